Source: an optimization exercise on an open RTL-to-GDS flow (aim: small area). Production flows keep margins and buffers that such runs may drop. At most, simulation tests tie the RTL to the original design; equivalence was not proved. Order is by start time. A run may have started before the one above it ended, and the first run may already hold edits. Some runs may be left out. An edit can pass the tests and still lose a function that they never use. The RTL of run 9 was laid out without a check of its function. No activity file was given, so power comes from the tool's default toggle rates.

==> flow/design.v <==
module kps_core #(
    parameter [7:0]  SENTINEL        = 8'hA5,
    parameter [3:0]  P_POS           = 4'b1001,
    parameter [3:0]  P_NEG           = 4'b0110,
    parameter [16:0] INIT_TICKS_FAST = 17'd50,
    parameter [16:0] INIT_TICKS_SLOW = 17'd1000
) (
    input  wire        clk,
    input  wire        rst,           
    input  wire        rx_valid,
    input  wire [39:0] rx_frame,
    output wire        rx_ready,
    input  wire        tick_fast,
    input  wire        tick_slow,
    output wire [3:0]  legs,
    output wire        tx_valid,
    output wire [39:0] tx_frame
);
    reg        full;         
    reg        rbq;          
    reg        mch;          
    reg [9:0]  fast_p;       
    reg [13:0] slow_p;
    reg [7:0]  fast_f;
    reg [7:0]  slow_f;
    reg        run;          
    reg        exit_req;     
    reg        ph;           
    reg        pos, neg;     
    reg        armed_f, armed_s;
    reg [8:0]  fcnt;
    reg [3:0]  slo;
    reg [13:0] shi;
    assign rx_ready = !full;
    assign tx_valid = rbq && !full;
    assign legs     = {pos, neg, neg, pos};
    assign tx_frame = {mch ? slow_f : fast_f,
                       2'b00, mch ? slow_p : {4'b0000, fast_p},
                       7'h20, mch, SENTINEL};
    wire        take    = !full && rx_valid && rx_frame[7:0] == SENTINEL && !rst;
    wire [3:0]  op      = rx_frame[15:12];
    wire        chan    = rx_frame[8];
    wire [15:0] value   = rx_frame[31:16];
    wire        t_set   = take && op == 4'h1;
    wire        t_start = take && op == 4'h2;
    wire        t_stop  = take && op == 4'h3;
    wire        t_rb    = take && op == 4'h4;
    wire        t_set_f = t_set && !chan;
    wire        t_set_s = t_set && chan;
    wire [9:0]  fp_new = (value < 16'd10)   ? 10'd10   :
                         (value > 16'd1000) ? 10'd1000 : value[9:0];
    wire [13:0] sp_new = (value == 16'd0)    ? 14'd1     :
                         (value > 16'd10000) ? 14'd10000 : value[13:0];
    wire        fz     = fast_p == 10'd0;
    wire [8:0]  f_load = fz ? 9'd250 : fast_p[9:1];
    wire        f_last = fcnt[8:3] == 6'd0 && (fcnt[2:0] != 3'd7 || !fast_p[0]);
    wire        f_wrap = tick_fast && f_last;
    wire        f_ev   = armed_f && f_wrap && run;
    wire        sz     = slow_p == 14'd0;
    wire [13:0] s_load = sz ? 14'd100 : slow_p;
    wire        s_lo9  = slo == 4'd9;
    wire        s_wrap = tick_slow && s_lo9 && shi == 14'd1;
    wire        s_ev   = armed_s && s_wrap && run;
    wire        s_stop  = s_ev && exit_req;
    wire        s_rearm = s_ev && !exit_req;
    wire        start   = t_start && !(run && !s_stop);
    always @(posedge clk) begin
        full <= take;
        rbq  <= take ? (op == 4'h4) : (full && rbq && !rst);
        if (!full)
            mch <= chan;
        if (rst) begin
            fast_p <= 10'd0;
            fast_f <= 8'd0;
        end else if (t_set_f) begin
            fast_p <= fp_new;
            fast_f <= rx_frame[39:32];
        end
        if (rst) begin
            slow_p <= 14'd0;
            slow_f <= 8'd0;
        end else if (t_set_s) begin
            slow_p <= sp_new;
            slow_f <= rx_frame[39:32];
        end
        if (start || s_rearm || f_wrap)
            fcnt <= f_load;
        else if (tick_fast)
            fcnt <= fcnt - 9'd5;
        if (start || s_wrap) begin
            shi <= s_load;
            slo <= 4'd0;
        end else if (tick_slow) begin
            if (s_lo9) begin
                slo <= 4'd0;
                shi <= shi - 14'd1;
            end else begin
                slo <= slo + 4'd1;
            end
        end
        if (f_ev) begin
            if (!ph) begin
                pos <= 1'b1;
                neg <= 1'b0;
            end else begin
                pos <= 1'b0;
                neg <= pos;
            end
        end
        if (start || s_rearm)
            ph <= 1'b0;
        else if (f_ev)
            ph <= 1'b1;
        if (t_set_f)
            armed_f <= 1'b0;
        else if (start || s_rearm)
            armed_f <= 1'b1;
        else if (f_ev && ph && !pos)
            armed_f <= 1'b0;
        if (start)
            armed_s <= 1'b1;
        else if (t_set_s)
            armed_s <= 1'b0;
        if (start)
            exit_req <= 1'b0;
        else if (t_stop)
            exit_req <= 1'b1;
        if (start)
            run <= 1'b1;
        else if (s_stop)
            run <= 1'b0;
        if (rst) begin
            run <= 1'b0;
            pos <= 1'b0;
            neg <= 1'b0;
        end
    end
endmodule
==> flow/run.sh <==
#!/bin/bash
# synth_recipe.tcl (not shown) runs the flow's synth.tcl, then flattens the netlist and writes it again
# the make line also repeats each setting of config.mk as NAME=value (left out here)
make -C /OpenROAD-flow-scripts/flow DESIGN_CONFIG=/design/flow/config.mk WORK_HOME=/design/flow/orfs CLKGATE_MAP_FILE= SYNTH_SCRIPT=/design/flow/synth_recipe.tcl finish
==> flow/config.mk <==
export PLATFORM = sky130hd
export DESIGN_NAME = kps_core
export DESIGN_NICKNAME = kps_core
export VERILOG_FILES = /design/flow/design.v
export SDC_FILE = /design/flow/constraint.sdc
export NUM_CORES = 4
export LEC_CHECK = 0
export CAP_MARGIN = 20
export CORE_MARGIN = 2
export CORE_UTILIZATION = 40
export SLEW_MARGIN = 20
==> flow/constraint.sdc <==
create_clock -name core_clock -period 8.0 [get_ports {clk}]
set_input_delay 1.6000 -clock core_clock [delete_from_list [all_inputs] [get_ports {clk}]]
set_output_delay 1.6000 -clock core_clock [all_outputs]
set_load 0.01 [all_outputs]
==> results.sh, run 1 <==
export IMPL_outcome="no timing/DRC/antenna violations"
export IMPL_root_buffer="clkbuf_8"
export IMPL_netSwitchingFraction_pct=25.2
export IMPL_cts_setup_buffers=0
export IMPL_internal_power_mw=0.652
export IMPL_netlist_area_sq_um=4080
export IMPL_hp_class="reg -> reg"
export IMPL_clockBufferDepth=2
export IMPL_vdd_drop_max_mv=0.0769
export IMPL_p_per_area_nw_per_um2=174
export IMPL_worstSetupPathType="in -> reg"
export IMPL_p_sw_mw=0.219
export IMPL_ys_ff_latch=77
export IMPL_layout_common_cells="clkdlybuf4s50_1 (70), nand2_1 (66), dfxtp_1 (53)"
export IMPL_cts_tree="done"
export IMPL_wl_per_cell_um=15.4
export IMPL_pwr_share_comb_pct=12.6
export IMPL_die_h_um=105
export IMPL_fin_crit_sh_pct=49.9
export IMPL_drive_gt1_share_pct=9.23
export IMPL_cts_buffers_inserted=9
export IMPL_cp_end_kind="flip-flop"
export IMPL_critPathMaxStageDelay_ns=0.79
export IMPL_timing_fmax_mhz=251
export IMPL_finalMaxSlewViolations=0
export IMPL_power_mw=0.872
export IMPL_first_global_vias=3392
export IMPL_layout_commonest_cell="clkdlybuf4s50_1"
export IMPL_clk_latency_ns=0.35
export IMPL_cap_violations=0
export IMPL_cp_slowest_cell="and2_1"
export IMPL_diodes=0
export IMPL_slew_headroom_pct=33.9
export IMPL_power_frac_clock_pct=35.4
export IMPL_p_leak_nw=1.79
export IMPL_critPathRequiredTime_ns=8.29
export IMPL_post_cts_resized=0
export IMPL_skew_ns=0.0132
export IMPL_groute_usage_overall_pct=18.6
export IMPL_holdBufCountCts=0
export IMPL_worstMarginPinSlew_ns=0.992
export IMPL_crit_chain="clkdlybuf4s50_1 > buf_4 > nor3b_1 > and4_1 > and2_1 > o21ai_0 > a21oi_1"
export IMPL_period_needed_ns=3.99
export IMPL_synthArstFlopShare_pct=0
export IMPL_gp_congestion=0.795
export IMPL_p_seq_share_pct=52.1
export IMPL_hold_violations=0
export IMPL_drc=0
export IMPL_gr_total_overflow=0
export IMPL_clock_sinks=77
export IMPL_arrival_ns=4.28
export IMPL_fin_tns_setup_ns=0
export IMPL_drtAntennaViolNets=0
export IMPL_n_fill_cell=950
export IMPL_grt_max_degree=46
export IMPL_yosysSeqAreaShare_pct=43.6
export IMPL_clk_pin_slew_ns=0.08
export IMPL_rsz0062_at_grt="false"
export IMPL_rrSetupSlack_ns=5.20
export IMPL_fp_row_count=36
export IMPL_critPathLaunchType="input port"
export IMPL_antenna_found_initial=0
export IMPL_syn2layout_area_growth_pct=22.9
export IMPL_port_buffers=70
export IMPL_synth_ff_type="dfxtp_1"
export IMPL_grt_pass1_wl_mm=16.4
export IMPL_synth_distinct_cells=51
export IMPL_setup_viol=0
export IMPL_cp_max_fo=45
export IMPL_htree_levels=3
export IMPL_synth_edff_count=24
export IMPL_wl_mm=10.1
export IMPL_die_area_sq_um=11000
export IMPL_dpl_hpwl_mm=7.18
export IMPL_vias=3417
export IMPL_yosysWarnings=1
export IMPL_via_per_inst=5.23
export IMPL_boundaryPins=91
export IMPL_first_pass_iters=5
export IMPL_nets=564
export IMPL_drt_iter0_drc=111
export IMPL_start_util_pct=41.4
export IMPL_core_area_sq_um=9860
export IMPL_synth_cells=457
export IMPL_avgSynthCellArea_sq_um=8.94
export IMPL_die_w_um=105
-- power groups by stage --
stage | Sequential [mW] | Clock, mW | Combinational (mW)
after detailed placement | 0.464 | 0 | 0.106
after floorplan | 0.457 | 0 | 0.0766
after CTS | 0.455 | 0.316 | 0.108
after global placement | 0.463 | 0 | 0.104
final | 0.454 | 0.308 | 0.109
after global routing | 0.458 | 0.333 | 0.121
-- final cells by class --
cell class / instances / area, sq um / share of cell area, %
Timing Repair Buffer: 74 / 738 / 14.7
Clock inverter: 3 / 43.8 / 0.872
Inverter: 8 / 30.0 / 0.598
Multi-Input combinational cell: 345 / 2100 / 41.8
Clock buffer: 13 / 160 / 3.19
Sequential cell: 77 / 1780 / 35.5
Tap cell: 133 / 166 / 3.32
-- layer usage --
layer | up-vias | track usage (%) | wire (um)
li1 | 1709 | - | -
met1 | 1588 | 23.2 | 4610
met2 | 105 | 30.8 | 4690
met3 | 15 | 5.80 | 602
met4 | 0 | 5.81 | 172
met5 | - | 0 | 0
-- state kept, by name, indices dropped and copies added (netlist names) --
register / count
armed_s: 1
fcnt: 9
mch: 1
ph: 1
slow_f: 8
shi: 14
neg: 1
rbq: 1
fast_p: 10
exit_req: 1
run: 1
slow_p: 14
armed_f: 1
slo: 4
full: 1
pos: 1
fast_f: 8
-- cell usage after synthesis (4+ instances only) --
library cell | instances | share of area [%]
and2_1 | 5 | 0.77
edfxtp_1 | 24 | 18
nor3b_1 | 8 | 1.5
nor4_1 | 10 | 1.5
or4_1 | 8 | 1.5
inv_1 | 8 | 0.74
clkbuf_1 | 17 | 1.6
o21ai_1 | 15 | 1.8
mux2_2 | 17 | 4.7
o21ai_0 | 10 | 1.2
dfxtp_1 | 53 | 26
ha_1 | 4 | 1.2
a211oi_1 | 4 | 0.74
nor4b_1 | 4 | 0.86
a21oi_1 | 34 | 4.2
nand3_1 | 11 | 1.3
nor2_1 | 35 | 3.2
nor2b_1 | 5 | 0.77
nor3_1 | 18 | 2.2
buf_4 | 22 | 4.0
a31o_2 | 4 | 0.86
nand2_1 | 66 | 6.1
xor2_1 | 7 | 1.5
mux2i_1 | 7 | 1.7
xnor2_1 | 13 | 2.8
-- through the flow --
step | utilization [%] | setup slack [ns] | cells | cell area [sq um] | hold slack (ns)
after CTS | 50.7 | 3.97 | 652 | 5000 | 0.457
after detailed placement | 48.6 | 3.63 | 636 | 4790 | 0.445
after global routing | 50.9 | 3.74 | 653 | 5020 | 0.475
final | 50.9 | 4.01 | 653 | 5020 | 0.453
after global placement | 48.6 | 3.65 | 636 | 4790 | 0.435
after floorplan | - | 4.13 | 472 | 4140 | 0.428
-- worst max-delay path, delay by kind of cell --
family / cells / cell delay (ns)
simple gates: 3 / 1.53
buf+inv: 2 / 0.68
compound gates: 2 / 0.45
-- kinds of logic (layout without fill, tap and decap cells) --
family          count (synthesis)  in the layout  share of synthesized area, %
simple gates                  196            196                          24.7
compound gates                 82             82                          12.1
flops                          77             77                          43.6
buf+inv                        50             98                          6.68
mux                            26             26                          7.14
xor+xnor                       20             20                          4.29
fa+ha+maj                       4              4                          1.23
other cells                     2             17                         0.184
-- path summary, 6_finish.rpt --
check / cells past startpoint / startpoint / endpoint
worst max-delay path: 7 / rst / slow_p[10]$_SDFFE_PP0P_
worst min-delay path: 2 / slow_f[7]$_SDFFE_PP0P_ / slow_f[7]$_SDFFE_PP0P_
worst max register to register: 7 / shi[1]$_DFFE_PP_ / fcnt[4]$_DFFE_PP_
worst min register to register: 2 / slow_f[7]$_SDFFE_PP0P_ / slow_f[7]$_SDFFE_PP0P_
==> run 2: changes to the inputs <==
--- a/flow/design.v
+++ b/flow/design.v
@@ -84,19 +84,8 @@
             slow_f <= rx_frame[39:32];
         end
-        if (start || s_rearm || f_wrap)
-            fcnt <= f_load;
-        else if (tick_fast)
-            fcnt <= fcnt - 9'd5;
-        if (start || s_wrap) begin
-            shi <= s_load;
-            slo <= 4'd0;
-        end else if (tick_slow) begin
-            if (s_lo9) begin
-                slo <= 4'd0;
-                shi <= shi - 14'd1;
-            end else begin
-                slo <= slo + 4'd1;
-            end
-        end
+        fcnt <= (start || s_rearm || f_wrap) ? f_load
+                                              : fcnt - {6'd0, tick_fast, 1'b0, tick_fast};
+        shi <= (start || s_wrap) ? s_load : shi - {13'd0, tick_slow && s_lo9};
+        slo <= (start || s_wrap || (tick_slow && s_lo9)) ? 4'd0 : slo + {3'd0, tick_slow};
         if (f_ev) begin
             if (!ph) begin
==> flow/flow/run.sh (new file) <==
#!/bin/bash
# Own layout flow: the standard synthesis, then every logic cell set to the
# smallest drive of its family (the layout's repair steps size up what timing,
# slew or capacitance need), then the standard layout with the ports
# buffered by sky130_fd_sc_hd__buf_1 instead of the default buffer.
set -euo pipefail
here=$(pwd)
bash standard.sh synth > "$here/flow_synth.log" 2>&1
openroad -no_init -exit flow/downsize.tcl > "$here/flow_downsize.log" 2>&1
export BUFFER_PORTS_ARGS="-buffer_cell sky130_fd_sc_hd__buf_1"
bash standard.sh > "$here/flow_layout.log" 2>&1
==> flow/flow/downsize.tcl (new file) <==
# Set each combinational cell of the synthesized netlist to the smallest-area
# cell of its family (same function and pins, another drive strength).
set odb orfs/results/sky130hd/kps_core/base/1_synth.odb
read_db $odb
set db [ord::get_db]
set block [ord::get_db_block]
array set best {}
foreach lib [$db getLibs] {
  foreach m [$lib getMasters] {
    set n [$m getName]
    if {![regexp {^(sky130_fd_sc_hd__[a-z0-9_]+?)_([0-9]+)$} $n -> fam drv]} { continue }
    if {[string match "*lpflow*" $n] || [string match "*probe*" $n]} { continue }
    if {[$m getType] ne "CORE"} { continue }
    set a [expr {[$m getWidth] * [$m getHeight]}]
    if {![info exists best($fam)] || $a < [lindex $best($fam) 1]} {
      set best($fam) [list $m $a]
    }
  }
}
set swapped 0
foreach inst [$block getInsts] {
  set m [$inst getMaster]
  set n [$m getName]
  if {![regexp {^(sky130_fd_sc_hd__[a-z0-9_]+?)_([0-9]+)$} $n -> fam drv]} { continue }
  if {[regexp {df|dl|sdf|edf|conb|tap|fill|decap|diode} $fam]} { continue }
  if {![info exists best($fam)]} { continue }
  set nm [lindex $best($fam) 0]
  if {[$nm getName] ne $n} {
    if {[$inst swapMaster $nm]} { incr swapped } else { puts "could not swap [$inst getName] $n" }
  }
}
puts "downsized $swapped cells"
write_db $odb
==> flow/standard.sh (new file) <==
#!/bin/bash
# synth_recipe.tcl (not shown) runs the flow's synth.tcl, then flattens the netlist and writes it again
# the make line also repeats each setting of config.mk as NAME=value (left out here)
make -C /OpenROAD-flow-scripts/flow DESIGN_CONFIG=/design/flow/config.mk WORK_HOME=/design/flow/orfs CLKGATE_MAP_FILE= SYNTH_SCRIPT=/design/flow/synth_recipe.tcl "${@:-finish}"
removed: flow/run.sh
==> results.sh, run 2 <==
export IMPL_outcome="no timing/DRC/antenna violations"
export IMPL_drt_iter0_drc=149
export IMPL_cp_end_kind="flip-flop"
export IMPL_first_global_vias=3001
export IMPL_cts_setup_buffers=0
export IMPL_placed_area_sq_um=4090
export IMPL_start_util_pct=40.8
export IMPL_clock_sinks=77
export IMPL_port_buffers=70
export IMPL_cts_tree="done"
export IMPL_groute_usage_overall_pct=18.6
export IMPL_arrival_ns=4.04
export IMPL_post_place_ws_ns=3.83
export IMPL_critPathBufInv=1
export IMPL_critPathLaunchType="input port"
export IMPL_synth_cells=467
export IMPL_fin_tns_setup_ns=0
export IMPL_grt_pass1_wl_mm=14.9
export IMPL_clockBufferDepth=2
export IMPL_yosysWarnings=1
export IMPL_vdd_drop_max_mv=0.113
export IMPL_avgSynthCellArea_sq_um=8.00
export IMPL_drive_gt1_share_pct=4.51
export IMPL_setup_viol=0
export IMPL_gp_congestion=0.766
export IMPL_crit_family="compound AO/OA/AOI/OAI gates"
export IMPL_antenna_found_initial=0
export IMPL_cts_buffers_inserted=9
export IMPL_post_cts_resized=0
export IMPL_dpl_hpwl_mm=6.65
export IMPL_skew_ns=0.0100
export IMPL_n_fill_cell=917
export IMPL_holdBufCountCts=0
export IMPL_htree_levels=3
export IMPL_p_per_area_nw_per_um2=243
export IMPL_nets=579
export IMPL_crit_start="rst"
export IMPL_place_inst=627
export IMPL_worstMarginPinSlew_ns=1.04
export IMPL_crit_chain="clkbuf_2 > nor3b_1 > nand4_1 > o21ai_0 > a21oi_2 > mux2_1"
export IMPL_wl_mm=9.21
export IMPL_drc=0
export IMPL_timing_fmax_mhz=263
export IMPL_finalMaxSlewViolations=0
export IMPL_cp_slowest_cell="clkbuf_2"
export IMPL_layout_common_cells="dfxtp_1 (76), nand2_1 (71), buf_1 (69)"
export IMPL_critPathMaxStageDelay_ns=0.69
export IMPL_vias=3306
export IMPL_hp_class="reg -> reg"
export IMPL_die_h_um=101
export IMPL_fin_ws_ns=4.19
export IMPL_rsz0062_at_grt="false"
export IMPL_clk_pin_slew_ns=0.08
export IMPL_cp_max_fo=45
export IMPL_holdWs_ns=0.447
export IMPL_layout_commonest_cell="dfxtp_1"
export IMPL_p_leak_nw=1.69
export IMPL_first_pass_iters=4
export IMPL_netlist_area_sq_um=3740
export IMPL_final_cells=643
export IMPL_hold_violations=0
export IMPL_grt_max_degree=46
export IMPL_worstSetupPathType="in -> reg"
export IMPL_cap_violations=0
export IMPL_period_needed_ns=3.81
export IMPL_via_per_inst=5.14
export IMPL_gr_total_overflow=0
export IMPL_hold_start="fast_f[7]$_SDFFE_PP0P_"
export IMPL_design_area_sq_um=4310
export IMPL_fin_crit_sh_pct=47.6
export IMPL_diodes=0
export IMPL_die_area_sq_um=10100
export IMPL_drtAntennaViolNets=0
export IMPL_critPathRequiredTime_ns=8.23
export IMPL_syn2layout_area_growth_pct=15.5
export IMPL_rr_startpoint="shi[6]$_DFF_P_"
export IMPL_boundaryPins=91
export IMPL_core_area_sq_um=9150
export IMPL_slew_headroom_pct=30.1
export IMPL_clk_latency_ns=0.34
export IMPL_die_w_um=101
export IMPL_fp_row_count=35
export IMPL_largestRegisters="shi: 14 flops, slow_p: 14 flops, fast_p: 10 flops"
export IMPL_root_buffer="clkbuf_8"
export IMPL_wl_per_cell_um=14.3
## run 2: changes by cell type in the layout (fill, tap and decap cells not counted), moves of 9 or more
cell             delta
dfxtp_1            +23
buf_1              +69
o21ai_0            +10
clkdlybuf4s50_1    -70
o21ai_1            -16
mux2_1             +19
edfxtp_1           -23
mux2_2             -17
nor2_1              +9
nor3_1              +9
## run 2: where the power goes
| part | leakage, nW | internal (mW) | switching [mW] | total (mW) |
|---|---|---|---|---|
| clock | 0.113 | 0.177 | 0.149 | 0.326 |
| combinational | 0.945 | 0.103 | 0.120 | 0.223 |
| sequential | 0.629 | 0.447 | 0.0507 | 0.498 |
| total | 1.69 | 0.727 | 0.320 | 1.05 |
## run 2: tightest hold or removal path, delay by kind of cell (launching register included)
kind | cells | cell delay, ns
AO/OA/AOI/OAI | 1 | 0.05
AND/OR/NAND/NOR | 1 | 0.05
flip-flops | 1 | 0.31
## run 2: final cells by class
| cell class | count | area [sq um] | share of cell area [%] |
|---|---|---|---|
| flip-flops and latches | 77 | 1550 | 36.0 |
| multi-input cells | 352 | 2050 | 47.6 |
| clock inverters | 7 | 100 | 2.32 |
| clock buffers | 9 | 124 | 2.87 |
| well taps | 111 | 139 | 3.22 |
| repair buffers | 75 | 302 | 6.99 |
| inverters | 12 | 45.0 | 1.04 |
## run 2: path summary, 6_finish.rpt
| kind | to | depth (start not counted) | slack (ns) |
|---|---|---|---|
| worst min register to register | fast_f[7]$_SDFFE_PP0P_ | 2 | 0.45 |
| worst max-delay path | fcnt[8]$_DFF_P_ | 6 | 4.19 |
| worst min-delay path | fast_f[7]$_SDFFE_PP0P_ | 2 | 0.45 |
| worst max register to register | fcnt[8]$_DFF_P_ | 5 | 5.49 |
## run 2: per-stage QoR
step / utilization [%] / total power, mW
2_1_floorplan: - / 0.663
3_3_place_gp: 44.6 / 0.720
3_5_place_dp: 44.7 / 0.728
4_1_cts: 47.1 / 1.06
5_1_grt: 47.1 / 1.12
6_report: 47.1 / 1.05
## run 2: layer usage
layer	share of wire [%]	track usage, %
met1	46	24.1
met2	49	30.8
met3	4.1	4.51
met4	0.59	5.58
met5	0	0
==> run 3: changes to the inputs <==
==> flow/flow/run.sh (replaced) <==
#!/bin/bash
# Own layout flow: the standard synthesis, then every logic cell set to the
# smallest drive of its family (the layout's repair steps size up what timing,
# slew or capacitance need), then the standard layout with the settings in
# knobs.sh (port buffer cell, clock tree options).
set -euo pipefail
here=$(pwd)
source flow/knobs.sh
bash standard.sh synth > "$here/flow_synth.log" 2>&1
openroad -no_init -exit flow/downsize.tcl > "$here/flow_downsize.log" 2>&1
bash standard.sh > "$here/flow_layout.log" 2>&1
==> flow/flow/knobs.sh (new file) <==
export BUFFER_PORTS_ARGS="-buffer_cell sky130_fd_sc_hd__buf_1"
export CTS_ARGS="-sink_clustering_enable -repair_clock_nets -dont_use_dummy_load -buf_list {sky130_fd_sc_hd__clkbuf_4 sky130_fd_sc_hd__clkbuf_8} -sink_clustering_size 25 -sink_clustering_max_diameter 60"
==> results.sh, run 3 <==
export IMPL_outcome="no timing/DRC/antenna violations"
export IMPL_die_h_um=101
export IMPL_gr_total_overflow=0
export IMPL_netlist_area_sq_um=3740
export IMPL_diodes=0
export IMPL_hold_start="fast_f[7]$_SDFFE_PP0P_"
export IMPL_fin_crit_sh_pct=47.6
export IMPL_fin_tns_setup_ns=0
export IMPL_r2r_end="fcnt[8]$_DFF_P_"
export IMPL_gp_congestion=0.766
export IMPL_cp_max_fo=45
export IMPL_grt_pass1_wl_mm=14.7
export IMPL_die_w_um=101
export IMPL_hp_class="reg -> reg"
export IMPL_start_util_pct=40.8
export IMPL_holdBufCountCts=0
export IMPL_cts_tree="done"
export IMPL_period_needed_ns=3.81
export IMPL_clock_sinks=77
export IMPL_post_cts_resized=0
export IMPL_nets=579
export IMPL_skew_ns=0.0242
export IMPL_clk_pin_slew_ns=0.07
export IMPL_holdWs_ns=0.445
export IMPL_clockBufferDepth=2
export IMPL_avgSynthCellArea_sq_um=8.00
export IMPL_n_fill_cell=922
export IMPL_first_pass_iters=4
export IMPL_p_seq_share_pct=52.9
export IMPL_die_area_sq_um=10100
export IMPL_root_buffer="clkbuf_8"
export IMPL_wl_per_cell_um=14.3
export IMPL_critPathRequiredTime_ns=8.22
export IMPL_setup_viol=0
export IMPL_first_global_vias=2983
export IMPL_dpl_hpwl_mm=6.65
export IMPL_core_area_sq_um=9150
export IMPL_groute_usage_overall_pct=18.4
export IMPL_cts_setup_buffers=0
export IMPL_cts_buffers_inserted=9
export IMPL_finalMaxSlewViolations=0
export IMPL_critPathMaxStageDelay_ns=0.69
export IMPL_vias=3297
export IMPL_p_leak_nw=1.64
export IMPL_crit_chain="clkbuf_2 > nor3b_1 > nand4_1 > o21ai_0 > a21oi_2 > mux2_1"
export IMPL_fin_util_pct=46.0
export IMPL_rr_startpoint="shi[6]$_DFF_P_"
export IMPL_boundaryPins=91
export IMPL_hold_violations=0
export IMPL_syn2layout_area_growth_pct=12.8
export IMPL_grt_max_degree=46
export IMPL_layout_commonest_cell="dfxtp_1"
export IMPL_slew_headroom_pct=31.9
export IMPL_synth_cells=467
export IMPL_vdd_drop_max_mv=0.103
export IMPL_arrival_ns=4.03
export IMPL_pwr_share_comb_pct=23.5
export IMPL_fp_row_count=35
export IMPL_rsz0062_at_grt="false"
export IMPL_worstMarginPinSlew_ns=1.02
export IMPL_yosysWarnings=1
export IMPL_crit_start="rst"
export IMPL_power_mw=0.941
export IMPL_r2r_cells=5
export IMPL_drc=0
export IMPL_internal_power_mw=0.651
export IMPL_power_frac_clock_pct=23.6
export IMPL_hold_end="fast_f[7]$_SDFFE_PP0P_"
export IMPL_rrSetupSlack_ns=5.50
export IMPL_wl_mm=9.08
export IMPL_placed_area_sq_um=4090
export IMPL_clk_latency_ns=0.35
export IMPL_worstSetupPathType="in -> reg"
export IMPL_p_sw_mw=0.290
export IMPL_drt_iter0_drc=140
export IMPL_cap_violations=0
export IMPL_design_area_sq_um=4210
export IMPL_cp_end_kind="flip-flop"
export IMPL_critPathLaunchType="input port"
export IMPL_largestRegisters="shi: 14 flops, slow_p: 14 flops, fast_p: 10 flops"
export IMPL_timing_fmax_mhz=262
export IMPL_port_buffers=70
export IMPL_htree_levels=3
export IMPL_via_per_inst=5.18
export IMPL_whs_path_depth=2
export IMPL_antenna_found_initial=0
export IMPL_drive_gt1_share_pct=3.24
export IMPL_p_per_area_nw_per_um2=223
export IMPL_layout_common_cells="dfxtp_1 (76), nand2_1 (71), buf_1 (69)"
export IMPL_netSwitchingFraction_pct=30.8
export IMPL_cp_slowest_cell="clkbuf_2"
export IMPL_drtAntennaViolNets=0
[run 3: cell count changes in the layout (fill, tap and decap cells not counted)]
cell / change
clkinv_4: -4
bufinv_16: -2
clkinv_2: -1
[run 3: area by class of cell]
type	count	area, sq um	share of cell area (%)
multi-input cells	352	2050	48.7
clock buffers	9	124	2.94
inverters	12	45.0	1.07
flip-flops and latches	77	1550	36.8
well taps	111	139	3.30
repair buffers	75	302	7.16
[run 3: how the worst max path moves through the flow]
stage | endpoint
floorplan | fcnt[2]$_DFF_P_
global placement | fcnt[2]$_DFF_P_
detailed placement | fcnt[8]$_DFF_P_
CTS | fcnt[8]$_DFF_P_
global route | fcnt[8]$_DFF_P_
finish | fcnt[8]$_DFF_P_
[run 3: power groups by stage]
stage	registers (mW)	logic, mW	clock network (mW)
after global placement	0.504	0.216	0
final	0.498	0.221	0.222
after CTS	0.498	0.225	0.229
after floorplan	0.493	0.169	0
after global routing	0.506	0.259	0.244
after detailed placement	0.506	0.221	0
[run 3: critical path, delay by kind of cell]
kind,cells,cell delay (ns)
AO/OA/AOI/OAI,2,0.86
buffers and inverters,1,0.69
multiplexers,1,0.39
AND/OR/NAND/NOR,2,0.49
[run 3: routing by layer]
| layer | GRT usage (%) | routed length, um | vias to the layer above |
|---|---|---|---|
| li1 | - | - | 1689 |
| met1 | 23.6 | 4090 | 1534 |
| met2 | 30.7 | 4480 | 65 |
| met3 | 3.68 | 387 | 9 |
| met4 | 6.85 | 117 | 0 |
| met5 | 0 | 0 | - |
[run 3: through the flow]
stage,worst slack [ns],instances
CTS,4.21,636
detailed placement,3.83,627
global placement,3.58,627
finish,4.19,636
floorplan,4.64,482
global route,3.97,636
==> run 4: changes to the inputs <==
==> flow/flow/knobs.sh (replaced) <==
export BUFFER_PORTS_ARGS="-buffer_cell sky130_fd_sc_hd__buf_1"
export CTS_ARGS="-sink_clustering_enable -repair_clock_nets -dont_use_dummy_load"
==> results.sh, run 4 <==
export IMPL_outcome="no timing/DRC/antenna violations"
export IMPL_clk_pin_slew_ns=0.07
export IMPL_dpl_hpwl_mm=6.65
export IMPL_holdBufCountCts=0
export IMPL_groute_usage_overall_pct=18.4
export IMPL_clockBufferDepth=2
export IMPL_cp_end_kind="flip-flop"
export IMPL_boundaryPins=91
export IMPL_largestRegisters="shi: 14 flops, slow_p: 14 flops, fast_p: 10 flops"
export IMPL_netSwitchingFraction_pct=30.8
export IMPL_fin_tns_setup_ns=0
export IMPL_first_global_vias=2983
export IMPL_setup_viol=0
export IMPL_first_pass_iters=4
export IMPL_wl_mm=9.08
export IMPL_period_needed_ns=3.81
export IMPL_r2r_end="fcnt[8]$_DFF_P_"
export IMPL_root_buffer="clkbuf_8"
export IMPL_cap_violations=0
export IMPL_timing_fmax_mhz=262
export IMPL_htree_levels=3
export IMPL_fin_util_pct=46.0
export IMPL_skew_ns=0.0242
export IMPL_gp_congestion=0.766
export IMPL_n_fill_cell=922
export IMPL_hold_violations=0
export IMPL_post_cts_resized=0
export IMPL_internal_power_mw=0.651
export IMPL_diodes=0
export IMPL_p_seq_share_pct=52.9
export IMPL_arrival_ns=4.03
export IMPL_slew_headroom_pct=31.9
export IMPL_power_frac_clock_pct=23.6
export IMPL_netlist_area_sq_um=3740
export IMPL_final_cells=636
export IMPL_cp_max_fo=45
export IMPL_start_util_pct=40.8
export IMPL_avgSynthCellArea_sq_um=8.00
export IMPL_r2r_cells=5
export IMPL_cts_setup_buffers=0
export IMPL_p_sw_mw=0.290
export IMPL_wl_per_cell_um=14.3
export IMPL_regArea_sq_um=1550
export IMPL_worstSetupPathType="in -> reg"
export IMPL_drc=0
export IMPL_port_buffers=70
export IMPL_cp_depth=6
export IMPL_critPathLaunchType="input port"
export IMPL_layout_common_cells="dfxtp_1 (76), nand2_1 (71), buf_1 (69)"
export IMPL_cts_tree="done"
export IMPL_crit_chain="clkbuf_2 > nor3b_1 > nand4_1 > o21ai_0 > a21oi_2 > mux2_1"
export IMPL_cts_buffers_inserted=9
export IMPL_layout_commonest_cell="dfxtp_1"
export IMPL_die_w_um=101
export IMPL_rrSetupSlack_ns=5.50
export IMPL_cp_slowest_cell="clkbuf_2"
export IMPL_crit_family="compound AO/OA/AOI/OAI gates"
export IMPL_antenna_found_initial=0
export IMPL_p_per_area_nw_per_um2=223
export IMPL_clock_sinks=77
export IMPL_yosysWarnings=1
export IMPL_via_per_inst=5.18
export IMPL_drt_iter0_drc=140
export IMPL_core_area_sq_um=9150
export IMPL_p_leak_nw=1.64
export IMPL_rr_startpoint="shi[6]$_DFF_P_"
export IMPL_grt_max_degree=46
export IMPL_vdd_drop_max_mv=0.103
export IMPL_synth_cells=467
export IMPL_critPathRequiredTime_ns=8.22
export IMPL_die_h_um=101
export IMPL_rsz0062_at_grt="false"
export IMPL_clk_latency_ns=0.35
export IMPL_pwr_share_comb_pct=23.5
export IMPL_drtAntennaViolNets=0
export IMPL_vias=3297
export IMPL_drive_gt1_share_pct=3.24
export IMPL_nets=579
export IMPL_hp_class="reg -> reg"
export IMPL_multi_input_area_sq_um=2050
export IMPL_finalMaxSlewViolations=0
export IMPL_die_area_sq_um=10100
export IMPL_fin_crit_sh_pct=47.6
export IMPL_fp_row_count=35
export IMPL_worstMarginPinSlew_ns=1.02
export IMPL_gr_total_overflow=0
export IMPL_critPathMaxStageDelay_ns=0.69
export IMPL_place_inst=627
export IMPL_syn2layout_area_growth_pct=12.8
export IMPL_cp_endpoint="fcnt[8]$_DFF_P_"
export IMPL_grt_pass1_wl_mm=14.7
export IMPL_critPathBufInv=1
export IMPL_crit_start="rst"
==> run 4: stage by stage <==
step                hold slack, ns  cell area [sq um]  setup WS (ns)  power [mW]
finish                       0.445               4210           4.19       0.941
global route                 0.468               4210           3.97        1.01
CTS                          0.449               4210           4.21       0.951
detailed placement           0.441               4090           3.83       0.728
global placement             0.434               4090           3.58       0.720
floorplan                    0.428               3790           4.64       0.663
==> run 4: worst register-to-register path, stage by stage, from the launching register on <==
cell     delay [ns]
dfxtp_1        0.34
nor3_1         0.47
nand3_1        0.25
o31ai_1        0.60
a21oi_2        0.34
mux2_1         0.39
==> run 4: power by group through the flow <==
stage | Sequential, mW | Combinational (mW) | Clock [mW]
finish | 0.498 | 0.221 | 0.222
global route | 0.506 | 0.259 | 0.244
CTS | 0.498 | 0.225 | 0.229
detailed placement | 0.506 | 0.221 | 0
global placement | 0.504 | 0.216 | 0
floorplan | 0.493 | 0.169 | 0
==> run 4: worst min-delay path by stage <==
stage	slack (ns)	endpoint	cells after the start	startpoint
finish	0.45	fast_f[7]$_SDFFE_PP0P_	2	fast_f[7]$_SDFFE_PP0P_
global placement	0.43	fast_f[6]$_SDFFE_PP0P_	2	fast_f[6]$_SDFFE_PP0P_
floorplan	0.43	fast_f[0]$_SDFFE_PP0P_	2	fast_f[0]$_SDFFE_PP0P_
global route	0.47	fast_f[1]$_SDFFE_PP0P_	2	fast_f[1]$_SDFFE_PP0P_
detailed placement	0.44	fast_f[7]$_SDFFE_PP0P_	2	fast_f[7]$_SDFFE_PP0P_
CTS	0.45	fast_f[7]$_SDFFE_PP0P_	2	fast_f[7]$_SDFFE_PP0P_
==> run 4: cell type report <==
class                      count  area share (%)
sequential                    77            36.8
multi-input combinational    352            48.7
inverter                      12            1.07
tap                          111            3.30
clock buffer                   9            2.94
timing repair buffer          75            7.16
==> run 4: per-layer routing <==
metal,vias up,global-route usage (%),share of wire (%)
met4,0,6.85,1.3
met3,9,3.68,4.3
met2,65,30.7,49
li1,1689,-,-
met1,1534,23.6,45
met5,-,0,0
==> run 5: changes to the inputs <==
==> flow/flow/knobs.sh (replaced) <==
export BUFFER_PORTS_ARGS="-buffer_cell sky130_fd_sc_hd__buf_1"
export CTS_ARGS="-sink_clustering_enable -repair_clock_nets -dont_use_dummy_load -buf_list sky130_fd_sc_hd__clkbuf_4 -root_buf sky130_fd_sc_hd__clkbuf_4"
--- a/flow/config.mk
+++ b/flow/config.mk
@@ -8,4 +8,4 @@
 export CAP_MARGIN = 20
 export CORE_MARGIN = 2
-export CORE_UTILIZATION = 40
+export CORE_UTILIZATION = 70
 export SLEW_MARGIN = 20
==> results.sh, run 5 <==
export IMPL_vdd_drop_max_mv=0.138
export IMPL_whs_path_depth=2
export IMPL_cap_violations=0
export IMPL_fin_tns_setup_ns=0
export IMPL_drt_iter0_drc=220
export IMPL_drive_gt1_share_pct=3.05
export IMPL_hold_violations=0
export IMPL_groute_usage_overall_pct=30.0
export IMPL_worstMarginPinSlew_ns=1.04
export IMPL_use_met2_pct=49.6
export IMPL_finalMaxSlewViolations=0
export IMPL_place_inst=585
export IMPL_dpl_hpwl_mm=6.22
export IMPL_port_buffers=70
export IMPL_critPathBufInv=1
export IMPL_post_cts_resized=0
export IMPL_cp_slowest_cell="nand4_1"
export IMPL_via_per_inst=5.73
export IMPL_outcome="no timing/DRC/antenna violations"
export IMPL_nets=578
export IMPL_critPathMaxStageDelay_ns=0.75
export IMPL_clk_latency_ns=0.42
export IMPL_worstSetupPathType="in -> reg"
export IMPL_antenna_found_initial=0
export IMPL_first_pass_iters=4
export IMPL_timing_fmax_mhz=254
export IMPL_final_cells=594
export IMPL_largestRegisters="shi: 14 flops, slow_p: 14 flops, fast_p: 10 flops"
export IMPL_yosysWarnings=1
export IMPL_die_h_um=77.1
export IMPL_period_needed_ns=3.94
export IMPL_r2r_end="fcnt[8]$_DFF_P_"
export IMPL_r2r_cells=5
export IMPL_syn2layout_area_growth_pct=9.71
export IMPL_met1_usage_pct=38.8
export IMPL_cts_tree="done"
export IMPL_slew_headroom_pct=30.8
export IMPL_critPathRequiredTime_ns=8.26
export IMPL_cp_end_kind="flip-flop"
export IMPL_cts_buffers_inserted=9
export IMPL_layout_common_cells="dfxtp_1 (76), nand2_1 (71), buf_1 (69)"
export IMPL_htree_levels=3
export IMPL_diodes=0
export IMPL_drtAntennaViolNets=0
export IMPL_clk_pin_slew_ns=0.11
export IMPL_hp_class="reg -> reg"
export IMPL_clock_sinks=77
export IMPL_grtUsageMet3_pct=5.41
export IMPL_avgSynthCellArea_sq_um=8.00
export IMPL_fp_row_count=26
export IMPL_rr_startpoint="shi[6]$_DFF_P_"
export IMPL_critPathLaunchType="input port"
export IMPL_p_per_area_nw_per_um2=217
export IMPL_die_w_um=77.1
export IMPL_top_usage_layer="met2"
export IMPL_setup_viol=0
export IMPL_drc=0
export IMPL_synth_cells=467
export IMPL_fin_crit_sh_pct=49.2
export IMPL_gp_congestion=0.878
export IMPL_wl_mm=8.42
export IMPL_skew_ns=0.0240
export IMPL_arrival_ns=4.19
export IMPL_hold_end="fast_f[4]$_SDFFE_PP0P_"
export IMPL_rsz0062_at_grt="false"
export IMPL_wl_per_cell_um=14.2
export IMPL_grt_max_degree=46
export IMPL_cts_setup_buffers=0
export IMPL_clockBufferDepth=2
export IMPL_netlist_area_sq_um=3740
export IMPL_holdWs_ns=0.454
export IMPL_first_global_vias=3188
export IMPL_die_area_sq_um=5940
export IMPL_n_fill_cell=410
export IMPL_vias=3404
export IMPL_root_buffer="clkbuf_4"
export IMPL_grt_pass1_wl_mm=14.3
export IMPL_hold_start="fast_f[4]$_SDFFE_PP0P_"
export IMPL_gr_total_overflow=0
export IMPL_core_area_sq_um=5140
export IMPL_layout_commonest_cell="dfxtp_1"
export IMPL_start_util_pct=72.7
export IMPL_design_area_sq_um=4100
export IMPL_cp_max_fo=45
export IMPL_crit_family="simple AND/OR/NAND/NOR gates"
export IMPL_crit_chain="clkbuf_2 > nor3b_1 > and2_0 > nand4_1 > nor4_1 > nor3_1"
export IMPL_holdBufCountCts=0
export IMPL_placed_area_sq_um=4030
export IMPL_boundaryPins=91
export IMPL_p_leak_nw=1.61
export IMPL_rrSetupSlack_ns=5.57
export IMPL_fin_util_pct=79.7
==> run 5: how the worst max path moves through the flow <==
stage,start,end,slack (ns),depth (start not counted)
floorplan,rst,fcnt[2]$_DFF_P_,4.64,6
global placement,rst,fcnt[8]$_DFF_P_,3.59,6
detailed placement,rst,slow_p[4]$_SDFFE_PP0P_,3.69,6
CTS,rst,slow_p[4]$_SDFFE_PP0P_,4.10,6
global route,rst,slow_p[0]$_SDFFE_PP0P_,3.77,6
finish,rst,slow_p[4]$_SDFFE_PP0P_,4.06,6
==> run 5: tightest hold or removal path: cells and delay by family (launching register included) <==
family,cells,cell delay (ns)
simple gates,1,0.05
flops,1,0.32
compound gates,1,0.05
==> run 5: cell type report <==
type / instances / area (sq um) / share of cell area, %
multi-input cells: 352 / 2050 / 50.1
flip-flops and latches: 77 / 1550 / 37.9
repair buffers: 74 / 294 / 7.17
well taps: 70 / 87.6 / 2.14
clock buffers: 9 / 67.6 / 1.65
inverters: 12 / 45.0 / 1.10
==> run 5: power breakdown <==
| part | switching, mW | total (mW) | internal [mW] |
|---|---|---|---|
| Clock | 0.113 | 0.165 | 0.0523 |
| Sequential | 0.0506 | 0.498 | 0.447 |
| Combinational | 0.121 | 0.225 | 0.103 |
| Total | 0.285 | 0.888 | 0.603 |
==> run 5: metal layers <==
layer  up-vias  wire length, um
met5         -                0
met1      1577             3640
met3        18              543
met4         0              202
met2       120             4030
li1       1689                -
==> run 5: per-stage QoR <==
| stage | setup WS (ns) | total power [mW] |
|---|---|---|
| final | 4.06 | 0.888 |
| after global routing | 3.77 | 0.946 |
| after CTS | 4.10 | 0.890 |
| after detailed placement | 3.69 | 0.729 |
| after global placement | 3.59 | 0.714 |
| after floorplan | 4.64 | 0.663 |
==> run 6: changes to the inputs <==
--- a/flow/config.mk
+++ b/flow/config.mk
@@ -8,4 +8,4 @@
 export CAP_MARGIN = 20
 export CORE_MARGIN = 2
-export CORE_UTILIZATION = 70
+export CORE_UTILIZATION = 55
 export SLEW_MARGIN = 20
==> results.sh, run 6 <==
export IMPL_outcome="no timing/DRC/antenna violations"
export IMPL_p_sw_mw=0.286
export IMPL_clk_latency_ns=0.42
export IMPL_fin_tns_setup_ns=0
export IMPL_holdBufCountCts=0
export IMPL_yosysWarnings=1
export IMPL_layout_common_cells="dfxtp_1 (76), nand2_1 (71), buf_1 (69)"
export IMPL_cap_violations=0
export IMPL_cts_setup_buffers=0
export IMPL_internal_power_mw=0.603
export IMPL_clk_pin_slew_ns=0.09
export IMPL_root_buffer="clkbuf_4"
export IMPL_drtAntennaViolNets=0
export IMPL_drive_gt1_share_pct=3.05
export IMPL_clock_sinks=77
export IMPL_first_pass_iters=4
export IMPL_power_frac_clock_pct=19.1
export IMPL_vdd_drop_max_mv=0.102
export IMPL_holdWs_ns=0.453
export IMPL_first_global_vias=2947
export IMPL_antenna_found_initial=0
export IMPL_clockBufferDepth=2
export IMPL_nets=579
export IMPL_layout_commonest_cell="dfxtp_1"
export IMPL_critPathRequiredTime_ns=8.25
export IMPL_gr_total_overflow=0
export IMPL_diodes=0
export IMPL_netlist_area_sq_um=3740
export IMPL_hold_violations=0
export IMPL_cts_buffers_inserted=9
export IMPL_whs_path_depth=2
export IMPL_largestRegisters="shi: 14 flops, slow_p: 14 flops, fast_p: 10 flops"
export IMPL_rsz0062_at_grt="false"
export IMPL_slew_headroom_pct=28.9
export IMPL_p_per_area_nw_per_um2=216
export IMPL_avgSynthCellArea_sq_um=8.00
export IMPL_critPathLaunchType="input port"
export IMPL_wl_mm=8.66
export IMPL_fin_crit_sh_pct=49.4
export IMPL_die_w_um=86.4
export IMPL_start_util_pct=55.9
export IMPL_pwr_share_comb_pct=25.0
export IMPL_die_area_sq_um=7470
export IMPL_hp_class="reg -> reg"
export IMPL_drc=0
export IMPL_setup_viol=0
export IMPL_period_needed_ns=3.95
export IMPL_timing_fmax_mhz=253
export IMPL_met1_usage_pct=31.9
export IMPL_worstMarginPinSlew_ns=1.07
export IMPL_synth_cells=467
export IMPL_vias=3268
export IMPL_grt_max_degree=46
export IMPL_p_leak_nw=1.61
export IMPL_via_per_inst=5.40
export IMPL_boundaryPins=91
export IMPL_netSwitchingFraction_pct=32.2
export IMPL_worstSetupPathType="in -> reg"
export IMPL_use_met2_pct=37.1
export IMPL_core_area_sq_um=6680
export IMPL_fp_row_count=30
export IMPL_cp_end_kind="flip-flop"
export IMPL_p_seq_share_pct=55.9
export IMPL_groute_usage_overall_pct=23.4
export IMPL_die_h_um=86.4
export IMPL_syn2layout_area_growth_pct=10.1
export IMPL_top_usage_layer="met2"
export IMPL_port_buffers=70
export IMPL_arrival_ns=4.20
export IMPL_fin_util_pct=61.6
export IMPL_skew_ns=0.0267
export IMPL_grt_pass1_wl_mm=13.8
export IMPL_grtUsageMet3_pct=4.86
export IMPL_gp_congestion=0.856
export IMPL_cp_max_fo=45
export IMPL_post_cts_resized=0
export IMPL_cts_tree="done"
export IMPL_drt_iter0_drc=162
export IMPL_dpl_hpwl_mm=6.28
export IMPL_htree_levels=3
export IMPL_finalMaxSlewViolations=0
export IMPL_r2r_cells=5
export IMPL_wl_per_cell_um=14.3
run 6: power by group through the flow:
stage | Clock (mW) | Combinational [mW] | Sequential (mW)
after global placement | 0 | 0.214 | 0.504
after CTS | 0.176 | 0.225 | 0.497
after floorplan | 0 | 0.169 | 0.493
final | 0.170 | 0.223 | 0.497
after global routing | 0.191 | 0.252 | 0.506
after detailed placement | 0 | 0.222 | 0.506
run 6: area by class of cell:
class | count | area, sq um
inverter | 12 | 45.0
timing repair buffer | 75 | 302
multi-input combinational | 352 | 2050
clock buffer | 9 | 67.6
tap | 80 | 100
fill | 648 | 2570
sequential | 77 | 1550
run 6: path summary, 6_finish.rpt:
check	startpoint	end	slack, ns
worst max-delay path	rst	slow_p[0]$_SDFFE_PP0P_	4.05
worst min-delay path	fast_f[4]$_SDFFE_PP0P_	fast_f[4]$_SDFFE_PP0P_	0.45
worst max register to register	full$_DFF_P_	slow_p[0]$_SDFFE_PP0P_	5.56
worst min register to register	fast_f[4]$_SDFFE_PP0P_	fast_f[4]$_SDFFE_PP0P_	0.45
run 6: per-layer routing:
metal	share of wire, %	vias to the layer above
met5	0	-
met4	0.95	0
met3	4.7	9
met2	47	64
met1	48	1500
li1	-	1695
run 6: worst max-delay path: stages:
cell and delay [ns]:
clkbuf_2 0.49, nor3b_1 0.54, and2_0 0.21, nand4_1 0.76, a221oi_1 0.51, nor3_1 0.08
run 6: metrics by stage:
step	setup WS, ns	power, mW	instance area [sq um]	instances
3_5_place_dp	3.58	0.728	4050	596
6_report	4.05	0.889	4120	605
3_3_place_gp	3.61	0.718	4050	596
4_1_cts	4.03	0.898	4120	605
2_1_floorplan	4.64	0.663	3790	482
5_1_grt	3.64	0.949	4120	605
==> run 7: changes to the inputs <==
==> flow/flow/run.sh (replaced) <==
#!/bin/bash
# Own layout flow: the standard synthesis; its logic re-mapped for area
# (flow/resyn.sh, registers untouched); every logic cell set to the smallest
# drive of its family (the layout's repair steps size up what timing, slew or
# capacitance need); then the standard layout with the settings in
# knobs.sh (port buffer cell, clock tree options).
set -euo pipefail
here=$(pwd)
source flow/knobs.sh
R=orfs/results/sky130hd/kps_core/base
bash standard.sh synth > "$here/flow_synth.log" 2>&1
cp $R/1_2_yosys.v "$here/std_1_2_yosys.v"
bash flow/resyn.sh "$here/std_1_2_yosys.v" "$here/resyn_1_2_yosys.v" > "$here/flow_resyn.log" 2>&1
cp "$here/resyn_1_2_yosys.v" $R/1_2_yosys.v
rm -f $R/1_synth.odb $R/1_synth.sdc
bash standard.sh synth > "$here/flow_synth_odb.log" 2>&1
openroad -no_init -exit flow/downsize.tcl > "$here/flow_downsize.log" 2>&1
bash standard.sh > "$here/flow_layout.log" 2>&1
==> flow/flow/area.abc (new file) <==
strash
&get -n
&deepsyn -T 60
&put
dch -f
amap
topo
==> flow/flow/dontuse.txt (new file) <==
sky130_fd_sc_hd__probe_p_8 sky130_fd_sc_hd__probec_p_8 sky130_fd_sc_hd__lpflow_bleeder_1 sky130_fd_sc_hd__lpflow_clkbufkapwr_1 sky130_fd_sc_hd__lpflow_clkbufkapwr_16 sky130_fd_sc_hd__lpflow_clkbufkapwr_2 sky130_fd_sc_hd__lpflow_clkbufkapwr_4 sky130_fd_sc_hd__lpflow_clkbufkapwr_8 sky130_fd_sc_hd__lpflow_clkinvkapwr_1 sky130_fd_sc_hd__lpflow_clkinvkapwr_16 sky130_fd_sc_hd__lpflow_clkinvkapwr_2 sky130_fd_sc_hd__lpflow_clkinvkapwr_4 sky130_fd_sc_hd__lpflow_clkinvkapwr_8 sky130_fd_sc_hd__lpflow_decapkapwr_12 sky130_fd_sc_hd__lpflow_decapkapwr_3 sky130_fd_sc_hd__lpflow_decapkapwr_4 sky130_fd_sc_hd__lpflow_decapkapwr_6 sky130_fd_sc_hd__lpflow_decapkapwr_8 sky130_fd_sc_hd__lpflow_inputiso0n_1 sky130_fd_sc_hd__lpflow_inputiso0p_1 sky130_fd_sc_hd__lpflow_inputiso1n_1 sky130_fd_sc_hd__lpflow_inputiso1p_1 sky130_fd_sc_hd__lpflow_inputisolatch_1 sky130_fd_sc_hd__lpflow_isobufsrc_1 sky130_fd_sc_hd__lpflow_isobufsrc_16 sky130_fd_sc_hd__lpflow_isobufsrc_2 sky130_fd_sc_hd__lpflow_isobufsrc_4 sky130_fd_sc_hd__lpflow_isobufsrc_8 sky130_fd_sc_hd__lpflow_isobufsrckapwr_16 sky130_fd_sc_hd__lpflow_lsbuf_lh_hl_isowell_tap_1 sky130_fd_sc_hd__lpflow_lsbuf_lh_hl_isowell_tap_2 sky130_fd_sc_hd__lpflow_lsbuf_lh_hl_isowell_tap_4 sky130_fd_sc_hd__lpflow_lsbuf_lh_isowell_4 sky130_fd_sc_hd__lpflow_lsbuf_lh_isowell_tap_1 sky130_fd_sc_hd__lpflow_lsbuf_lh_isowell_tap_2 sky130_fd_sc_hd__lpflow_lsbuf_lh_isowell_tap_4 sky130_fd_sc_hd__fill_1 sky130_fd_sc_hd__fill_2 sky130_fd_sc_hd__fill_4 sky130_fd_sc_hd__fill_8 sky130_fd_sc_hd__conb_1 sky130_fd_sc_hd__conb_1 sky130_fd_sc_hd__buf_4 sky130_fd_sc_hd__buf_1 
==> flow/flow/resyn.sh (new file) <==
#!/bin/bash
# Re-map the combinational logic of the standard synthesis for area. The
# registers are kept as they are (same cells, same instance names): the
# netlist is flattened over the library's logic-cell models with every
# flip-flop cell a black box, mapped again by ABC with flow/area.abc, and tie
# cells and pass-through buffers are put back as the standard synthesis does.
set -euo pipefail
in=$1; out=$2
LIB=$FLOW_HOME/platforms/sky130hd/lib/sky130_fd_sc_hd__tt_025C_1v80.lib
YOSYS=$FLOW_HOME/../tools/install/yosys/bin/yosys
[[ -x $YOSYS ]] || YOSYS=yosys
DU=""; for c in $(cat flow/dontuse.txt); do DU="$DU -dont_use $c"; done
cat > resyn.ys <<EOY
read_liberty -ignore_miss_func $LIB
blackbox sky130_fd_sc_hd__df* sky130_fd_sc_hd__edf* sky130_fd_sc_hd__sdf* sky130_fd_sc_hd__dl* sky130_fd_sc_hd__sedf*
read_verilog $in
hierarchy -top $FLOW_TOP
flatten
opt -purge
abc -liberty $LIB $DU -script $(pwd)/flow/area.abc
opt_clean -purge
hilomap -singleton -hicell sky130_fd_sc_hd__conb_1 HI -locell sky130_fd_sc_hd__conb_1 LO
insbuf -buf sky130_fd_sc_hd__buf_4 A X
opt_clean -purge
stat -liberty $LIB
write_verilog -noattr -nohex -nodec $out
EOY
cat > resyn_check.ys <<EOY
read_liberty -lib $LIB
read_verilog $out
hierarchy -check -top $FLOW_TOP
check -assert -mapped
stat -liberty $LIB
EOY
$YOSYS -s resyn.ys
$YOSYS -s resyn_check.ys
--- a/flow/config.mk
+++ b/flow/config.mk
@@ -8,4 +8,4 @@
 export CAP_MARGIN = 20
 export CORE_MARGIN = 2
-export CORE_UTILIZATION = 55
+export CORE_UTILIZATION = 60
 export SLEW_MARGIN = 20
==> results.sh, run 7 <==
export IMPL_outcome="no timing/DRC/antenna violations"
export IMPL_cp_end_kind="flip-flop"
export IMPL_p_leak_nw=1.34
export IMPL_clk_latency_ns=0.41
export IMPL_netlist_area_sq_um=3350
export IMPL_gp_congestion=0.900
export IMPL_p_per_area_nw_per_um2=205
export IMPL_die_w_um=78.7
export IMPL_place_inst=557
export IMPL_holdBufCountCts=0
export IMPL_grt_pass1_wl_mm=12.8
export IMPL_rrSetupSlack_ns=4.62
export IMPL_post_cts_resized=0
export IMPL_largestRegisters="shi: 14 flops, slow_p: 14 flops, fast_p: 10 flops"
export IMPL_dpl_hpwl_mm=6.02
export IMPL_die_h_um=78.7
export IMPL_cp_max_fo=15
export IMPL_cap_violations=0
export IMPL_cp_slowest_cell="nand2_1"
export IMPL_avgSynthCellArea_sq_um=7.96
export IMPL_holdWs_ns=0.468
export IMPL_finalMaxSlewViolations=0
export IMPL_via_per_inst=5.62
export IMPL_drive_gt1_share_pct=2.02
export IMPL_fin_tns_setup_ns=0
export IMPL_hold_violations=0
export IMPL_yosysWarnings=1
export IMPL_clockBufferDepth=2
export IMPL_critPathMaxStageDelay_ns=0.62
export IMPL_period_needed_ns=4.52
export IMPL_antenna_found_initial=0
export IMPL_port_buffers=70
export IMPL_grt_max_degree=26
export IMPL_fp_row_count=27
export IMPL_first_pass_iters=4
export IMPL_wl_mm=7.96
export IMPL_die_area_sq_um=6200
export IMPL_layout_commonest_cell="clkinv_1"
export IMPL_layout_common_cells="clkinv_1 (78), dfxtp_1 (76), buf_1 (70)"
export IMPL_fin_util_pct=69.0
export IMPL_root_buffer="clkbuf_4"
export IMPL_skew_ns=0.0303
export IMPL_rsz0062_at_grt="false"
export IMPL_slew_headroom_pct=41.6
export IMPL_worstMarginPinSlew_ns=0.876
export IMPL_vdd_drop_max_mv=0.164
export IMPL_core_area_sq_um=5440
export IMPL_hp_class="reg -> reg"
export IMPL_fin_crit_sh_pct=56.5
export IMPL_setup_viol=0
export IMPL_first_global_vias=2892
export IMPL_boundaryPins=91
export IMPL_n_fill_cell=485
export IMPL_htree_levels=3
export IMPL_groute_usage_overall_pct=26.5
export IMPL_start_util_pct=61.6
export IMPL_clock_sinks=77
export IMPL_drc=0
export IMPL_syn2layout_area_growth_pct=12.0
export IMPL_gr_total_overflow=0
export IMPL_cts_tree="done"
export IMPL_timing_fmax_mhz=221
export IMPL_clk_pin_slew_ns=0.10
export IMPL_wl_per_cell_um=14.1
export IMPL_nets=541
export IMPL_diodes=0
export IMPL_worstSetupPathType="in -> reg"
export IMPL_vias=3181
export IMPL_synth_cells=421
export IMPL_crit_chain="buf_1 > or4_1 > nor3_1 > nand2b_1 > nor2_1 > nand2_1 > nor2_1 > clkinv_1 > nand2_1 > o22ai_1"
export IMPL_critPathLaunchType="input port"
export IMPL_arrival_ns=4.79
export IMPL_drt_iter0_drc=181
export IMPL_cts_setup_buffers=0
export IMPL_cts_buffers_inserted=9
export IMPL_final_cells=566
export IMPL_drtAntennaViolNets=0
export IMPL_critPathRequiredTime_ns=8.28
-- run 7: final timing paths --
kind                                    from                      to  cells past startpoint
worst min register to register   rbq$_DFF_P_             rbq$_DFF_P_                      2
worst max-delay path                     rst  slow_p[3]$_SDFFE_PP0P_                     10
worst max register to register  full$_DFF_P_  slow_p[3]$_SDFFE_PP0P_                      9
worst min-delay path             rbq$_DFF_P_             rbq$_DFF_P_                      2
-- run 7: power breakdown --
group | leakage [nW] | internal, mW | switching [mW] | total [mW]
logic | 0.664 | 0.0660 | 0.0758 | 0.142
clock network | 0.0414 | 0.0524 | 0.117 | 0.169
registers | 0.629 | 0.430 | 0.0260 | 0.456
total | 1.34 | 0.549 | 0.219 | 0.768
-- run 7: stage by stage --
stage,instance area (sq um),worst slack (ns),power [mW]
finish,3750,3.48,0.768
global route,3750,3.27,0.806
CTS,3750,3.53,0.769
detailed placement,3680,3.10,0.606
global placement,3680,3.16,0.599
floorplan,3410,3.75,0.572
-- run 7: layout make-up --
type | count | area, sq um | area share (%)
tap | 72 | 90.1 | 2.40
multi-input combinational | 259 | 1480 | 39.4
sequential | 77 | 1550 | 41.3
inverter | 78 | 293 | 7.80
timing repair buffer | 71 | 270 | 7.20
clock buffer | 9 | 67.6 | 1.80
-- run 7: critical path: cells and delay by family --
kind,cells,cell delay [ns]
AND/OR/NAND/NOR,7,2.25
buffers and inverters,2,0.79
AO/OA/AOI/OAI,1,0.15
-- run 7: routing by layer --
layer | vias up | wire length (um) | global-route usage, %
met2 | 91 | 3850 | 44.2
met4 | 0 | 219 | 13.7
met5 | - | 0 | 0
li1 | 1589 | - | -
met1 | 1482 | 3500 | 32.9
met3 | 19 | 392 | 4.43
==> run 8: changes to the inputs <==
==> flow/flow/area.abc (replaced) <==
strash
&get -n
&deepsyn -T 60
&put
amap
&get -n
&nf -R 1000
&put
&get -n
&nf -R 1000
&put
&get -n
&nf -R 1000
&put
topo
==> flow/flow/knobs.sh (replaced) <==
export BUFFER_PORTS_ARGS="-buffer_cell sky130_fd_sc_hd__buf_1"
export CTS_ARGS="-sink_clustering_enable -repair_clock_nets -dont_use_dummy_load -buf_list sky130_fd_sc_hd__clkbuf_4 -root_buf sky130_fd_sc_hd__clkbuf_4"
export SKIP_REPAIR_TIE_FANOUT=1
==> results.sh, run 8 <==
export IMPL_die_h_um=78.1
export IMPL_start_util_pct=63.4
export IMPL_crit_family="simple AND/OR/NAND/NOR gates"
export IMPL_internal_power_mw=0.571
export IMPL_avgSynthCellArea_sq_um=9.40
export IMPL_holdWs_ns=0.464
export IMPL_cts_tree="done"
export IMPL_cts_buffers_inserted=9
export IMPL_antenna_found_initial=0
export IMPL_drive_gt1_share_pct=3.41
export IMPL_period_needed_ns=4.92
export IMPL_p_leak_nw=1.40
export IMPL_power_frac_clock_pct=20.9
export IMPL_core_area_sq_um=5200
export IMPL_boundaryPins=91
export IMPL_n_fill_cell=439
export IMPL_critPathMaxStageDelay_ns=0.49
export IMPL_outcome="no timing/DRC/antenna violations"
export IMPL_p_seq_share_pct=61.9
export IMPL_worstSetupPathType="in -> reg"
export IMPL_die_area_sq_um=6110
export IMPL_root_buffer="clkbuf_4"
export IMPL_fp_row_count=26
export IMPL_power_mw=0.808
export IMPL_nets=458
export IMPL_layout_commonest_cell="dfxtp_1"
export IMPL_layout_common_cells="dfxtp_1 (76), buf_1 (70), mux2_1 (31)"
export IMPL_critPathLaunchType="input port"
export IMPL_clk_latency_ns=0.42
export IMPL_drtAntennaViolNets=0
export IMPL_cp_max_fo=7
export IMPL_dpl_hpwl_mm=5.62
export IMPL_hold_violations=0
export IMPL_critPathRequiredTime_ns=8.30
export IMPL_cp_slowest_cell="or4_1"
export IMPL_fin_tns_setup_ns=0
export IMPL_first_global_vias=2559
export IMPL_groute_usage_overall_pct=24.8
export IMPL_syn2layout_area_growth_pct=11.1
export IMPL_setup_viol=0
export IMPL_crit_chain="buf_1 > and2_0 > a21oi_1 > nand3_1 > or3_1 > or2_0 > or3_1 > or2_0 > or4_1 > or2_0 > nor4_1 > xor2_1 > mux2_1"
export IMPL_netSwitchingFraction_pct=29.3
export IMPL_cap_violations=0
export IMPL_gp_congestion=0.849
export IMPL_finalMaxSlewViolations=0
export IMPL_die_w_um=78.1
export IMPL_first_pass_iters=4
export IMPL_largestRegisters="shi: 14 flops, slow_p: 14 flops, fast_p: 10 flops"
export IMPL_cpMostUsedCell="or2_0"
export IMPL_clk_pin_slew_ns=0.10
export IMPL_p_per_area_nw_per_um2=220
export IMPL_grt_max_degree=24
export IMPL_cts_setup_buffers=0
export IMPL_grt_pass1_wl_mm=12.0
export IMPL_netlist_area_sq_um=3300
export IMPL_arrival_ns=5.22
export IMPL_diodes=0
export IMPL_critPathBufInv=1
export IMPL_rsz0062_at_grt="false"
export IMPL_p_sw_mw=0.237
export IMPL_clockBufferDepth=2
export IMPL_slew_headroom_pct=35.6
export IMPL_via_per_inst=5.77
export IMPL_hp_class="reg -> reg"
export IMPL_clock_sinks=77
export IMPL_port_buffers=70
export IMPL_drt_iter0_drc=141
export IMPL_cp_end_kind="flip-flop"
export IMPL_wl_per_cell_um=15.5
export IMPL_worstMarginPinSlew_ns=0.967
export IMPL_drc=0
export IMPL_wl_mm=7.44
export IMPL_timing_fmax_mhz=203
export IMPL_fin_crit_sh_pct=61.5
export IMPL_gr_total_overflow=0
export IMPL_vias=2775
export IMPL_holdBufCountCts=0
export IMPL_pwr_share_comb_pct=17.2
export IMPL_htree_levels=3
export IMPL_post_cts_resized=0
export IMPL_vdd_drop_max_mv=0.131
export IMPL_synth_cells=351
export IMPL_skew_ns=0.0221
export IMPL_yosysWarnings=1
## run 8: cell type report
cell class	instances	area (sq um)	area share, %
clock buffers	9	67.6	1.84
inverters	13	48.8	1.33
repair buffers	73	285	7.79
multi-input cells	239	1620	44.3
well taps	70	87.6	2.39
flip-flops and latches	77	1550	42.3
## run 8: final timing paths
kind	from	endpoint	slack, ns	cells past startpoint
setup / recovery	tick_slow	shi[13]$_DFF_P_	3.08	13
hold reg to reg	armed_s$_SDFFE_PP1P_	armed_s$_SDFFE_PP1P_	0.46	1
hold / removal	armed_s$_SDFFE_PP1P_	armed_s$_SDFFE_PP1P_	0.46	1
setup reg to reg	slo[0]$_SDFF_PP0_	shi[13]$_DFF_P_	4.02	12
## run 8: worst reg2reg max path, stage by stage, from the launching register on
cell and delay [ns]:
dfxtp_1 0.32, and2_0 0.23, a21oi_1 0.23, nand3_1 0.18, or3_1 0.38, or2_0 0.29, or3_1 0.37, or2_0 0.32
or4_1 0.50, or2_0 0.30, nor4_1 0.35, xor2_1 0.11, mux2_1 0.31
## run 8: per-stage QoR
step           cell area, sq um  worst slack [ns]  cells  utilization, %
3_5_place_dp               3590              2.69    472            69.0
2_1_floorplan              3300              3.09    351               -
4_1_cts                    3660              3.11    481            70.3
5_1_grt                    3660              2.74    481            70.4
6_report                   3660              3.08    481            70.4
3_3_place_gp               3590              2.76    472            69.0
## run 8: power groups by stage
stage | Clock, mW | Combinational, mW | Sequential [mW]
after floorplan | 0 | 0.110 | 0.494
after global placement | 0 | 0.131 | 0.505
after detailed placement | 0 | 0.138 | 0.509
after CTS | 0.171 | 0.139 | 0.500
after global routing | 0.183 | 0.157 | 0.509
final | 0.169 | 0.139 | 0.500
## run 8: layer usage
metal | vias to the layer above | part of all wire (%) | global-route usage [%]
met2 | 95 | 44 | 39.7
met5 | - | 0 | 0
met3 | 20 | 6.5 | 5.17
met4 | 0 | 2.4 | 10.2
li1 | 1395 | - | -
met1 | 1265 | 47 | 32.8
==> run 9: changes to the inputs <==
--- a/flow/design.v
+++ b/flow/design.v
@@ -52,11 +52,11 @@
     wire [13:0] sp_new = (value == 16'd0)    ? 14'd1     :
                          (value > 16'd10000) ? 14'd10000 : value[13:0];
-    wire        fz     = fast_p == 10'd0;
-    wire [8:0]  f_load = fz ? 9'd250 : fast_p[9:1];
+    wire        fz     = fast_p[9:3] == 7'd0;     
+    wire [8:0]  f_load = fast_p[9:1] | {1'b0, {5{fz}}, 1'b0, fz, 1'b0};    
     wire        f_last = fcnt[8:3] == 6'd0 && (fcnt[2:0] != 3'd7 || !fast_p[0]);
     wire        f_wrap = tick_fast && f_last;
     wire        f_ev   = armed_f && f_wrap && run;
     wire        sz     = slow_p == 14'd0;
-    wire [13:0] s_load = sz ? 14'd100 : slow_p;
+    wire [13:0] s_load = slow_p | {7'd0, sz, sz, 2'b00, sz, 2'b00};   
     wire        s_lo9  = slo == 4'd9;
     wire        s_wrap = tick_slow && s_lo9 && shi == 14'd1;
--- a/flow/config.mk
+++ b/flow/config.mk
@@ -6,6 +6,6 @@
 export NUM_CORES = 4
 export LEC_CHECK = 0
-export CAP_MARGIN = 20
+export CAP_MARGIN = 0
 export CORE_MARGIN = 2
 export CORE_UTILIZATION = 60
-export SLEW_MARGIN = 20
+export SLEW_MARGIN = 0
==> results.sh, run 9 <==
export IMPL_outcome="no timing/DRC/antenna violations"
export IMPL_critPathLaunchType="input port"
export IMPL_drt_iter0_drc=148
export IMPL_fp_row_count=27
export IMPL_cts_tree="done"
export IMPL_start_util_pct=61.1
export IMPL_via_per_inst=5.81
export IMPL_clk_latency_ns=0.40
export IMPL_worstMarginPinSlew_ns=1.08
export IMPL_first_global_vias=2566
export IMPL_fin_tns_setup_ns=0
export IMPL_p_per_area_nw_per_um2=220
export IMPL_final_cells=501
export IMPL_power_mw=0.807
export IMPL_groute_usage_overall_pct=24.4
export IMPL_cts_setup_buffers=0
export IMPL_post_cts_resized=0
export IMPL_crit_chain="buf_1 > buf_4 > nor3_1 > nand3_1 > nor4b_1 > nand2b_1 > nor4b_1 > and2_0 > nand3_1 > a21oi_1 > o21ai_0 > nand2_1"
export IMPL_root_buffer="clkbuf_4"
export IMPL_antenna_found_initial=0
export IMPL_multi_input_area_sq_um=1640
export IMPL_regArea_sq_um=1550
export IMPL_netlist_area_sq_um=3300
export IMPL_cp_max_fo=19
export IMPL_slew_headroom_pct=27.3
export IMPL_die_area_sq_um=6110
export IMPL_die_w_um=78.2
export IMPL_hp_class="reg -> reg"
export IMPL_clock_sinks=77
export IMPL_cp_slowest_cell="and2_0"
export IMPL_cts_buffers_inserted=9
export IMPL_clk_pin_slew_ns=0.11
export IMPL_layout_common_cells="dfxtp_1 (76), buf_1 (70), nand2_1 (36)"
export IMPL_yosysWarnings=1
export IMPL_port_buffers=70
export IMPL_pwr_share_comb_pct=17.2
export IMPL_core_area_sq_um=5410
export IMPL_diodes=0
export IMPL_vdd_drop_max_mv=0.121
export IMPL_drtAntennaViolNets=0
export IMPL_n_fill_cell=481
export IMPL_p_leak_nw=1.36
export IMPL_skew_ns=0.0209
export IMPL_grt_pass1_wl_mm=11.7
export IMPL_die_h_um=78.2
export IMPL_hold_violations=0
export IMPL_gp_congestion=0.938
export IMPL_finalMaxSlewViolations=0
export IMPL_gr_total_overflow=0
export IMPL_wl_mm=7.43
export IMPL_drive_gt1_share_pct=2.80
export IMPL_avgSynthCellArea_sq_um=8.95
export IMPL_critPathRequiredTime_ns=8.35
export IMPL_place_inst=492
export IMPL_clockBufferDepth=2
export IMPL_holdWs_ns=0.464
export IMPL_dpl_hpwl_mm=5.55
export IMPL_arrival_ns=4.92
export IMPL_period_needed_ns=4.56
export IMPL_power_frac_clock_pct=20.1
export IMPL_layout_commonest_cell="dfxtp_1"
export IMPL_first_pass_iters=4
export IMPL_worstSetupPathType="in -> reg"
export IMPL_netSwitchingFraction_pct=29.5
export IMPL_vias=2912
export IMPL_cap_violations=0
export IMPL_grt_max_degree=24
export IMPL_p_seq_share_pct=62.8
export IMPL_timing_fmax_mhz=219
export IMPL_critPathMaxStageDelay_ns=0.77
export IMPL_synth_cells=369
export IMPL_boundaryPins=91
export IMPL_drc=0
export IMPL_p_sw_mw=0.238
export IMPL_holdBufCountCts=0
export IMPL_cp_end_kind="flip-flop"
export IMPL_internal_power_mw=0.569
export IMPL_setup_viol=0
export IMPL_wl_per_cell_um=14.8
export IMPL_rsz0062_at_grt="false"
export IMPL_fin_util_pct=67.8
export IMPL_largestRegisters="shi: 14 flops, slow_p: 14 flops, fast_p: 10 flops"
export IMPL_fin_crit_sh_pct=57.0
export IMPL_htree_levels=3
export IMPL_syn2layout_area_growth_pct=10.9
export IMPL_nets=476
==> run 9: power by group through the flow <==
stage,logic [mW],registers [mW],clock network [mW]
finish,0.138,0.507,0.162
global route,0.159,0.515,0.183
CTS,0.139,0.506,0.166
detailed placement,0.139,0.515,0
global placement,0.133,0.510,0
floorplan,0.111,0.501,0
==> run 9: worst paths after layout <==
kind / startpoint / endpoint / slack (ns) / depth (start not counted)
worst max-delay path: rst / slow_p[0]$_SDFFE_PP0P_ / 3.44 / 12
worst min-delay path: slow_f[0]$_SDFFE_PP0P_ / slow_f[0]$_SDFFE_PP0P_ / 0.46 / 2
worst max register to register: full$_DFF_P_ / slow_p[0]$_SDFFE_PP0P_ / 4.59 / 10
worst min register to register: slow_f[0]$_SDFFE_PP0P_ / slow_f[0]$_SDFFE_PP0P_ / 0.46 / 2
==> run 9: final cells by class <==
type	count	share of cell area, %
repair buffers	73	7.79
multi-input cells	262	44.7
flip-flops and latches	77	42.3
clock buffers	9	1.84
well taps	72	2.46
inverters	8	0.820
==> run 9: routing by layer <==
metal	up-vias	global-route usage [%]	routed length [um]
li1	1463	-	-
met1	1367	28.8	3190
met2	67	42.2	3840
met3	15	5.29	245
met4	0	11.8	156
met5	-	0	0
==> run 9: critical path, delay by kind of cell <==
family / cells / cell delay, ns
AO/OA/AOI/OAI: 2 / 0.58
buffers and inverters: 2 / 0.26
AND/OR/NAND/NOR: 8 / 2.48
==> run 9: through the flow <==
step | setup WS, ns | cell area [sq um]
detailed placement | 3.04 | 3600
CTS | 3.46 | 3660
finish | 3.44 | 3660
floorplan | 3.78 | 3300
global route | 3.06 | 3660
global placement | 3.07 | 3600
==> run 10: changes to the inputs <==
--- a/flow/design.v
+++ b/flow/design.v
@@ -20,8 +20,12 @@
     reg        rbq;          
     reg        mch;          
-    reg [9:0]  fast_p;       
-    reg [13:0] slow_p;
-    reg [7:0]  fast_f;
-    reg [7:0]  slow_f;
+    reg [9:0]  fast_pn;      
+    reg [13:0] slow_pn;
+    reg [7:0]  fast_fn;
+    reg [7:0]  slow_fn;
+    wire [9:0]  fast_p = ~fast_pn;
+    wire [13:0] slow_p = ~slow_pn;
+    wire [7:0]  fast_f = ~fast_fn;
+    wire [7:0]  slow_f = ~slow_fn;
     reg        run;          
     reg        exit_req;     
@@ -71,16 +75,16 @@
             mch <= chan;
         if (rst) begin
-            fast_p <= 10'd0;
-            fast_f <= 8'd0;
+            fast_pn <= 10'h3ff;
+            fast_fn <= 8'hff;
         end else if (t_set_f) begin
-            fast_p <= fp_new;
-            fast_f <= rx_frame[39:32];
+            fast_pn <= ~fp_new;
+            fast_fn <= ~rx_frame[39:32];
         end
         if (rst) begin
-            slow_p <= 14'd0;
-            slow_f <= 8'd0;
+            slow_pn <= 14'h3fff;
+            slow_fn <= 8'hff;
         end else if (t_set_s) begin
-            slow_p <= sp_new;
-            slow_f <= rx_frame[39:32];
+            slow_pn <= ~sp_new;
+            slow_fn <= ~rx_frame[39:32];
         end
         fcnt <= (start || s_rearm || f_wrap) ? f_load
==> flow/flow/resyn.sh (replaced) <==
#!/bin/bash
# Re-map the combinational logic of the standard synthesis for area. The
# registers are kept as they are (same cells, same instance names): the
# netlist is flattened over the library's logic-cell models with every
# flip-flop cell a black box, mapped again by ABC with flow/area.abc (run with
# four random seeds at once; the smallest result is kept), and tie cells and
# pass-through buffers are put back as the standard synthesis does.
set -euo pipefail
in=$1; out=$2
LIB=$FLOW_HOME/platforms/sky130hd/lib/sky130_fd_sc_hd__tt_025C_1v80.lib
YOSYS=$FLOW_HOME/../tools/install/yosys/bin/yosys
[[ -x $YOSYS ]] || YOSYS=yosys
DU=""; for c in $(cat flow/dontuse.txt); do DU="$DU -dont_use $c"; done
for s in 0 1 2 3; do
  sed "s/&deepsyn -T 60/\&deepsyn -T 60 -S $s/" flow/area.abc > resyn_s$s.abc
  cat > resyn_s$s.ys <<EOY
read_liberty -ignore_miss_func $LIB
blackbox sky130_fd_sc_hd__df* sky130_fd_sc_hd__edf* sky130_fd_sc_hd__sdf* sky130_fd_sc_hd__dl* sky130_fd_sc_hd__sedf*
read_verilog $in
hierarchy -top $FLOW_TOP
flatten
opt -purge
abc -liberty $LIB $DU -script $(pwd)/resyn_s$s.abc
opt_clean -purge
hilomap -singleton -hicell sky130_fd_sc_hd__conb_1 HI -locell sky130_fd_sc_hd__conb_1 LO
insbuf -buf sky130_fd_sc_hd__buf_4 A X
opt_clean -purge
stat -liberty $LIB
write_verilog -noattr -nohex -nodec resyn_s$s.v
EOY
  $YOSYS -s resyn_s$s.ys > resyn_s$s.log 2>&1 &
done
wait
best=""; barea=""
for s in 0 1 2 3; do
  a=$(grep "Chip area" resyn_s$s.log | tail -1 | awk '{print $NF}')
  echo "seed $s area $a"
  if [[ -n "$a" ]] && { [[ -z "$barea" ]] || awk "BEGIN{exit !($a < $barea)}"; }; then best=$s; barea=$a; fi
done
echo "kept seed $best area $barea"
cp resyn_s$best.v $out
cat > resyn_check.ys <<EOY
read_liberty -lib $LIB
read_verilog $out
hierarchy -check -top $FLOW_TOP
check -assert -mapped
stat -liberty $LIB
EOY
$YOSYS -s resyn_check.ys
==> results.sh, run 10 <==
export IMPL_timing_fmax_mhz=226
export IMPL_fin_tns_setup_ns=0
export IMPL_root_buffer="clkbuf_4"
export IMPL_vias=2942
export IMPL_clockBufferDepth=2
export IMPL_cp_end_kind="flip-flop"
export IMPL_critPathRequiredTime_ns=8.31
export IMPL_htree_levels=3
export IMPL_first_pass_iters=5
export IMPL_rr_startpoint="slo[0]$_SDFF_PP0_"
export IMPL_fin_crit_sh_pct=55.3
export IMPL_netlist_area_sq_um=3210
export IMPL_fin_util_pct=69.1
export IMPL_largestRegisters="shi: 14 flops, slow_pn: 14 flops, fast_pn: 10 flops"
export IMPL_die_w_um=77.2
export IMPL_cts_tree="done"
export IMPL_groute_usage_overall_pct=26.5
export IMPL_vdd_drop_max_mv=0.132
export IMPL_layout_commonest_cell="dfxtp_1"
export IMPL_clk_pin_slew_ns=0.12
export IMPL_hold_violations=0
export IMPL_port_buffers=70
export IMPL_holdWs_ns=0.464
export IMPL_drtAntennaViolNets=0
export IMPL_rrSetupSlack_ns=4.56
export IMPL_synth_cells=373
export IMPL_skew_ns=0.0273
export IMPL_avgSynthCellArea_sq_um=8.61
export IMPL_antenna_found_initial=0
export IMPL_nets=478
export IMPL_rsz0062_at_grt="false"
export IMPL_die_area_sq_um=5950
export IMPL_cap_violations=0
export IMPL_arrival_ns=4.74
export IMPL_yosysWarnings=1
export IMPL_finalMaxSlewViolations=0
export IMPL_r2r_cells=12
export IMPL_hp_class="reg -> reg"
export IMPL_holdBufCountCts=0
export IMPL_cts_buffers_inserted=9
export IMPL_grt_pass1_wl_mm=12.6
export IMPL_fp_row_count=26
export IMPL_wl_per_cell_um=15.1
export IMPL_outcome="no timing/DRC/antenna violations"
export IMPL_worstSetupPathType="in -> reg"
export IMPL_clk_latency_ns=0.40
export IMPL_place_inst=492
export IMPL_boundaryPins=91
export IMPL_syn2layout_area_growth_pct=10.7
export IMPL_drt_iter0_drc=211
export IMPL_p_per_area_nw_per_um2=227
export IMPL_crit_start="rst"
export IMPL_wl_mm=7.56
export IMPL_r2r_end="shi[13]$_DFF_P_"
export IMPL_p_leak_nw=1.30
export IMPL_gr_total_overflow=0
export IMPL_diodes=0
export IMPL_final_cells=501
export IMPL_gp_congestion=0.882
export IMPL_start_util_pct=62.5
export IMPL_die_h_um=77.2
export IMPL_slew_headroom_pct=22.3
export IMPL_cts_setup_buffers=0
export IMPL_drc=0
export IMPL_worstMarginPinSlew_ns=1.16
export IMPL_post_cts_resized=0
export IMPL_grt_max_degree=24
export IMPL_period_needed_ns=4.43
export IMPL_layout_common_cells="dfxtp_1 (76), buf_1 (70), a21oi_1 (49)"
export IMPL_dpl_hpwl_mm=5.54
export IMPL_cp_endpoint="slow_pn[4]$_SDFFE_PP1P_"
export IMPL_setup_viol=0
export IMPL_clock_sinks=77
export IMPL_via_per_inst=5.87
export IMPL_cp_max_fo=17
export IMPL_critPathLaunchType="input port"
export IMPL_drive_gt1_share_pct=2.32
export IMPL_power_mw=0.807
export IMPL_first_global_vias=2727
export IMPL_core_area_sq_um=5140
run 10: worst min path at each step:
stage / startpoint / end / slack, ns / cells after the start
floorplan: fcnt[8]$_DFF_P_ / fcnt[8]$_DFF_P_ / 0.42 / 2
global route: fcnt[8]$_DFF_P_ / fcnt[8]$_DFF_P_ / 0.50 / 2
CTS: fcnt[8]$_DFF_P_ / fcnt[8]$_DFF_P_ / 0.46 / 2
global placement: armed_s$_SDFFE_PP1P_ / armed_s$_SDFFE_PP1P_ / 0.43 / 1
finish: fcnt[8]$_DFF_P_ / fcnt[8]$_DFF_P_ / 0.46 / 2
detailed placement: fcnt[8]$_DFF_P_ / fcnt[8]$_DFF_P_ / 0.44 / 2
run 10: report_power, final:
| group | switching, mW | total, mW | leakage (nW) | internal [mW] |
|---|---|---|---|---|
| logic | 0.0723 | 0.144 | 0.628 | 0.0719 |
| registers | 0.0537 | 0.497 | 0.632 | 0.444 |
| clock network | 0.113 | 0.166 | 0.0414 | 0.0525 |
| total | 0.239 | 0.807 | 1.30 | 0.568 |
run 10: final cells by class:
class                   instances  area [sq um]
multi-input cells             268          1550
flip-flops and latches         77          1550
inverters                       6          22.5
fillers                       482          1590
clock buffers                   9          67.6
repair buffers                 71           270
well taps                      70          87.6
run 10: metrics by stage:
stage,worst slack (ns),cell area (sq um)
6_report,3.57,3550
5_1_grt,3.12,3550
4_1_cts,3.60,3550
3_5_place_dp,3.20,3490
3_3_place_gp,3.23,3490
2_1_floorplan,3.70,3210
run 10: critical path, cell delays in order:
cell	delay [ns]
buf_1	0.33
nor3_1	0.29
nand4_1	0.18
nor4b_1	0.64
and3b_1	0.56
o21ai_0	0.26
a31oi_1	0.58
clkinv_1	0.13
o21ai_0	0.15
run 10: metal layers:
layer | share of wire, % | vias up | global-route usage [%]
met2 | 48 | 105 | 44.6
met4 | 0.91 | 0 | 10.5
met1 | 44 | 1365 | 33.6
met3 | 6.4 | 6 | 4.71
met5 | 0 | - | 0
li1 | - | 1466 | -
==> run 11: changes to the inputs <==
--- a/flow/config.mk
+++ b/flow/config.mk
@@ -8,4 +8,4 @@
 export CAP_MARGIN = 0
 export CORE_MARGIN = 2
-export CORE_UTILIZATION = 60
+export CORE_UTILIZATION = 75
 export SLEW_MARGIN = 0
==> results.sh, run 11 <==
export IMPL_largestRegisters="shi: 14 flops, slow_pn: 14 flops, fast_pn: 10 flops"
export IMPL_hp_class="reg -> reg"
export IMPL_nets=478
export IMPL_syn2layout_area_growth_pct=9.90
export IMPL_drive_gt1_share_pct=2.32
export IMPL_clockBufferDepth=2
export IMPL_skew_ns=0.0240
export IMPL_cts_buffers_inserted=9
export IMPL_cp_max_fo=17
export IMPL_boundaryPins=91
export IMPL_core_area_sq_um=4060
export IMPL_cp_slowest_cell="nor4b_1"
export IMPL_worstSetupPathType="in -> reg"
export IMPL_rrSetupSlack_ns=4.53
export IMPL_critPathLaunchType="input port"
export IMPL_drc=0
export IMPL_die_w_um=69.4
export IMPL_outcome="no timing/DRC/antenna violations"
export IMPL_layout_common_cells="dfxtp_1 (76), buf_1 (70), a21oi_1 (49)"
export IMPL_holdBufCountCts=0
export IMPL_clk_latency_ns=0.42
export IMPL_rsz0062_at_grt="false"
export IMPL_layout_commonest_cell="dfxtp_1"
export IMPL_fp_row_count=23
export IMPL_htree_levels=3
export IMPL_clk_pin_slew_ns=0.11
export IMPL_drt_iter0_drc=221
export IMPL_root_buffer="clkbuf_4"
export IMPL_via_per_inst=6.31
export IMPL_gp_congestion=0.942
export IMPL_gr_total_overflow=0
export IMPL_p_per_area_nw_per_um2=229
export IMPL_post_cts_resized=0
export IMPL_vias=3037
export IMPL_first_global_vias=2891
export IMPL_multi_input_area_sq_um=1550
export IMPL_placed_area_sq_um=3460
export IMPL_critPathMaxStageDelay_ns=0.66
export IMPL_fin_tns_setup_ns=0
export IMPL_cts_tree="done"
export IMPL_finalMaxSlewViolations=0
export IMPL_slew_headroom_pct=23.6
export IMPL_regArea_sq_um=1550
export IMPL_drtAntennaViolNets=0
export IMPL_crit_chain="buf_1 > nor3_1 > nand4_1 > nor4b_1 > and3b_1 > o21ai_0 > a31oi_1 > clkinv_1 > o21ai_0"
export IMPL_whs_path_depth=2
export IMPL_critPathRequiredTime_ns=8.35
export IMPL_vdd_drop_max_mv=0.157
export IMPL_power_mw=0.809
export IMPL_arrival_ns=4.87
export IMPL_die_area_sq_um=4820
export IMPL_cts_setup_buffers=0
export IMPL_yosysWarnings=1
export IMPL_port_buffers=70
export IMPL_start_util_pct=79.1
export IMPL_hold_violations=0
export IMPL_avgSynthCellArea_sq_um=8.61
export IMPL_wl_per_cell_um=16.3
export IMPL_timing_fmax_mhz=221
export IMPL_period_needed_ns=4.52
export IMPL_grt_max_degree=24
export IMPL_clock_sinks=77
export IMPL_grt_pass1_wl_mm=12.8
export IMPL_dpl_hpwl_mm=5.67
export IMPL_p_leak_nw=1.30
export IMPL_wl_mm=7.82
export IMPL_cpMostUsedCell="o21ai_0"
export IMPL_n_fill_cell=232
export IMPL_diodes=0
export IMPL_antenna_found_initial=0
export IMPL_holdWs_ns=0.462
export IMPL_cap_violations=0
export IMPL_cp_end_kind="flip-flop"
export IMPL_setup_viol=0
export IMPL_die_h_um=69.4
export IMPL_netlist_area_sq_um=3210
export IMPL_worstMarginPinSlew_ns=1.15
export IMPL_first_pass_iters=5
export IMPL_fin_crit_sh_pct=56.5
export IMPL_synth_cells=373
export IMPL_r2r_cells=12
export IMPL_design_area_sq_um=3530
export IMPL_groute_usage_overall_pct=33.4
==> run 11: per-stage QoR <==
stage / util, % / worst slack (ns) / cells
final: 87.0 / 3.48 / 481
after global routing: 87.0 / 3.16 / 481
after CTS: 87.0 / 3.55 / 481
after detailed placement: 85.3 / 3.20 / 472
after global placement: 85.3 / 3.27 / 472
after floorplan: - / 3.70 / 373
==> run 11: where the power goes <==
part / internal [mW] / total, mW / leakage, nW / switching (mW)
logic: 0.0719 / 0.145 / 0.628 / 0.0732
clock network: 0.0524 / 0.167 / 0.0414 / 0.115
registers: 0.444 / 0.497 / 0.632 / 0.0529
total: 0.568 / 0.809 / 1.30 / 0.241
==> run 11: layout make-up <==
| type | instances | share of cell area [%] |
|---|---|---|
| Multi-Input combinational cell | 268 | 44.0 |
| Sequential cell | 77 | 44.0 |
| Timing Repair Buffer | 71 | 7.66 |
| Clock buffer | 9 | 1.91 |
| Tap cell | 50 | 1.77 |
| Inverter | 6 | 0.638 |
==> run 11: final timing paths <==
check | start | end
setup / recovery | rst | slow_pn[4]$_SDFFE_PP1P_
hold / removal | fcnt[8]$_DFF_P_ | fcnt[8]$_DFF_P_
setup reg to reg | slo[0]$_SDFF_PP0_ | shi[13]$_DFF_P_
hold reg to reg | fcnt[8]$_DFF_P_ | fcnt[8]$_DFF_P_
==> run 11: worst max-delay path: cells and delay by family <==
| family | cells | cell delay, ns |
|---|---|---|
| and+or+nand+nor | 4 | 1.69 |
| AOI/OAI and AO/OA | 3 | 1.06 |
| buffers and inverters | 2 | 0.50 |
==> run 11: routing by layer <==
metal | wire length, um | up-vias | GRT usage, % | part of all wire (%)
met2 | 4000 | 139 | 59.3 | 51
li1 | - | 1455 | - | -
met1 | 3010 | 1419 | 38.6 | 39
met5 | 0 | - | 0 | 0
met4 | 215 | 0 | 16.3 | 2.7
met3 | 594 | 24 | 5.96 | 7.6
==> run 12: changes to the inputs <==
--- a/flow/config.mk
+++ b/flow/config.mk
@@ -8,4 +8,4 @@
 export CAP_MARGIN = 0
 export CORE_MARGIN = 2
-export CORE_UTILIZATION = 75
+export CORE_UTILIZATION = 45
 export SLEW_MARGIN = 0
==> results.sh, run 12 <==
export IMPL_period_needed_ns=4.51
export IMPL_holdBufCountCts=0
export IMPL_grt_max_degree=24
export IMPL_cts_buffers_inserted=9
export IMPL_rsz0062_at_grt="false"
export IMPL_rr_startpoint="slo[0]$_SDFF_PP0_"
export IMPL_start_util_pct=47.0
export IMPL_clockBufferDepth=2
export IMPL_syn2layout_area_growth_pct=11.7
export IMPL_gr_total_overflow=0
export IMPL_timing_fmax_mhz=222
export IMPL_r2r_end="shi[13]$_DFF_P_"
export IMPL_hold_start="armed_s$_SDFFE_PP1P_"
export IMPL_diodes=0
export IMPL_cap_violations=0
export IMPL_netlist_area_sq_um=3210
export IMPL_fin_crit_sh_pct=56.4
export IMPL_antenna_found_initial=0
export IMPL_worstMarginPinSlew_ns=1.14
export IMPL_vdd_drop_max_mv=0.0852
export IMPL_p_per_area_nw_per_um2=225
export IMPL_boundaryPins=91
export IMPL_synth_cells=373
export IMPL_hp_class="reg -> reg"
export IMPL_cp_end_kind="flip-flop"
export IMPL_hold_end="armed_s$_SDFFE_PP1P_"
export IMPL_vias=2850
export IMPL_root_buffer="clkbuf_4"
export IMPL_avgSynthCellArea_sq_um=8.61
export IMPL_critPathLaunchType="input port"
export IMPL_dpl_hpwl_mm=5.78
export IMPL_hold_violations=0
export IMPL_die_w_um=88.5
export IMPL_whs_path_depth=1
export IMPL_arrival_ns=4.84
export IMPL_core_area_sq_um=6830
export IMPL_yosysWarnings=1
export IMPL_drt_iter0_drc=103
export IMPL_wl_mm=7.83
export IMPL_clock_sinks=77
export IMPL_outcome="no timing/DRC/antenna violations"
export IMPL_p_seq_share_pct=61.6
export IMPL_critPathRequiredTime_ns=8.33
export IMPL_clk_pin_slew_ns=0.10
export IMPL_fp_row_count=30
export IMPL_fin_tns_setup_ns=0
export IMPL_pwr_share_comb_pct=17.6
export IMPL_slew_headroom_pct=24.2
export IMPL_cp_max_fo=17
export IMPL_netSwitchingFraction_pct=29.5
export IMPL_cts_setup_buffers=0
export IMPL_setup_viol=0
export IMPL_layout_common_cells="dfxtp_1 (76), buf_1 (70), a21oi_1 (49)"
export IMPL_port_buffers=70
export IMPL_internal_power_mw=0.568
export IMPL_wl_per_cell_um=14.8
export IMPL_n_fill_cell=706
export IMPL_finalMaxSlewViolations=0
export IMPL_nets=478
export IMPL_placed_area_sq_um=3520
export IMPL_die_h_um=88.5
export IMPL_fin_ws_ns=3.49
export IMPL_grt_pass1_wl_mm=12.4
export IMPL_cts_tree="done"
export IMPL_via_per_inst=5.41
export IMPL_r2r_cells=12
export IMPL_post_place_ws_ns=3.06
export IMPL_multi_input_area_sq_um=1550
export IMPL_p_leak_nw=1.30
export IMPL_p_sw_mw=0.238
export IMPL_power_frac_clock_pct=20.8
export IMPL_rrSetupSlack_ns=4.53
export IMPL_drive_gt1_share_pct=2.32
export IMPL_layout_commonest_cell="dfxtp_1"
export IMPL_drc=0
export IMPL_post_cts_resized=0
export IMPL_htree_levels=3
export IMPL_largestRegisters="shi: 14 flops, slow_pn: 14 flops, fast_pn: 10 flops"
export IMPL_die_area_sq_um=7830
export IMPL_first_pass_iters=4
export IMPL_design_area_sq_um=3590
export IMPL_skew_ns=0.0156
export IMPL_gp_congestion=0.895
export IMPL_first_global_vias=2628
export IMPL_worstSetupPathType="in -> reg"
export IMPL_drtAntennaViolNets=0
export IMPL_groute_usage_overall_pct=20.9
export IMPL_regArea_sq_um=1550
export IMPL_clk_latency_ns=0.41
## run 12: critical path, stage by stage
cell      delay [ns]
buf_1           0.32
nor3_1          0.28
nand4_1         0.18
nor4b_1         0.66
and3b_1         0.58
o21ai_0         0.27
a31oi_1         0.64
clkinv_1        0.13
o21ai_0         0.16
## run 12: routing by layer
layer  share of wire (%)  global-route usage [%]  vias to the layer above
li1                    -                       -                     1457
met1                  46                    27.1                     1320
met2                  47                    34.5                       62
met3                 4.5                    3.92                       11
met4                 1.8                    8.13                        0
met5                   0                       0                        -
## run 12: worst max-delay path by stage
| stage | cells after the start | from | endpoint |
|---|---|---|---|
| 2_1_floorplan | 12 | tick_slow | shi[13]$_DFF_P_ |
| 3_3_place_gp | 9 | rst | fast_pn[2]$_SDFFE_PP1P_ |
| 3_5_place_dp | 9 | rst | fast_pn[2]$_SDFFE_PP1P_ |
| 4_1_cts | 9 | rst | slow_pn[4]$_SDFFE_PP1P_ |
| 5_1_grt | 9 | rst | slow_pn[4]$_SDFFE_PP1P_ |
| 6_report | 9 | rst | slow_pn[4]$_SDFFE_PP1P_ |
## run 12: layout make-up
class	instances	share of cell area [%]
Sequential cell	77	43.3
Timing Repair Buffer	71	7.54
Tap cell	96	3.35
Inverter	6	0.628
Clock buffer	9	1.88
Multi-Input combinational cell	268	43.3
## run 12: power by group through the flow
stage	combinational, mW	clock (mW)	sequential [mW]
3_3_place_gp	0.139	0	0.503
2_1_floorplan	0.116	0	0.492
3_5_place_dp	0.142	0	0.504
6_report	0.142	0.168	0.496
4_1_cts	0.143	0.172	0.496
5_1_grt	0.167	0.189	0.506
## run 12: stage by stage
stage,total power [mW],std cells,hold WS [ns],utilization (%)
floorplan,0.607,373,0.424,-
global placement,0.641,518,0.435,51.5
detailed placement,0.646,518,0.441,51.5
CTS,0.811,527,0.465,52.5
global route,0.862,527,0.494,52.5
finish,0.806,527,0.460,52.5
==> run 13: changes to the inputs <==
--- a/flow/design.v
+++ b/flow/design.v
@@ -28,9 +28,11 @@
     wire [7:0]  fast_f = ~fast_fn;
     wire [7:0]  slow_f = ~slow_fn;
-    reg        run;          
-    reg        exit_req;     
+    reg [1:0]  rs;
+    wire       run      = rs[1] || rs[0];
+    wire       armed_s  = rs[0];
+    wire       exit_req = rs[1];
     reg        ph;           
     reg        pos, neg;     
-    reg        armed_f, armed_s;
+    reg        armed_f;
     reg [8:0]  fcnt;
     reg [3:0]  slo;
@@ -65,5 +67,5 @@
     wire        s_lo9  = slo == 4'd9;
     wire        s_wrap = tick_slow && s_lo9 && shi == 14'd1;
-    wire        s_ev   = armed_s && s_wrap && run;
+    wire        s_ev   = armed_s && s_wrap;
     wire        s_stop  = s_ev && exit_req;
     wire        s_rearm = s_ev && !exit_req;
@@ -111,18 +113,13 @@
         else if (f_ev && ph && !pos)
             armed_f <= 1'b0;
-        if (start)
-            armed_s <= 1'b1;
-        else if (t_set_s)
-            armed_s <= 1'b0;
-        if (start)
-            exit_req <= 1'b0;
-        else if (t_stop)
-            exit_req <= 1'b1;
-        if (start)
-            run <= 1'b1;
+        if (rst)
+            rs <= 2'b00;
+        else if (start)
+            rs <= 2'b01;
         else if (s_stop)
-            run <= 1'b0;
+            rs <= 2'b00;
+        else if (t_set_s || t_stop)
+            rs <= {rs[1] || rs[0], rs[0] && !t_set_s};
         if (rst) begin
-            run <= 1'b0;
             pos <= 1'b0;
             neg <= 1'b0;
--- a/flow/flow/resyn.sh
+++ b/flow/flow/resyn.sh
@@ -4,5 +4,5 @@
 # netlist is flattened over the library's logic-cell models with every
 # flip-flop cell a black box, mapped again by ABC with flow/area.abc (run with
-# four random seeds at once; the smallest result is kept), and tie cells and
+# eight random seeds, four at a time; the smallest result is kept), and tie cells and
 # pass-through buffers are put back as the standard synthesis does.
 set -euo pipefail
@@ -12,5 +12,5 @@
 [[ -x $YOSYS ]] || YOSYS=yosys
 DU=""; for c in $(cat flow/dontuse.txt); do DU="$DU -dont_use $c"; done
-for s in 0 1 2 3; do
+for s in 0 1 2 3 4 5 6 7; do
   sed "s/&deepsyn -T 60/\&deepsyn -T 60 -S $s/" flow/area.abc > resyn_s$s.abc
   cat > resyn_s$s.ys <<EOY
@@ -30,8 +30,9 @@
 EOY
   $YOSYS -s resyn_s$s.ys > resyn_s$s.log 2>&1 &
+  if [[ $s == 3 ]]; then wait; fi
 done
 wait
 best=""; barea=""
-for s in 0 1 2 3; do
+for s in 0 1 2 3 4 5 6 7; do
   a=$(grep "Chip area" resyn_s$s.log | tail -1 | awk '{print $NF}')
   echo "seed $s area $a"
--- a/flow/config.mk
+++ b/flow/config.mk
@@ -8,4 +8,4 @@
 export CAP_MARGIN = 0
 export CORE_MARGIN = 2
-export CORE_UTILIZATION = 45
+export CORE_UTILIZATION = 60
 export SLEW_MARGIN = 0
==> results.sh, run 13 <==
export IMPL_outcome="no timing/DRC/antenna violations"
export IMPL_largestRegisters="shi: 14 flops, slow_pn: 14 flops, fast_pn: 10 flops"
export IMPL_wl_mm=7.55
export IMPL_gr_total_overflow=0
export IMPL_die_h_um=77.0
export IMPL_die_area_sq_um=5920
export IMPL_core_area_sq_um=5110
export IMPL_use_met2_pct=42.7
export IMPL_clk_latency_ns=0.42
export IMPL_regArea_sq_um=1530
export IMPL_drive_gt1_share_pct=2.33
export IMPL_p_per_area_nw_per_um2=234
export IMPL_avgSynthCellArea_sq_um=8.61
export IMPL_clk_pin_slew_ns=0.10
export IMPL_finalMaxSlewViolations=0
export IMPL_cts_buffers_inserted=9
export IMPL_wl_per_cell_um=15.1
export IMPL_grt_max_degree=24
export IMPL_clockBufferDepth=2
export IMPL_first_pass_iters=4
export IMPL_fin_util_pct=69.2
export IMPL_syn2layout_area_growth_pct=10.7
export IMPL_via_per_inst=5.77
export IMPL_cap_violations=0
export IMPL_vdd_drop_max_mv=0.150
export IMPL_top_usage_layer="met2"
export IMPL_cts_setup_buffers=0
export IMPL_crit_family="simple AND/OR/NAND/NOR gates"
export IMPL_hp_class="reg -> reg"
export IMPL_layout_commonest_cell="dfxtp_1"
export IMPL_worstSetupPathType="in -> reg"
export IMPL_nets=476
export IMPL_post_cts_resized=0
export IMPL_holdBufCountCts=0
export IMPL_setup_viol=0
export IMPL_period_needed_ns=5.08
export IMPL_first_global_vias=2784
export IMPL_final_cells=499
export IMPL_htree_levels=3
export IMPL_cts_tree="done"
export IMPL_timing_fmax_mhz=197
export IMPL_fin_crit_sh_pct=63.4
export IMPL_yosysWarnings=1
export IMPL_drc=0
export IMPL_cp_max_fo=22
export IMPL_start_util_pct=62.5
export IMPL_met1_usage_pct=37.1
export IMPL_critPathBufInv=2
export IMPL_crit_chain="buf_1 > nor3_1 > nand4_1 > nor3_1 > nand3b_1 > nor3_1 > nor2_1 > clkinv_1 > nand2_1 > and2_0 > a41oi_1 > a22oi_1"
export IMPL_clock_sinks=76
export IMPL_cp_slowest_cell="nor2_1"
export IMPL_drtAntennaViolNets=0
export IMPL_die_w_um=77.0
export IMPL_critPathMaxStageDelay_ns=0.87
export IMPL_n_fill_cell=444
export IMPL_grt_pass1_wl_mm=12.8
export IMPL_hold_violations=0
export IMPL_critPathRequiredTime_ns=8.34
export IMPL_synth_cells=371
export IMPL_arrival_ns=5.41
export IMPL_multi_input_area_sq_um=1550
export IMPL_rsz0062_at_grt="false"
export IMPL_antenna_found_initial=0
export IMPL_fin_tns_setup_ns=0
export IMPL_root_buffer="clkbuf_4"
export IMPL_worstMarginPinSlew_ns=1.22
export IMPL_diodes=0
export IMPL_critPathLaunchType="input port"
export IMPL_cpMostUsedCell="nor3_1"
export IMPL_port_buffers=70
export IMPL_slew_headroom_pct=18.4
export IMPL_gp_congestion=0.873
export IMPL_grtUsageMet3_pct=4.59
export IMPL_vias=2878
export IMPL_skew_ns=0.0190
export IMPL_place_inst=490
export IMPL_dpl_hpwl_mm=5.53
export IMPL_netlist_area_sq_um=3190
export IMPL_cp_end_kind="flip-flop"
export IMPL_boundaryPins=91
export IMPL_groute_usage_overall_pct=27.0
export IMPL_drt_iter0_drc=141
export IMPL_p_leak_nw=1.28
export IMPL_fp_row_count=26
export IMPL_layout_common_cells="dfxtp_1 (75), buf_1 (70), a21oi_1 (47)"
run 13: worst paths after layout:
| check | start | end | slack (ns) | depth (start not counted) |
|---|---|---|---|---|
| setup / recovery | rst | fcnt[5]$_DFF_P_ | 2.92 | 12 |
| hold / removal | fcnt[8]$_DFF_P_ | fcnt[8]$_DFF_P_ | 0.47 | 2 |
| setup reg to reg | slo[0]$_SDFF_PP0_ | shi[13]$_DFF_P_ | 3.99 | 13 |
| hold reg to reg | fcnt[8]$_DFF_P_ | fcnt[8]$_DFF_P_ | 0.47 | 2 |
run 13: routing by layer:
| metal | wire length (um) | part of all wire [%] |
|---|---|---|
| met2 | 3460 | 46 |
| met5 | 0 | 0 |
| met3 | 466 | 6.2 |
| met4 | 104 | 1.4 |
| met1 | 3510 | 47 |
run 13: worst reg2reg max path: cells and delay by family, from the launching register on:
kind             cells  cell delay [ns]
AND/OR/NAND/NOR     10             3.08
AO/OA/AOI/OAI        1             0.11
XOR/XNOR             2             0.39
flip-flops           1             0.34
run 13: layout make-up:
cell class	count	share of cell area, %
Clock buffer	9	1.91
Inverter	7	0.743
Multi-Input combinational cell	266	43.9
Sequential cell	76	43.3
Tap cell	70	2.48
Timing Repair Buffer	71	7.64
run 13: through the flow:
step                setup slack (ns)  power, mW  hold WS [ns]  instance area, sq um
floorplan                       3.15      0.623         0.423                  3190
global placement                2.53      0.658         0.438                  3470
detailed placement              2.51      0.665         0.442                  3470
CTS                             2.93      0.826         0.464                  3540
global route                    2.37      0.882         0.503                  3540
finish                          2.92      0.827         0.469                  3540
run 13: report_power, final:
| group | switching, mW | total, mW | internal, mW | leakage, nW |
|---|---|---|---|---|
| clock | 0.115 | 0.167 | 0.0523 | 0.0414 |
| combinational | 0.0765 | 0.156 | 0.0791 | 0.614 |
| sequential | 0.0582 | 0.504 | 0.446 | 0.625 |
| total | 0.250 | 0.827 | 0.577 | 1.28 |

==> what the ideal ports hide <==
Ports are ideal in the flow. The routed layouts listed here were re-timed in OpenROAD.
Step 1: set_driving_cell puts a clkbuf_16 on clk and a buf_2 on each other input, an assumption about the parent block.
Step 2 adds t to the input delays and takes it off the output delays; t is the mean of the earliest and latest rising clock arrival at the registers after step 1. Input paths then give back, and output paths get back, about the clock's delay inside the block.
Slacks: no drivers / after step 1 / after step 2; pairs: no drivers / after step 1.
| run | t (ns) | setup WS [ns] | worst hold slack (ns) | worst slew at a driven data input, ns |
|---|---|---|---|---|
| run 1 | 0.380 | 4.008 / 4.018 / 3.638 | 0.453 / 0.453 / 0.453 | 0.04 |
| run 2 | 0.369 | 4.194 / 4.202 / 3.833 | 0.447 / 0.447 / 0.447 | 0.05 |
| run 3 | 0.368 | 4.188 / 4.197 / 3.829 | 0.445 / 0.445 / 0.445 | 0.05 |
| run 4 | 0.368 | 4.188 / 4.197 / 3.829 | 0.445 / 0.445 / 0.445 | 0.05 |
| run 5 | 0.436 | 4.063 / 4.070 / 3.634 | 0.454 / 0.454 / 0.454 | 0.04 |
| run 6 | 0.432 | 4.046 / 4.053 / 3.621 | 0.453 / 0.453 / 0.453 | 0.04 |
| run 7 | 0.427 | 3.483 / 3.492 / 3.065 | 0.468 / 0.468 / 0.468 | 0.05 |
| run 8 | 0.424 | 3.084 / 3.084 / 2.660 | 0.464 / 0.464 / 0.464 | 0.04 |
| run 9 | 0.417 | 3.436 / 3.445 / 3.027 | 0.464 / 0.464 / 0.464 | 0.05 |
| run 10 | 0.415 | 3.572 / 3.579 / 3.164 | 0.464 / 0.464 / 0.464 | 0.05 |
| run 11 | 0.431 | 3.482 / 3.488 / 3.057 | 0.462 / 0.462 / 0.462 | 0.05 |
| run 12 | 0.429 | 3.490 / 3.498 / 3.069 | 0.460 / 0.460 / 0.460 | 0.04 |
| run 13 | 0.438 | 2.924 / 2.923 / 2.486 | 0.469 / 0.469 / 0.469 | 0.04 |
After both steps every run listed still meets setup and hold. For run 13, which loses most, drivers alone change the setup slack by -0.001 ns; drivers and shift together by -0.438 ns.
